This design comes from an exercise in tuning for small area and a short achievable clock period on the open sky130 flow, not from production work. Function was checked by simulation only, so behaviour that the tests miss may differ from the original. Runs are listed by start time; runs that overlapped did not see each other's results, and the first one shown may already differ from the original design. Not every run is shown, and edits may drop behaviour that the tests do not exercise. Power figures rest on the tool's default switching activity, not on a simulated workload.

==> flow/design.v <==
module sbus_tracker #(
    parameter integer N        = 10,
    parameter integer ACTIVE   = 1811,
    parameter integer RELEASED = 174,
    parameter integer SUM_W    = 15,
    parameter integer WP_W     = 4
) (
    input  wire             clk,
    input  wire             rst,
    input  wire             add,       
    input  wire [10:0]      sample,
    output reg  [SUM_W-1:0] sum_o,
    output reg              maj_o
);
    localparam integer MAJ_THRESH = (N / 2) * ACTIVE + ((N + 1) / 2) * RELEASED;
    reg [11*N-1:0] win;    
    reg [WP_W-1:0] fill;   
    wire        full  = (fill == N);
    wire [10:0] leave = full ? win[11*(N-1) +: 11] : RELEASED[10:0];
    wire [SUM_W-1:0] rest = sum_o - {{(SUM_W-11){1'b0}}, leave};
    wire [SUM_W-1:0] nsum = rest + {{(SUM_W-11){1'b0}}, sample};
    always @(posedge clk) begin
        if (add)
            win <= {win[11*(N-1)-1:0], sample};
    end
    always @(posedge clk) begin
        if (rst) begin
            fill  <= {WP_W{1'b0}};
            sum_o <= N * RELEASED;
            maj_o <= (N * RELEASED > MAJ_THRESH);
        end else if (add) begin
            if (!full)
                fill <= fill + 1'b1;
            sum_o <= nsum;
            maj_o <= (nsum > MAJ_THRESH);
        end
    end
endmodule
module sbus_tri_cls #(
    parameter integer K              = 4,
    parameter integer CNT_W          = 2,
    parameter integer UP_ENTER_RAW   = 1356,
    parameter integer DOWN_ENTER_RAW = 542,
    parameter integer UP_EXIT_RAW    = 1113,
    parameter integer DOWN_EXIT_RAW  = 870
) (
    input  wire        clk,
    input  wire        rst,
    input  wire        step,      
    input  wire [10:0] raw,
    output reg  [1:0]  mode_o
);
    localparam [1:0] DOWN = 2'd0, MID = 2'd1, UP = 2'd2;
    reg [CNT_W-1:0] cnt;
    reg             pup;
    wire up_cand    = (raw >= UP_ENTER_RAW);
    wire down_cand  = (raw <= DOWN_ENTER_RAW);
    wire up_leave   = (raw <= UP_EXIT_RAW);
    wire down_leave = (raw >= DOWN_EXIT_RAW);
    wire in_mid = mode_o[0];
    wire in_up  = mode_o[1];
    wire cand   = up_cand | down_cand;            
    wire same   = (cnt != 0) && (pup == up_cand);
    wire leave  = in_up ? up_leave : down_leave;
    always @(posedge clk) begin
        if (rst) begin
            mode_o <= MID;
            cnt    <= {CNT_W{1'b0}};
            pup    <= 1'b0;
        end else if (step) begin
            if (in_mid) begin
                if (!cand) begin
                    cnt <= {CNT_W{1'b0}};
                end else if (same) begin
                    if (cnt == K - 1) begin
                        mode_o <= up_cand ? UP : DOWN;
                        cnt    <= {CNT_W{1'b0}};
                    end else begin
                        cnt <= cnt + 1'b1;
                    end
                end else begin
                    cnt <= 1;
                    pup <= up_cand;
                end
            end else begin
                if (leave) begin
                    if (cnt == K - 1) begin
                        mode_o <= MID;
                        cnt    <= {CNT_W{1'b0}};
                    end else begin
                        cnt <= cnt + 1'b1;
                    end
                end else begin
                    cnt <= {CNT_W{1'b0}};
                end
            end
        end
    end
endmodule
module sbus_bin_cls #(
    parameter integer K         = 4,
    parameter integer CNT_W     = 2,
    parameter integer ENTER_RAW = 1154,
    parameter integer EXIT_RAW  = 828
) (
    input  wire        clk,
    input  wire        rst,
    input  wire        step,      
    input  wire [10:0] raw,
    output reg         mode_o
);
    reg [CNT_W-1:0] cnt;
    wire hit = mode_o ? (raw <= EXIT_RAW) : (raw >= ENTER_RAW);
    always @(posedge clk) begin
        if (rst) begin
            mode_o <= 1'b0;
            cnt    <= {CNT_W{1'b0}};
        end else if (step) begin
            if (hit) begin
                if (cnt == K - 1) begin
                    mode_o <= ~mode_o;
                    cnt    <= {CNT_W{1'b0}};
                end else begin
                    cnt <= cnt + 1'b1;
                end
            end else begin
                cnt <= {CNT_W{1'b0}};
            end
        end
    end
endmodule
module sbus_fsv (
    input  wire         clk,
    input  wire         rst,
    input  wire         cmd_valid,
    input  wire [31:0]  cmd,
    input  wire [175:0] enc_ch,
    input  wire         enc_d17,
    input  wire         enc_d18,
    input  wire [1:0]   enc_st,
    output wire [199:0] frame_o,
    output wire         frame_ready_o,
    output wire [175:0] cs_ch_o,
    output wire         cs_d17_o,
    output wire         cs_d18_o,
    output wire [1:0]   cs_status_o,
    output wire [199:0] tx_frame_o,
    output wire [239:0] trk_sum_o,
    output wire [15:0]  trk_maj_o,
    output wire [3:0]   tri_mode_o,
    output wire [3:0]   bin_mode_o,
    output wire [15:0]  status_o,
    output wire [15:0]  desync_count_o,
    output wire [6:0]   evt_o
);
    localparam integer NT = 16;
    localparam integer NS = 2;
    localparam integer NB = 4;
    localparam integer K  = 4;
    localparam integer CNT_W = 2;
    localparam integer N  = 10;
    localparam integer SUM_W = 15;
    localparam [3:0] OP_NOP    = 4'h0,
                     OP_PUSH   = 4'h1,
                     OP_GAP    = 4'h2,
                     OP_DECODE = 4'h3,
                     OP_ENCODE = 4'h4,
                     OP_TADD   = 4'h5,
                     OP_TRI    = 4'h6,
                     OP_BIN    = 4'h7;
    localparam [1:0] CAUSE_NONE = 2'd0, CAUSE_BAD_END = 2'd1,
                     CAUSE_OVERRUN = 2'd2, CAUSE_GAP = 2'd3;
    wire [3:0]  op   = cmd[3:0];
    wire [3:0]  unit = cmd[7:4];
    wire [10:0] val  = cmd[18:8];
    wire [7:0]  byt  = cmd[15:8];
    wire is_push   = cmd_valid && (op == OP_PUSH);
    wire is_gap    = cmd_valid && (op == OP_GAP);
    wire is_decode = cmd_valid && (op == OP_DECODE);
    wire is_encode = cmd_valid && (op == OP_ENCODE);
    wire is_tadd   = cmd_valid && (op == OP_TADD);
    wire is_tri    = cmd_valid && (op == OP_TRI)  && (unit < NS);
    wire is_bin    = cmd_valid && (op == OP_BIN)  && (unit < NB);
    wire is_bad    = cmd_valid && (op[3] ||
                                   ((op == OP_TRI)  && !(unit < NS)) ||
                                   ((op == OP_BIN)  && !(unit < NB)));
    reg [4:0]   asm_cnt;
    reg         sync;            
    reg [183:0] stage;           
    reg [183:0] frame;           
    reg         frame_v;         
    reg         frame_ready;
    reg [15:0]  desync_count;
    reg [1:0]   last_cause;
    reg         bad_cmd;
    reg [175:0] cs_ch;
    reg         cs_d17, cs_d18;
    reg [1:0]   cs_status;
    reg [175:0] tx_ch;
    reg [3:0]   tx_flags;
    reg         tx_v;
    reg [6:0]   evt;
    wire at_last     = (asm_cnt == 5'd24);
    wire byte_zero   = (byt == 8'h00);
    wire last_byte   = is_push && at_last;
    wire end_bad     = last_byte && !byte_zero;
    wire end_overrun = last_byte && byte_zero && frame_ready;
    wire commit      = last_byte && byte_zero && !frame_ready;
    wire gap_desync  = is_gap && sync;
    wire       desync       = end_bad || end_overrun || gap_desync;
    wire [1:0] desync_cause = end_bad ? CAUSE_BAD_END :
                              end_overrun ? CAUSE_OVERRUN : CAUSE_GAP;
    wire consume = is_decode && frame_ready;
    wire start   = !sync && (byt == 8'h0F);
    wire advance = sync && !at_last;
    wire [175:0] payload = frame[175:0];      
    wire [7:0]   flags   = frame[183:176];    
    wire [1:0]   dec_status = flags[3] ? 2'd2 : flags[2] ? 2'd1 : 2'd0;
    wire enc_lost = (enc_st != 2'd0);
    wire enc_fs   = enc_st[1];
    integer i;
    always @(posedge clk) begin
        for (i = 1; i < 24; i = i + 1)
            if (asm_cnt == i)
                stage[8*(i-1) +: 8] <= byt;
    end
    always @(posedge clk) begin
        if (rst) begin
            asm_cnt      <= 5'd0;
            sync         <= 1'b0;
            frame        <= 184'd0;
            frame_v      <= 1'b0;
            frame_ready  <= 1'b0;
            desync_count <= 16'd0;
            last_cause   <= CAUSE_NONE;
            bad_cmd      <= 1'b0;
            cs_ch        <= 176'd0;
            cs_d17       <= 1'b0;
            cs_d18       <= 1'b0;
            cs_status    <= 2'd2;
            tx_ch        <= 176'd0;
            tx_flags     <= 4'd0;
            tx_v         <= 1'b0;
            evt          <= 7'd0;
        end else begin
            if ((is_push && (start || advance)) || (is_push && at_last) || gap_desync) begin
                if (is_push && start) begin
                    asm_cnt <= 5'd1;
                    sync    <= 1'b1;
                end else if (is_push && advance) begin
                    asm_cnt <= asm_cnt + 5'd1;
                end else begin
                    asm_cnt <= 5'd0;
                    sync    <= 1'b0;
                end
            end
            if (commit) begin
                frame       <= stage;
                frame_v     <= 1'b1;
                frame_ready <= 1'b1;
            end
            if (desync) begin
                if (desync_count != 16'hFFFF)
                    desync_count <= desync_count + 16'd1;
                last_cause <= desync_cause;
            end
            if (consume) begin
                cs_ch       <= payload;
                cs_d17      <= flags[0];
                cs_d18      <= flags[1];
                cs_status   <= dec_status;
                frame_ready <= 1'b0;
            end
            if (is_encode) begin
                tx_ch    <= enc_ch;
                tx_flags <= {enc_fs, enc_lost, enc_d18, enc_d17};
                tx_v     <= 1'b1;
            end
            if (is_bad)
                bad_cmd <= 1'b1;
            evt <= {is_bad, is_encode, consume,
                    desync ? desync_cause : 2'd0, desync, commit};
        end
    end
    genvar g;
    generate
        for (g = 0; g < NT; g = g + 1) begin : g_trk
            sbus_tracker #(
                .N(N), .ACTIVE(1811), .RELEASED(174), .SUM_W(SUM_W), .WP_W(4)
            ) u_trk (
                .clk(clk), .rst(rst),
                .add(is_tadd && (unit == g)),
                .sample(val),
                .sum_o(trk_sum_o[SUM_W*g +: SUM_W]),
                .maj_o(trk_maj_o[g])
            );
        end
        for (g = 0; g < NS; g = g + 1) begin : g_tri
            sbus_tri_cls #(.K(K), .CNT_W(CNT_W)) u_tri (
                .clk(clk), .rst(rst),
                .step(is_tri && (unit == g)),
                .raw(val),
                .mode_o(tri_mode_o[2*g +: 2])
            );
        end
        for (g = 0; g < NB; g = g + 1) begin : g_bin
            sbus_bin_cls #(.K(K), .CNT_W(CNT_W)) u_bin (
                .clk(clk), .rst(rst),
                .step(is_bin && (unit == g)),
                .raw(val),
                .mode_o(bin_mode_o[g])
            );
        end
    endgenerate
    assign frame_o        = {8'h00, frame, 4'h0, {4{frame_v}}};
    assign frame_ready_o  = frame_ready;
    assign cs_ch_o        = cs_ch;
    assign cs_d17_o       = cs_d17;
    assign cs_d18_o       = cs_d18;
    assign cs_status_o    = cs_status;
    assign tx_frame_o     = {8'h00, 4'h0, tx_flags, tx_ch, 4'h0, {4{tx_v}}};
    assign desync_count_o = desync_count;
    assign evt_o          = evt;
    assign status_o       = {4'b0000, bad_cmd, asm_cnt, cs_status, last_cause,
                             sync, frame_ready};
endmodule
==> flow/run.sh <==
#!/bin/bash
# synth_recipe.tcl (not shown) runs the flow's synth.tcl, then flattens the netlist and writes it again
# the make line also repeats each setting of config.mk as NAME=value (left out here)
make -C /OpenROAD-flow-scripts/flow DESIGN_CONFIG=/design/flow/config.mk WORK_HOME=/design/flow/orfs CLKGATE_MAP_FILE= SYNTH_SCRIPT=/design/flow/synth_recipe.tcl finish
==> flow/config.mk <==
export PLATFORM = sky130hd
export DESIGN_NAME = sbus_fsv
export DESIGN_NICKNAME = sbus_fsv
export VERILOG_FILES = /design/flow/design.v
export SDC_FILE = /design/flow/constraint.sdc
export NUM_CORES = 4
export LEC_CHECK = 0
export CAP_MARGIN = 20
export CORE_AREA = 2 2 448 448
export DIE_AREA = 0 0 450 450
export SLEW_MARGIN = 20
==> flow/constraint.sdc <==
create_clock -name core_clock -period 12.0 [get_ports {clk}]
set_input_delay 2.4000 -clock core_clock [delete_from_list [all_inputs] [get_ports {clk}]]
set_output_delay 2.4000 -clock core_clock [all_outputs]
set_load 0.01 [all_outputs]
==> results of run 1 <==
## cells in the final DEF (no fill, tap or decap), types with 32 or more instances in the layout
cell type           n
and2_1            113
or2_2              35
edfxtp_1         1944
clkbuf_1           71
conb_1             32
buf_4              75
o21ai_0           120
or3_1              35
fa_1              176
clkinv_2           46
clkdlybuf4s50_1  1041
nand2_1          1482
a211oi_1           78
a21o_1             49
clkinv_1           35
nor2_1            473
dfxtp_1           921
xnor2_1           101
o211ai_1           82
nand3_1            78
nand2b_1           39
o21a_1             44
ha_1              286
nor3_1             92
inv_1             451
and3_1             37
xor2_1            131
a21oi_1           801
clkbuf_16         311
## worst max-delay path, cell delays in order
cell             delay (ns)
clkdlybuf4s50_1        0.70
nand2b_1               0.24
nor4_1                 0.90
nand2_1                0.87
inv_4                  0.83
buf_4                  0.78
## flip-flops by register name, summed over array words and instances (netlist names), 16 cells and up
| signal | flops |
|---|---|
| desync_count | 16 |
| g_trk.u_trk.maj_o | 16 |
| g_trk.u_trk.win | 1760 |
| tx_ch | 176 |
| stage | 184 |
| frame | 184 |
| g_trk.u_trk.fill | 64 |
| g_trk.u_trk.sum_o | 240 |
| cs_ch | 176 |
## layout make-up
type / count / area (um2) / share of cell area (%)
Clock inverter: 127 / 1051 / 0.7995
Sequential cell: 2865 / 76810 / 58.43
Clock buffer: 404 / 8352 / 6.353
Multi-Input combinational cell: 4703 / 28920 / 22.00
Timing Repair Buffer: 1128 / 11140 / 8.473
Tap cell: 2640 / 3303 / 2.513
Antenna cell: 24 / 60.06 / 0.04569
Inverter: 473 / 1818 / 1.383
## cells by family after synthesis
| kind of cell | Yosys count |
|---|---|
| other cells | 1 |
| flops | 2865 |
| xor+xnor | 232 |
| fa+ha+maj | 462 |
| buf+inv | 833 |
| compound gates | 1418 |
| mux | 18 |
| simple gates | 2541 |
## through the flow
step | std cells | power [mW]
global placement | 11810 | 11.43
CTS | 12340 | 20.31
floorplan | 8401 | 11.13
global route | 12360 | 20.78
finish | 12360 | 20.14
detailed placement | 11810 | 11.44
## power groups by stage
stage | combinational [mW] | sequential, mW | clock [mW]
floorplan | 0.455 | 10.7 | 0
global placement | 0.760 | 10.7 | 0
detailed placement | 0.770 | 10.7 | 0
CTS | 0.775 | 10.5 | 9.08
global route | 0.853 | 10.5 | 9.47
finish | 0.783 | 10.5 | 8.90
## routing by layer
layer / up-vias / share of wire, % / global-route usage, %
met3: 525 / 11 / 10.88
li1: 31640 / - / -
met1: 33490 / 41 / 40.06
met4: 2 / 4.6 / 13.02
met5: - / 0.0043 / 0
met2: 2474 / 43 / 42.69
## path summary, 6_finish.rpt
| path | startpoint | end | depth (start not counted) |
|---|---|---|---|
| setup / recovery | cmd[0] | g_trk[2].u_trk.win[55] | 6 |
| hold / removal | g_trk[1].u_trk.win[13] | g_trk[1].u_trk.win[24] | 0 |
| setup reg to reg | g_trk[14].u_trk.fill[0] | g_trk[14].u_trk.maj_o | 14 |
| hold reg to reg | g_trk[1].u_trk.win[13] | g_trk[1].u_trk.win[24] | 0 |
==> flow_metrics.tcl, run 1 <==
set metrics [dict create \
    cts-buffers-inserted 304 \
    pwr-share-clk_pct 44.2 \
    die_y_um 450 \
    endpoint_kind "flop" \
    synth_edf_count 1944 \
    cts_hold_buf 0 \
    drt_iter0_markers 6499 \
    yosys_most_used_dff "edfxtp_1" \
    path_clk_slew_ns 0.06 \
    cap_violations 0 \
    slew_violations 0 \
    cts_tree "done" \
    cts_root_buf "clkbuf_16" \
    synth_top_area_share_pct 53.56 \
    wl_um 304800 \
    final_area_mm2 0.1315 \
    crit_fanout 71 \
    power.density_mw_per_mm2 153.2 \
    viasPerCell 5.511 \
    r2r_setup_slack_ns 7.48 \
    antenna_found_initial 39 \
    ys_seq_area_share_pct 70.48 \
    dr.pass1.iters 6 \
    switching_share_pct 20.93 \
    cts_resized 0 \
    p_seq_share_pct 51.9 \
    fin_skew_ns 0.03338 \
    synth_comb_area_leader "simple AND/OR/NAND/NOR gates" \
    maxSlewHeadroom_pct 6.293 \
    nets 10150 \
    avgSynthCellArea_um2 13.02 \
    syn-cell-area_mm2 0.1090 \
    rsz0062_at_grt "false" \
    portBuffers 1053 \
    syn-instance-count 8370 \
    via_count 68130 \
    synth_xor_area_share_pct 1.864 \
    drive_gt1_share_pct 6.134 \
    ys_ff_latch 2865 \
    yosysMostFrequentCell "edfxtp_1" \
    ys_top_cells_by_area "edfxtp_1 54%, dfxtp_1 17%, nand2_1 5.1%, a21oi_1 3.7%, ha_1 3.3%" \
    initial_core_util_pct 55.21 \
    fin_util_pct 66.59 \
    status "complete, no violations" \
    critical_path_class "primary input to flop" \
    synthAdderAreaFrac_pct 6.516 \
    place_hpwl_um 215500 \
    antenna_left 0 \
    p_sw_mw 4.215 \
    async_flop_share_pct 0 \
    areaGrowthSynthToFinish_pct 20.61 \
    row_count 163 \
    fp.dieArea_mm2 0.2025 \
    die_x_um 450 \
    yosys_warnings 4 \
    vdd_drop_max_mv 0.1605 \
    clockBufferDepth 4 \
    synth_top_area_cell "edfxtp_1" \
    synth_simple_gate_area_share_pct 10.04 \
    wl_per_cell_um 24.65 \
    place_area_mm2 0.1220 \
    leakagePower_nw 45.67 \
    clock_latency_ns 0.92 \
    min_period_ns 6.290 \
    min_period_over_period_pct 52.42 \
    grt_pass1_vias 64390 \
    synth-compound-area-share_pct 7.807 \
    clock-sinks 2865 \
    comb_power_share_pct 3.9 \
    fmax_mhz 159.0 \
    synth_cell_type_count 84 \
    gp_congestion 0.9859 \
    final.setup.worst_slack_ns 5.710 \
    hold_viol 0 \
    preCtsSetupSlack_ns 4.406 \
    internal_power_mw 15.93 \
    tightest_slew_ns 1.406 \
    synthMuxAreaShare_pct 0.1665 \
    ys_top_cells_by_count "1944 x edfxtp_1, 1482 x nand2_1, 921 x dfxtp_1, 801 x a21oi_1, 476 x nor2_1" \
    arrival_ns 6.83 \
    critPathRequiredTime_ns 12.54 \
    startpoint_type "primary input" \
    grt_overflow 0 \
    core_area_mm2 0.1974 \
    fin_setup_tns_ns 0 \
    drc_errors 0 \
    setup_viol 0 \
    post_cts_buffers 0 \
    htree_levels 5 \
    hold_class "flop to flop" \
    grt_pass1_wl_um 435900 \
    boundaryPins 1099 \
    whs_ns 0.3849 \
    grt_max_degree 219 \
    track_usage_pct 29.53 \
    fillers 14610 \
]
==> run 2: changes to the inputs <==
==> flow/flow/run.sh (new file) <==
#!/bin/bash
set -euo pipefail
MARGIN=${MARGIN:-8}
bash standard.sh SETUP_SLACK_MARGIN=$MARGIN TNS_END_PERCENT=100 finish > standard.log 2>&1
==> flow/standard.sh (new file) <==
#!/bin/bash
# synth_recipe.tcl (not shown) runs the flow's synth.tcl, then flattens the netlist and writes it again
# the make line also repeats each setting of config.mk as NAME=value (left out here)
make -C /OpenROAD-flow-scripts/flow DESIGN_CONFIG=/design/flow/config.mk WORK_HOME=/design/flow/orfs CLKGATE_MAP_FILE= SYNTH_SCRIPT=/design/flow/synth_recipe.tcl "${@:-finish}"
--- a/flow/config.mk
+++ b/flow/config.mk
@@ -7,5 +7,5 @@
 export LEC_CHECK = 0
-export CAP_MARGIN = 20
+export CAP_MARGIN = 40
 export CORE_AREA = 2 2 448 448
 export DIE_AREA = 0 0 450 450
-export SLEW_MARGIN = 20
+export SLEW_MARGIN = 40
removed: flow/run.sh
==> run 2 against run 1 <==
Worst hold slack better by 0.0012 ns. Sequential share of layout area shrank 3.7 points. Synthesized cell count stayed put. Critical path type unchanged. Sequential power about the same. Clock skew rose by 0.016 ns. Global-route usage up 2.0 points. Clock-buffer cell count down 4. Still clean on timing, DRC and antenna.
==> flow_metrics.tcl, run 2 <==
set metrics [dict create \
    power.density_mw_per_mm2 146.1 \
    cts_root_buf "clkbuf_16" \
    die_y_um 450 \
    fin_util_pct 71.64 \
    track_usage_pct 31.57 \
    ys_top_cells_by_area "edfxtp_1 54%, dfxtp_1 17%, nand2_1 5.1%, a21oi_1 3.7%, ha_1 3.3%" \
    place_hpwl_um 210500 \
    syn-instance-count 8370 \
    hold_class "flop to flop" \
    rsz0062_at_grt "true" \
    fmax_mhz 206.5 \
    vdd_drop_max_mv 0.1515 \
    crit_family "compound AO/OA/AOI/OAI gates" \
    drt_iter0_markers 6951 \
    clock-sinks 2865 \
    crit_chain "buf_16, buf_16, fa_2, inv_2, fa_2, nand2b_4, a211oi_4, o41a_1, a21oi_2, or3_4, xnor2_2, o31a_1, o31a_1" \
    nets 10550 \
    boundaryPins 1099 \
    arrival_ns 5.61 \
    yosysMostFrequentCell "edfxtp_1" \
    initial_core_util_pct 55.21 \
    avgSynthCellArea_um2 13.02 \
    fin_setup_tns_ns 0 \
    whs_ns 0.3861 \
    total_power_mw 20.66 \
    grt_pass1_wl_um 464900 \
    drive_gt1_share_pct 25.54 \
    ys_ff_latch 2865 \
    gp_congestion 1.026 \
    syn-cell-area_mm2 0.1090 \
    via_count 71400 \
    top_register "g_trk.u_trk.win" \
    drc_errors 0 \
    grt_pass1_vias 68490 \
    grt_max_degree 196 \
    leakagePower_nw 50.92 \
    critPathRequiredTime_ns 12.77 \
    slew_violations 0 \
    yosys_warnings 4 \
    grtUsageMet3_pct 8.957 \
    fin_skew_ns 0.04902 \
    endpoint_kind "flop" \
    areaGrowthSynthToFinish_pct 29.76 \
    wl_per_cell_um 25.96 \
    viasPerCell 5.596 \
    status "complete, no violations" \
    clock_latency_ns 0.92 \
    cts-buffers-inserted 303 \
    mostFrequentLayoutCell "edfxtp_1" \
    min_period_over_period_pct 40.35 \
    die_x_um 450 \
    cap_violations 0 \
    antenna_found_initial 28 \
    grt_overflow 0 \
    synth_edf_count 1944 \
    tightest_slew_ns 0.8699 \
    mostFrequentLayoutCells "1944 x edfxtp_1, 1446 x nand2_1, 716 x a21oi_1" \
    clockBufferDepth 4 \
    met1_usage_pct 41.60 \
    reg_top3 "g_trk.u_trk.win (1760), g_trk.u_trk.sum_o (240)" \
    portBuffers 1053 \
    ys_top_cells_by_count "1944 x edfxtp_1, 1482 x nand2_1, 921 x dfxtp_1, 801 x a21oi_1, 476 x nor2_1" \
    worst_path_largest_cell_delay_ns 0.57 \
    path_buf_inv 3 \
    fp.dieArea_mm2 0.2025 \
    crit_slowest_cell "fa_2" \
    gr-usage-met2_pct 48.19 \
    setup_viol 0 \
    hold_viol 0 \
    cts_tree "done" \
    core_area_mm2 0.1974 \
    ys_seq_area_share_pct 70.48 \
    synth_top_area_cell "edfxtp_1" \
    row_count 163 \
    critical_path_class "primary input to flop" \
    dr.pass1.iters 8 \
    largest_reg_flops 1760 \
    synth_top_area_share_pct 53.56 \
    crit_fanout 6 \
    antenna_left 0 \
    htree_levels 5 \
    min_period_ns 4.842 \
    path_clk_slew_ns 0.06 \
    startpoint_type "primary input" \
    synth_cell_type_count 84 \
    busiest_layer "met2" \
    maxSlewHeadroom_pct 40.51 \
    wl_um 331300 \
    yosys_most_used_dff "edfxtp_1" \
    async_flop_share_pct 0 \
]
run 2: kinds of logic (layout without fill, tap and decap cells):
group | Yosys count | after routing | share of synthesized area, %
flip-flops | 2865 | 2865 | 70.48
AND/OR/NAND/NOR | 2541 | 2545 | 10.04
AO/OA/AOI/OAI | 1418 | 1418 | 7.807
buffers and inverters | 833 | 2526 | 3.128
adder cells (fa/ha/maj) | 462 | 462 | 6.516
XOR/XNOR | 232 | 232 | 1.864
multiplexers | 18 | 18 | 0.1665
other | 1 | 53 | 0.003441
run 2: worst paths after layout:
check,startpoint,to,slack (ns),depth (start not counted)
setup reg to reg,g_trk[11].u_trk.fill[0],g_trk[11].u_trk.maj_o,7.87,16
setup / recovery,cmd[9],g_trk[14].u_trk.maj_o,7.16,13
hold reg to reg,g_trk[15].u_trk.win[10],g_trk[15].u_trk.win[21],0.39,0
hold / removal,g_trk[15].u_trk.win[10],g_trk[15].u_trk.win[21],0.39,0
run 2: report_power, final:
| group | internal (mW) | switching, mW | leakage, nW |
|---|---|---|---|
| Clock | 5.25 | 3.73 | 4.63 |
| Combinational | 0.568 | 0.680 | 21.3 |
| Sequential | 10.4 | 0.00923 | 25.0 |
run 2: metrics by stage:
| step | std cells | cell area (um2) | setup slack (ns) |
|---|---|---|---|
| after CTS | 12630 | 138800 | 7.282 |
| after detailed placement | 11800 | 123600 | 5.142 |
| after global routing | 12750 | 141400 | 7.122 |
| after global placement | 11800 | 123400 | 4.851 |
| final | 12760 | 141400 | 7.158 |
| after floorplan | 8401 | 111300 | 6.553 |
run 2: metal layers:
layer / up-vias / part of all wire [%]
met3: 648 / 9.0
li1: 32410 / -
met4: 0 / 5.7
met5: - / 0
met1: 35610 / 40
met2: 2728 / 45
run 2: repair_timing:
| action | CTS | global route |
|---|---|---|
| pin swaps | 310 | 239 |
| cloned | 38 | 10 |
| hold buffers | 0 | 0 |
| setup endpoints to repair | 3323 | 727 |
| resized for setup | 3650 | 390 |
| setup buffers | 263 | 99 |
run 2: cell type report:
class                           instances  area, um2
Antenna cell                           21      52.55
Tap cell                             2640       3303
Clock buffer                          400       8307
Timing Repair inverter                 15      151.4
Inverter                              473       2115
Timing Repair Buffer                 1511      15160
Fill cell                           13530      55990
Multi-Input combinational cell       4707      33790
Clock inverter                        127       1116
Sequential cell                      2865      77430
run 2: worst register-to-register path, stage by stage, from the launching register on:
cell       delay, ns
dfxtp_1         0.35
inv_1           0.09
ha_1            0.17
nand2_1         0.08
or2_2           0.33
nor2_1          0.19
fa_1            0.47
buf_4           0.15
ha_1            0.28
a21o_1          0.22
a221oi_2        0.30
xnor2_1         0.21
nor4_2          0.10
o41a_1          0.36
a2111oi_4       0.34
o31ai_1         0.11
a311oi_1        0.26
==> run 3: changes to the inputs <==
--- a/flow/design.v
+++ b/flow/design.v
@@ -16,14 +16,16 @@
     reg [11*N-1:0] win;    
-    reg [WP_W-1:0] fill;   
-    wire        full  = (fill == N);
-    wire [10:0] leave = full ? win[11*(N-1) +: 11] : RELEASED[10:0];
-    wire [SUM_W-1:0] rest = sum_o - {{(SUM_W-11){1'b0}}, leave};
-    wire [SUM_W-1:0] nsum = rest + {{(SUM_W-11){1'b0}}, sample};
-    always @(posedge clk) begin
-        if (add)
-            win <= {win[11*(N-1)-1:0], sample};
-    end
+    wire [10:0]      leave = win[11*(N-1) +: 11];
+    wire [SUM_W-1:0] rest  = sum_o - {{(SUM_W-11){1'b0}}, leave};
+    wire [SUM_W-1:0] nsum  = rest + {{(SUM_W-11){1'b0}}, sample};
+    localparam integer LO = MAJ_THRESH - 2046;
+    wire        below = (rest < LO);
+    wire        above = (rest > MAJ_THRESH);
+    wire [10:0] r     = rest[10:0] - LO[10:0];
+    wire [11:0] rc    = {1'b0, r} + {1'b0, sample} + 12'd1;
+    wire        nmaj  = above | (~below & rc[11]);
+    integer j;
     always @(posedge clk) begin
         if (rst) begin
-            fill  <= {WP_W{1'b0}};
+            for (j = 0; j < N; j = j + 1)
+                win[11*j +: 11] <= RELEASED[10:0];
             sum_o <= N * RELEASED;
@@ -31,6 +33,5 @@
         end else if (add) begin
-            if (!full)
-                fill <= fill + 1'b1;
+            win   <= {win[11*(N-1)-1:0], sample};
             sum_o <= nsum;
-            maj_o <= (nsum > MAJ_THRESH);
+            maj_o <= nmaj;
         end
==> flow/flow/run.sh (replaced) <==
#!/bin/bash
set -euo pipefail
bash standard.sh SETUP_SLACK_MARGIN=7.8 TNS_END_PERCENT=100 \
  "BUFFER_PORTS_ARGS=-buffer_cell sky130_fd_sc_hd__buf_1" finish > standard.log 2>&1
--- a/flow/config.mk
+++ b/flow/config.mk
@@ -9,2 +9,5 @@
 export CORE_AREA = 2 2 448 448
+export CTS_BUF_LIST = sky130_fd_sc_hd__clkbuf_16
+export CTS_CLUSTER_DIAMETER = 60
+export CTS_CLUSTER_SIZE = 24
 export DIE_AREA = 0 0 450 450
==> run 3 against run 2 <==
Utilization fell by 1.8 points. Maximum frequency increased by 6.8%. Routed wire length is 24% higher. Non-clock buffer count is 122 lower. Setup slack better by 0.31 ns. Cell area down 2.5%. Sequential power shrank 9.5%. Cell count increased by 45%. Synthesized cell count is 81% higher. Clock power down 26%. Register-to-register slack got worse by 0.21 ns. Die area did not move. Critical endpoint is now g_trk[15].u_trk.sum_o[14].
==> flow_metrics.tcl, run 3 <==
set metrics [dict create \
    gr-usage-met2_pct 59.64 \
    fin_cells 18540 \
    fp.dieArea_mm2 0.2025 \
    drt_iter0_markers 11030 \
    gp_congestion 1.200 \
    switching_share_pct 24.73 \
    whs_ns 0.4371 \
    cts_hold_buf 0 \
    maxSlewHeadroom_pct 31.64 \
    cap_violations 0 \
    async_flop_share_pct 0 \
    htree_levels 4 \
    synth_top_area_cell "dfxtp_1" \
    fmax_mhz 220.5 \
    worst_path_largest_cell_delay_ns 0.35 \
    grtUsageMet3_pct 7.041 \
    synthMuxAreaShare_pct 0.1881 \
    synth_cell_type_count 92 \
    tightest_slew_ns 1.025 \
    comb_power_share_pct 5.6 \
    busiest_layer "met2" \
    top_register "g_trk.u_trk.win" \
    endpoint_kind "flop" \
    mostFrequentLayoutCell "nand2_1" \
    clockBufferDepth 3 \
    synth_simple_gate_area_share_pct 23.50 \
    via_count 109700 \
    synth_xor_area_share_pct 3.544 \
    pwr-share-clk_pct 39.2 \
    clock_latency_ns 0.87 \
    mostFrequentLayoutCells "4951 x nand2_1, 2613 x dfxtp_1, 1851 x a21oi_1" \
    ys_top_cells_by_area "dfxtp_1 43%, nand2_1 15%, a21oi_1 7.9%, ha_1 5.9%, edfxtp_1 4.6%" \
    syn-instance-count 15120 \
    hold_class "flop to flop" \
    boundaryPins 1099 \
    status "complete, no violations" \
    cts-buffers-inserted 179 \
    r2r_start "g_trk[12].u_trk.sum_o[0]" \
    clock-sinks 2801 \
    internal_power_mw 12.83 \
    synth_edf_count 184 \
    avgSynthCellArea_um2 8.011 \
    placed_cells 17980 \
    path_clk_slew_ns 0.09 \
    reg_top3 "g_trk.u_trk.win (1760), g_trk.u_trk.sum_o (240)" \
    p_seq_share_pct 55.2 \
    ys_seq_area_share_pct 47.83 \
    drc_errors 0 \
    r2r_cells 16 \
    yosys_most_used_dff "dfxtp_1" \
    rsz0062_at_grt "true" \
    antenna_found_initial 21 \
    portBuffers 1053 \
    min_period_over_period_pct 37.80 \
    yosysMostFrequentCell "nand2_1" \
    die_x_um 450 \
    met1_usage_pct 48.60 \
    areaGrowthSynthToFinish_pct 13.89 \
    cts_tree "done" \
    track_usage_pct 37.94 \
    core_area_mm2 0.1974 \
    slew_violations 0 \
    critical_path_class "primary input to flop" \
    startpoint_type "primary input" \
    hold_start "g_trk[10].u_trk.win[26]" \
    synth-compound-area-share_pct 14.09 \
    hold_viol 0 \
    die_y_um 450 \
    arrival_ns 5.32 \
    yosys_warnings 4 \
    crit_fanout 8 \
    drive_gt1_share_pct 7.070 \
    largest_reg_flops 1760 \
    r2r-end "g_trk[12].u_trk.sum_o[12]" \
    synth_top_area_share_pct 43.27 \
    place_hpwl_um 276100 \
    leakagePower_nw 52.81 \
    wl_per_cell_um 22.14 \
    syn-cell-area_mm2 0.1211 \
    nets 16570 \
    viasPerCell 5.920 \
    hold_depth 2 \
    crit_slowest_cell "fa_2" \
    grt_max_degree 207 \
    setup_viol 0 \
    fin_setup_tns_ns 0 \
    wl_um 410400 \
    synth_comb_area_leader "simple AND/OR/NAND/NOR gates" \
    power.density_mw_per_mm2 123.6 \
    min_period_ns 4.536 \
    dr.pass1.iters 6 \
    synthAdderAreaFrac_pct 6.460 \
    critPathRequiredTime_ns 12.79 \
    ys_ff_latch 2801 \
    ys_top_cells_by_count "4966 x nand2_1, 2617 x dfxtp_1, 1915 x a21oi_1, 877 x clkbuf_1, 845 x nand3_1" \
    grt_pass1_vias 100500 \
    initial_core_util_pct 61.34 \
    crit_chain "clkbuf_16, buf_16, buf_16, ha_4, fa_2, a21o_1, a211oi_2, nor2_2, o41a_1, a41o_1, o21ai_2, nand2b_4, mux2i_2, or3_1, nand2_1" \
    r2r_setup_slack_ns 7.66 \
    vdd_drop_max_mv 0.1624 \
    antenna_left 0 \
    cts_root_buf "clkbuf_16" \
    row_count 163 \
    critPathMostFrequentCell "buf_16" \
    hold_path_end "g_trk[10].u_trk.win[37]" \
    grt_overflow 0 \
    fin_skew_ns 0.04139 \
    grt_pass1_wl_um 595000 \
    p_sw_mw 4.214 \
]
[run 3: cell count changes after synthesis, sizes merged, moves of 198 or more]
cell and delta:
nand2 +3483, edfxtp -1760, nand3 +767, ha +288, clkbuf +613, xnor2 +198
dfxtp +1696, a21oi +1114
[run 3: metal layers]
metal	vias to the layer above	routed length [um]
li1	51620	-
met1	52720	165200
met2	4369	183300
met3	1013	32250
met4	2	29600
met5	-	13
[run 3: how the worst max path moves through the flow]
stage / from / end / slack [ns] / cells past startpoint
after floorplan: cmd[8] / g_trk[3].u_trk.sum_o[12] / 7.13 / 12
after detailed placement: cmd[8] / g_trk[11].u_trk.sum_o[12] / 5.44 / 14
after CTS: cmd[8] / g_trk[11].u_trk.sum_o[12] / 7.46 / 14
after global routing: cmd[8] / g_trk[12].u_trk.sum_o[12] / 7.38 / 14
final: cmd[8] / g_trk[15].u_trk.sum_o[14] / 7.46 / 15
after global placement: cmd[8] / frame[118] / 5.45 / 8
[run 3: stage by stage]
step                util (%)  setup slack [ns]  power (mW)  area, um2
global route           69.85             7.384       17.48     137900
floorplan                  -             7.125       10.09     122200
detailed placement     64.30             5.437       10.37     126900
global placement       64.16             5.449       10.35     126700
finish                 69.85             7.464       17.04     137900
CTS                    68.58             7.462       16.98     135400
[run 3: cell type report]
class,instances,area (um2)
clock inverter,129,1534
multi-input combinational,11010,60670
tap,2640,3303
timing repair buffer,1389,8482
inverter,368,1404
sequential,2801,57920
clock buffer,182,4554
fill,14770,59520
antenna,12,30.03
[run 3: critical path: cells and delay by family]
| kind | cells | cell delay (ns) |
|---|---|---|
| compound gates | 5 | 1.18 |
| fa+ha+maj | 2 | 0.52 |
| buf+inv | 3 | 0.47 |
| mux | 1 | 0.08 |
| simple gates | 4 | 0.64 |
[run 3: power groups by stage]
stage	registers, mW	clock network [mW]	logic [mW]
finish	9.41	6.69	0.947
global route	9.41	7.07	0.994
CTS	9.41	6.73	0.848
detailed placement	9.63	0	0.748
global placement	9.63	0	0.719
floorplan	9.63	0	0.466
[run 3: cell families (layout without fill, tap and decap cells)]
| family | Yosys count | after routing |
|---|---|---|
| simple gates | 6879 | 6893 |
| fa+ha+maj | 606 | 606 |
| buf+inv | 1345 | 2068 |
| mux | 22 | 22 |
| flops | 2801 | 2801 |
| other cells | 1 | 44 |
| compound gates | 2971 | 2971 |
| xor+xnor | 490 | 490 |
[run 3: timing repair]
action / 4_1_cts / 5_1_grt
cloned: 22 / 11
pin swaps: 89 / 181
endpoints found under the setup margin: 2045 / 931
resized for setup: 251 / 319
setup buffers: 104 / 97
==> run 4: changes to the inputs <==
--- a/flow/config.mk
+++ b/flow/config.mk
@@ -9,5 +9,5 @@
 export CORE_AREA = 2 2 448 448
-export CTS_BUF_LIST = sky130_fd_sc_hd__clkbuf_16
-export CTS_CLUSTER_DIAMETER = 60
-export CTS_CLUSTER_SIZE = 24
+export CTS_BUF_LIST = sky130_fd_sc_hd__clkbuf_8
+export CTS_CLUSTER_DIAMETER = 45
+export CTS_CLUSTER_SIZE = 14
 export DIE_AREA = 0 0 450 450
==> run 4 against run 3 <==
First-iteration DRC count decreased by 4.1%. Clock-buffer cell count grew 172. Sequential cell count did not move. Routed wire length decreased by 1.8%. Worst hold slack got worse by 0.036 ns. Setup slack better by 0.20 ns. Largest power group unchanged.
==> flow_metrics.tcl, run 4 <==
set metrics [dict create \
    synth_top_area_cell "dfxtp_1" \
    min_period_over_period_pct 36.11 \
    r2r_setup_slack_ns 7.85 \
    cts_root_buf "clkbuf_8" \
    maxSlewHeadroom_pct 36.71 \
    reg_top3 "g_trk.u_trk.win (1760), g_trk.u_trk.sum_o (240)" \
    status "complete, no violations" \
    syn-instance-count 15120 \
    fin_skew_ns 0.07123 \
    ys_top_cells_by_count "4966 x nand2_1, 2617 x dfxtp_1, 1915 x a21oi_1, 877 x clkbuf_1, 845 x nand3_1" \
    place_hpwl_um 276100 \
    boundaryPins 1099 \
    min_period_ns 4.333 \
    syn-cell-area_mm2 0.1211 \
    ys_ff_latch 2801 \
    endpoint_kind "flop" \
    wl_um 403000 \
    mostFrequentLayoutCells "4952 x nand2_1, 2578 x dfxtp_1, 1863 x a21oi_1" \
    ys_seq_area_share_pct 47.83 \
    hold_viol 0 \
    clock_latency_ns 1.09 \
    top_register "g_trk.u_trk.win" \
    core_area_mm2 0.1974 \
    whs_ns 0.4015 \
    fillers 14910 \
    die_x_um 450 \
    largest_reg_flops 1760 \
    final.setup.worst_slack_ns 7.667 \
    wl_per_cell_um 21.59 \
    nets 16620 \
    drc_errors 0 \
    path_buf_inv 3 \
    gp_congestion 1.200 \
    leakagePower_nw 53.55 \
    cts_tree "done" \
    async_flop_share_pct 0 \
    crit_end "g_trk[12].u_trk.sum_o[12]" \
    crit_slowest_cell "or4_4" \
    viasPerCell 5.854 \
    crit_family "simple AND/OR/NAND/NOR gates" \
    tightest_slew_ns 0.9493 \
    drt_iter0_markers 10580 \
    cap_violations 0 \
    critPathMostFrequentCell "a21oi_2" \
    rsz0062_at_grt "true" \
    htree_levels 5 \
    preCtsSetupSlack_ns 5.437 \
    cts_hold_buf 0 \
    r2r-end "g_trk[8].u_trk.sum_o[12]" \
    crit_cells 14 \
    hold_class "flop to flop" \
    grt_pass1_wl_um 593500 \
    r2r_start "g_trk[8].u_trk.sum_o[0]" \
    r2r_cells 19 \
    mostFrequentLayoutCell "nand2_1" \
    clockBufferDepth 4 \
    dr.pass1.iters 6 \
    grt_overflow 0 \
    fin_setup_tns_ns 0 \
    cts-buffers-inserted 325 \
    grt_pass1_vias 101100 \
    via_count 109300 \
    worst_path_largest_cell_delay_ns 0.47 \
    crit_chain "clkbuf_16, buf_16, buf_6, ha_4, fa_2, a21o_1, a21oi_2, o21ai_1, or4_4, a311oi_4, nor2_1, xor2_1, or3_1, a21oi_2" \
    die_y_um 450 \
    path_clk_slew_ns 0.09 \
    drive_gt1_share_pct 8.984 \
    grt_max_degree 207 \
    portBuffers 1053 \
    yosys_warnings 4 \
    fp.dieArea_mm2 0.2025 \
    critPathLaunch "cmd[8]" \
    row_count 163 \
    total_power_mw 17.34 \
    power.density_mw_per_mm2 126.1 \
    antenna_left 0 \
    yosysMostFrequentCell "nand2_1" \
    arrival_ns 5.30 \
    critPathRequiredTime_ns 12.97 \
    ys_top_cells_by_area "dfxtp_1 43%, nand2_1 15%, a21oi_1 7.9%, ha_1 5.9%, edfxtp_1 4.6%" \
    crit_fanout 7 \
    areaGrowthSynthToFinish_pct 13.59 \
    hold_depth 2 \
    clock-sinks 2801 \
    critical_path_class "primary input to flop" \
    fmax_mhz 230.8 \
    synth_edf_count 184 \
    setup_viol 0 \
    track_usage_pct 37.75 \
    synth_cell_type_count 92 \
    vdd_drop_max_mv 0.1097 \
    yosys_most_used_dff "dfxtp_1" \
    initial_core_util_pct 61.34 \
    slew_violations 0 \
    startpoint_type "primary input" \
    synth_top_area_share_pct 43.27 \
    avgSynthCellArea_um2 8.011 \
    antenna_found_initial 17 \
]
run 4: cell counts after synthesis:
Identical to the previous run, type by type.
run 4: cells by family (layout without fill, tap and decap cells):
family	Yosys count	count (layout)	synth area share (%)
other	1	47	0.003097
DFF	2801	2801	47.83
xor gates and xnor gates	490	490	3.544
and+or+nand+nor	6879	6890	23.50
adders and majority gates	606	606	6.460
AOI/OAI and AO/OA	2971	2971	14.09
buffers and inverters	1345	2195	4.387
muxes	22	22	0.1881
run 4: power breakdown:
part	total, mW	internal (mW)	switching [mW]
clock network	7.06	3.40	3.66
registers	9.41	9.40	0.0104
logic	0.878	0.281	0.597
run 4: stage by stage:
step / util (%) / cell area [um2] / cells
2_1_floorplan: - / 122200 / 15150
3_3_place_gp: 64.16 / 126700 / 17970
3_5_place_dp: 64.30 / 126900 / 17980
4_1_cts: 68.88 / 136000 / 18590
5_1_grt: 69.66 / 137500 / 18650
6_report: 69.67 / 137500 / 18660
run 4: area by class of cell:
type | instances | area [um2] | share of cell area [%]
repair buffers | 1292 | 7602 | 5.527
clock inverters | 181 | 1978 | 1.438
well taps | 2640 | 3303 | 2.402
diodes | 15 | 37.54 | 0.02729
clock buffers | 354 | 4872 | 3.542
multi-input cells | 11010 | 60370 | 43.89
flip-flops and latches | 2801 | 57980 | 42.16
inverters | 368 | 1400 | 1.018
run 4: worst min-delay path by stage:
stage               slack [ns]               startpoint                 endpoint
floorplan                 0.43                  bad_cmd                  bad_cmd
global placement          0.44    g_trk[0].u_trk.win[0]   g_trk[0].u_trk.win[11]
detailed placement        0.44   g_trk[3].u_trk.win[59]   g_trk[3].u_trk.win[70]
CTS                       0.41  g_trk[13].u_trk.win[11]  g_trk[13].u_trk.win[22]
global route              0.43  g_trk[13].u_trk.win[11]  g_trk[13].u_trk.win[22]
finish                    0.40  g_trk[13].u_trk.win[11]  g_trk[13].u_trk.win[22]
run 4: what timing repair did:
| action | CTS | global route |
|---|---|---|
| cloned | 21 | 1 |
| resized for setup | 522 | 176 |
| pin swaps | 62 | 88 |
| setup buffers | 54 | 57 |
| endpoints found under the setup margin | 2011 | 621 |
run 4: tightest hold or removal path, delay by kind of cell, from the launching register on:
| kind | cells | cell delay, ns |
|---|---|---|
| compound gates | 1 | 0.05 |
| flops | 1 | 0.32 |
| simple gates | 1 | 0.05 |
run 4: routing by layer:
layer / part of all wire [%] / vias up / track usage (%)
met2: 45 / 4161 / 59.16
met1: 41 / 52350 / 48.55
li1: - / 51730 / -
met4: 6.9 / 2 / 23.05
met5: 0.0032 / - / 0
met3: 7.7 / 1012 / 6.769
==> run 5: changes to the inputs <==
==> flow/flow/run.sh (replaced) <==
#!/bin/bash
set -euo pipefail
bash standard.sh SETUP_SLACK_MARGIN=8.1 TNS_END_PERCENT=100 \
  "BUFFER_PORTS_ARGS=-buffer_cell sky130_fd_sc_hd__buf_1" finish > standard.log 2>&1
==> run 5 against run 4 <==
The flow now stops in global routing. Synthesized cell count did not move. Area after synthesis did not move.
==> flow_metrics.tcl, run 5 <==
set metrics [dict create \
    die_x_um 450 \
    lastStage "global routing" \
    synth_top_area_share_pct 43.27 \
    synth_edf_count 184 \
    cts_hold_buf 0 \
    row_count 163 \
    clockBufferDepth 4 \
    yosys_most_used_dff "dfxtp_1" \
    track_usage_pct 65.91 \
    syn-cell-area_mm2 0.1211 \
    yosysMostFrequentCell "nand2_1" \
    grt_pass1_wl_um 985300 \
    ys_top_cells_by_area "dfxtp_1 43%, nand2_1 15%, a21oi_1 7.9%, ha_1 5.9%, edfxtp_1 4.6%" \
    avgSynthCellArea_um2 8.011 \
    place_hpwl_um 288700 \
    gp_congestion 1.197 \
    die_y_um 450 \
    status "stopped before the end" \
    place_area_mm2 0.1281 \
    clock-sinks 2801 \
    ys_seq_area_share_pct 47.83 \
    initial_core_util_pct 61.34 \
    error_line "[ERROR GRT-0116] Global routing finished with congestion. Check the congestion regions in the DRC Viewer." \
    grt_max_degree 223 \
    grt_pass1_vias 140100 \
    htree_levels 5 \
    yosys_warnings 4 \
    boundaryPins 1099 \
    async_flop_share_pct 0 \
    cts-buffers-inserted 314 \
    synth_top_area_cell "dfxtp_1" \
    cts_root_buf "clkbuf_8" \
    syn-instance-count 15120 \
    preCtsSetupSlack_ns 5.335 \
    ys_ff_latch 2801 \
    ys_top_cells_by_count "4966 x nand2_1, 2617 x dfxtp_1, 1915 x a21oi_1, 877 x clkbuf_1, 845 x nand3_1" \
    portBuffers 1053 \
    synth_cell_type_count 92 \
    grt_overflow 266 \
]
[run 5: cell counts after synthesis]
Identical to the previous run, type by type.
[run 5: cell families after synthesis]
logic type / after synthesis / synth area share, %
multiplexers: 22 / 0.1881
adder cells (fa/ha/maj): 606 / 6.460
AND/OR/NAND/NOR: 6879 / 23.50
XOR/XNOR: 490 / 3.544
other: 1 / 0.003097
AO/OA/AOI/OAI: 2971 / 14.09
buffers and inverters: 1345 / 4.387
flip-flops: 2801 / 47.83
[run 5: through the flow]
step	cells	util [%]
floorplan	15150	-
global placement	17960	64.79
detailed placement	17970	64.91
CTS	19150	75.89
[run 5: worst max-delay path by stage]
stage                     startpoint                   endpoint  cells past startpoint
after global placement       cmd[12]  g_trk[11].u_trk.sum_o[12]                     13
after detailed placement     cmd[12]  g_trk[11].u_trk.sum_o[12]                     13
after floorplan               cmd[8]   g_trk[3].u_trk.sum_o[12]                     12
after CTS                     cmd[8]   g_trk[3].u_trk.sum_o[12]                     15
[run 5: per-layer routing]
metal | GRT overflow | global-route usage [%]
met5 | 0 | 31.13
met4 | 87 | 55.58
met3 | 28 | 48.69
met2 | 113 | 84.08
met1 | 38 | 68.61
[run 5: power by group through the flow]
stage          combinational [mW]  clock, mW  sequential [mW]
4_1_cts                     0.911       6.63             9.38
3_5_place_dp                0.749          0             9.63
3_3_place_gp                0.716          0             9.63
2_1_floorplan               0.483          0             9.63
[run 5: what timing repair did]
action / in CTS
cloned: 28
gates resized for setup: 3544
pin swaps: 140
setup buffers: 644
endpoints found under the setup margin: 3273
==> run 6: changes to the inputs <==
--- a/flow/design.v
+++ b/flow/design.v
@@ -18,3 +18,24 @@
     wire [SUM_W-1:0] rest  = sum_o - {{(SUM_W-11){1'b0}}, leave};
-    wire [SUM_W-1:0] nsum  = rest + {{(SUM_W-11){1'b0}}, sample};
+    wire [SUM_W-1:0] ad_b = {{(SUM_W-11){1'b0}}, sample};
+    wire [SUM_W-1:0] ad_g = rest & ad_b;
+    wire [SUM_W-1:0] ad_p = rest ^ ad_b;
+    reg  [SUM_W-1:0] pg, pp, ng, np;
+    integer l, i, k;
+    always @* begin
+        pg = ad_g;
+        pp = ad_p;
+        for (l = 0; (1 << l) < SUM_W; l = l + 1) begin
+            ng = pg;
+            np = pp;
+            for (i = 0; i < SUM_W; i = i + 1)
+                if ((i >> l) & 1) begin
+                    k = ((i >> l) << l) - 1;
+                    ng[i] = pg[i] | (pp[i] & pg[k]);
+                    np[i] = pp[i] & pp[k];
+                end
+            pg = ng;
+            pp = np;
+        end
+    end
+    wire [SUM_W-1:0] nsum = ad_p ^ {pg[SUM_W-2:0], 1'b0};
     localparam integer LO = MAJ_THRESH - 2046;
@@ -23,4 +44,17 @@
     wire [10:0] r     = rest[10:0] - LO[10:0];
-    wire [11:0] rc    = {1'b0, r} + {1'b0, sample} + 12'd1;
-    wire        nmaj  = above | (~below & rc[11]);
+    reg  [10:0] cg, cp;
+    integer m, n;
+    always @* begin
+        cg = r & sample;
+        cp = r ^ sample;
+        for (m = 1; m < 11; m = m * 2)
+            for (n = 0; n + m < 11; n = n + 2 * m) begin
+                cg[n + m] = cg[n + m] | (cp[n + m] & cg[n]);
+                cp[n + m] = cp[n + m] & cp[n];
+                cg[n] = cg[n + m];
+                cp[n] = cp[n + m];
+            end
+    end
+    wire        rc11  = cg[0] | cp[0];
+    wire        nmaj  = above | (~below & rc11);
     integer j;
==> flow/flow/run.sh (replaced) <==
#!/bin/bash
set -euo pipefail
bash standard.sh SETUP_SLACK_MARGIN=7.8 TNS_END_PERCENT=100 \
  "BUFFER_PORTS_ARGS=-buffer_cell sky130_fd_sc_hd__buf_1" finish > standard.log 2>&1
==> run 6 against run 5 <==
Now clean on timing, DRC and antenna. Synthesized cell count is 2.4% lower. Area after synthesis is 1.2% lower.
==> flow_metrics.tcl, run 6 <==
set metrics [dict create \
    status "complete, no violations" \
    power.density_mw_per_mm2 125.4 \
    cts-buffers-inserted 323 \
    seqCellArea_mm2 0.05809 \
    gp_congestion 1.226 \
    hold_class "flop to flop" \
    track_usage_pct 42.40 \
    ys_top_cells_by_area "dfxtp_1 44%, nand2_1 15%, a21oi_1 7.7%, ha_1 5.8%, edfxtp_1 4.6%" \
    clockBufferDepth 4 \
    drt_iter0_markers 15950 \
    mostFrequentLayoutCells "4908 x nand2_1, 2514 x dfxtp_1, 1789 x a21oi_1" \
    via_count 113400 \
    grt_max_degree 212 \
    placed_cells 17620 \
    boundaryPins 1099 \
    tightest_slew_ns 1.046 \
    total_power_mw 17.13 \
    wl_per_cell_um 25.63 \
    synth_edf_count 184 \
    crit_family "buffers and inverters" \
    avgSynthCellArea_um2 8.116 \
    critPathMostFrequentCell "nor2_1" \
    synth_top_area_cell "dfxtp_1" \
    startpoint_type "primary input" \
    yosysMostFrequentCell "nand2_1" \
    critical_path_class "primary input to flop" \
    endpoint_kind "flop" \
    largest_reg_flops 1760 \
    top_register "g_trk.u_trk.win" \
    fin_skew_ns 0.1123 \
    cts_tree "done" \
    reg_top3 "g_trk.u_trk.win (1760), g_trk.u_trk.sum_o (240)" \
    core_area_mm2 0.1974 \
    ys_seq_area_share_pct 48.39 \
    ys_top_cells_by_count "4934 x nand2_1, 2617 x dfxtp_1, 1845 x a21oi_1, 879 x clkbuf_1, 796 x nand3_1" \
    multi_input_area_mm2 0.05898 \
    mostFrequentLayoutCell "nand2_1" \
    hold_depth 2 \
    nets 16350 \
    antenna_left 0 \
    portBuffers 1053 \
    dr.pass1.iters 13 \
    antenna_found_initial 86 \
    crit_slowest_cell "buf_2" \
    fillers 13690 \
    crit_chain "buf_2, inv_1, nor2_1, buf_4, nand2_8, buf_6, nor2_1, o31ai_1, o21ai_1, mux2_1" \
    syn-cell-area_mm2 0.1197 \
    initial_core_util_pct 60.62 \
    wl_um 470700 \
    r2r_start "g_trk[2].u_trk.sum_o[0]" \
    yosys_warnings 4 \
    clock_latency_ns 1.13 \
    r2r_cells 16 \
    drive_gt1_share_pct 10.10 \
    slew_violations 0 \
    worst_path_largest_cell_delay_ns 0.78 \
    r2r-end "g_trk[2].u_trk.maj_o" \
    min_period_ns 4.496 \
    htree_levels 5 \
    leakagePower_nw 53.05 \
    synth_top_area_share_pct 43.78 \
    min_period_over_period_pct 37.46 \
    cts_hold_buf 0 \
    grt_pass1_wl_um 649400 \
    viasPerCell 6.171 \
    grt_pass1_vias 104200 \
    crit_fanout 81 \
    hold_viol 0 \
    cts_root_buf "clkbuf_8" \
    critPathRequiredTime_ns 12.95 \
    ys_ff_latch 2801 \
    areaGrowthSynthToFinish_pct 14.16 \
    place_hpwl_um 302700 \
    whs_ns 0.4087 \
    synth_cell_type_count 89 \
    grt_overflow 0 \
    fp.dieArea_mm2 0.2025 \
    syn-instance-count 14750 \
    setup_viol 0 \
    fin_cells 18370 \
    vdd_drop_max_mv 0.1145 \
    maxSlewHeadroom_pct 30.26 \
    row_count 163 \
    async_flop_share_pct 0 \
    yosys_most_used_dff "dfxtp_1" \
    path_buf_inv 4 \
    clock-sinks 2801 \
    drc_errors 0 \
    fin_util_pct 69.20 \
    r2r_setup_slack_ns 7.69 \
    hold_path_end "g_trk[3].u_trk.win[30]" \
    die_x_um 450 \
    rsz0062_at_grt "true" \
    cap_violations 0 \
    die_y_um 450 \
    fmax_mhz 222.4 \
    arrival_ns 5.45 \
    path_clk_slew_ns 0.09 \
    hold_start "g_trk[3].u_trk.win[19]" \
    fin_setup_tns_ns 0 \
]
## run 6: changes by cell type after synthesis, moves of 35 or more
| cell | delta |
|---|---|
| o21a_1 | +41 |
| o21ai_1 | +68 |
| a21oi_1 | -70 |
| nand3_1 | -49 |
| nor2_1 | -35 |
| fa_1 | +48 |
| o21ai_0 | -102 |
| inv_1 | -38 |
## run 6: how the worst max path moves through the flow
stage                                        from                       end  slack [ns]  cells past startpoint
final                                      cmd[5]  g_trk[2].u_trk.sum_o[14]        7.50                     10
after global routing      g_trk[2].u_trk.win[100]      g_trk[2].u_trk.maj_o        7.35                     18
after CTS                 g_trk[5].u_trk.sum_o[0]  g_trk[5].u_trk.sum_o[14]        7.61                     17
after detailed placement                  cmd[13]  g_trk[5].u_trk.sum_o[14]        5.74                     13
after global placement                     cmd[0]      g_trk[1].u_trk.maj_o        5.78                      8
after floorplan                            cmd[8]  g_trk[0].u_trk.sum_o[12]        7.11                     12
## run 6: timing repair
item / in CTS / in global routing
resized for setup: 667 / 340
setup buffers: 59 / 100
endpoints found under the setup margin: 2134 / 1462
pin swaps: 47 / 106
gates cloned: 12 / 9
## run 6: area by class of cell
class	instances	area share, %
timing repair buffer	1342	6.164
clock buffer	353	3.556
tap	2640	2.418
sequential	2801	42.52
antenna	42	0.07693
multi-input combinational	10690	43.17
clock inverter	165	1.159
inverter	335	0.9341
## run 6: worst min-delay path, stage by stage (launching register included)
cell and delay [ns]:
dfxtp_1 0.32, nand2_1 0.05, a21oi_1 0.05
## run 6: logic make-up (layout without fill, tap and decap cells)
logic type	Yosys count	after routing	share of synthesized area [%]
mux	23	23	0.1997
xor+xnor	437	437	3.198
fa+ha+maj	638	638	7.172
simple gates	6672	6684	22.85
flops	2801	2801	48.39
compound gates	2876	2876	13.89
other cells	1	74	0.003133
buf+inv	1298	2195	4.296
## run 6: per-stage QoR
step / worst slack (ns) / area, um2
after detailed placement: 5.741 / 125400
after CTS: 7.607 / 134100
after floorplan: 7.114 / 120500
after global placement: 5.783 / 125100
after global routing: 7.349 / 136600
final: 7.504 / 136600
## run 6: where the power goes
| part | internal (mW) | switching [mW] |
|---|---|---|
| combinational | 0.256 | 0.578 |
| clock | 3.15 | 3.74 |
| sequential | 9.39 | 0.0129 |
| total | 12.8 | 4.33 |
## run 6: per-layer routing
| metal | up-vias | track usage, % | part of all wire [%] |
|---|---|---|---|
| met3 | 2144 | 13.65 | 12 |
| met2 | 6991 | 64.28 | 43 |
| met5 | - | 0 | 0.049 |
| met4 | 26 | 30.56 | 9.1 |
| li1 | 50590 | - | - |
| met1 | 53600 | 50.68 | 36 |
==> run 7: changes to the inputs <==
==> flow/flow/run.sh (replaced) <==
#!/bin/bash
set -euo pipefail
bash standard.sh SETUP_SLACK_MARGIN=8.0 TNS_END_PERCENT=100 \
  "BUFFER_PORTS_ARGS=-buffer_cell sky130_fd_sc_hd__buf_1" finish > standard.log 2>&1
--- a/flow/config.mk
+++ b/flow/config.mk
@@ -8,3 +8,3 @@
 export CAP_MARGIN = 40
-export CORE_AREA = 2 2 448 448
+export CORE_AREA = 2 2 468 468
 export CTS_BUF_LIST = sky130_fd_sc_hd__clkbuf_8
@@ -12,3 +12,3 @@
 export CTS_CLUSTER_SIZE = 14
-export DIE_AREA = 0 0 450 450
+export DIE_AREA = 0 0 470 470
 export SLEW_MARGIN = 40
==> run 7 against run 6 <==
The flow now stops in global routing. Area after synthesis stayed put. Synthesized cell count stayed put.
==> flow_metrics.tcl, run 7 <==
set metrics [dict create \
    place_area_mm2 0.1257 \
    synthAdderAreaFrac_pct 7.172 \
    htree_levels 5 \
    die_y_um 470 \
    placed_cells 17830 \
    place_hpwl_um 302700 \
    ys_top_cells_by_count "4934 x nand2_1, 2617 x dfxtp_1, 1845 x a21oi_1, 879 x clkbuf_1, 796 x nand3_1" \
    lastStage "global routing" \
    synth_cell_type_count 89 \
    avgSynthCellArea_um2 8.116 \
    clockBufferDepth 4 \
    worst_endpoint "g_trk[2].u_trk.sum_o[12]$_SDFFE_PP0P_/D" \
    ys_ff_latch 2801 \
    status "stopped before the end" \
    preCtsSetupSlack_ns 5.567 \
    ys_seq_area_share_pct 48.39 \
    synth-compound-area-share_pct 13.89 \
    yosysMostFrequentCell "nand2_1" \
    syn-instance-count 14750 \
    die_x_um 470 \
    synth_xor_area_share_pct 3.198 \
    synth_top_area_share_pct 43.78 \
    syn-cell-area_mm2 0.1197 \
    worst-ep-kind "sequential cell input" \
    yosys_warnings 4 \
    antenna_found_initial 117 \
    row_count 171 \
    synth_comb_area_leader "simple AND/OR/NAND/NOR gates" \
    synthMuxAreaShare_pct 0.1997 \
    synth_simple_gate_area_share_pct 22.85 \
    ys_top_cells_by_area "dfxtp_1 44%, nand2_1 15%, a21oi_1 7.7%, ha_1 5.8%, edfxtp_1 4.6%" \
    synth_top_area_cell "dfxtp_1" \
    cts_hold_buf 0 \
    synth_edf_count 184 \
    initial_core_util_pct 55.27 \
    grt_overflow 3 \
    boundaryPins 1099 \
    yosys_most_used_dff "dfxtp_1" \
    async_flop_share_pct 0 \
    error_line "[ERROR GRT-0232] Routing congestion too high. Check the congestion heatmap in the GUI." \
    grt_max_degree 208 \
    cts-buffers-inserted 343 \
    cts_root_buf "clkbuf_8" \
    gp_congestion 1.227 \
    portBuffers 1053 \
    clock-sinks 2801 \
    track_usage_pct 48.68 \
]
==> run 7: worst max path at each step <==
stage,end,slack [ns],cells after the start
2_1_floorplan,g_trk[0].u_trk.sum_o[12],7.11,12
3_3_place_gp,g_trk[0].u_trk.sum_o[12],5.65,14
3_5_place_dp,g_trk[0].u_trk.sum_o[12],5.57,14
4_1_cts,g_trk[0].u_trk.sum_o[12],7.64,14
==> run 7: stage by stage <==
step	hold WS, ns	total power, mW	utilization (%)
2_1_floorplan	0.4278	10.04	-
3_3_place_gp	0.4315	10.29	57.94
3_5_place_dp	0.4427	10.32	58.05
4_1_cts	0.4049	17.78	67.93
==> run 7: routing by layer <==
layer / GRT usage, % / overflow
met1: 54.64 / 0
met2: 70.80 / 1
met3: 24.41 / 0
met4: 34.08 / 2
met5: 9.107 / 0
==> run 7: cells by family after synthesis <==
family | Yosys count
muxes | 23
AOI/OAI and AO/OA | 2876
DFF | 2801
xor gates and xnor gates | 437
and+or+nand+nor | 6672
other | 1
adders and majority gates | 638
buffers and inverters | 1298
==> run 7: timing repair <==
item,CTS
gates resized for setup,3495
setup endpoints to repair,2853
endpoints found under the hold margin,0
cloned,18
setup buffers,548
pin swaps,91
==> run 7: power groups by stage <==
stage	sequential, mW	combinational, mW	clock [mW]
after global placement	9.63	0.662	0
after floorplan	9.63	0.413	0
after detailed placement	9.63	0.689	0
after CTS	9.37	0.807	7.60
==> run 8: changes to the inputs <==
--- a/flow/design.v
+++ b/flow/design.v
@@ -18,24 +18,3 @@
     wire [SUM_W-1:0] rest  = sum_o - {{(SUM_W-11){1'b0}}, leave};
-    wire [SUM_W-1:0] ad_b = {{(SUM_W-11){1'b0}}, sample};
-    wire [SUM_W-1:0] ad_g = rest & ad_b;
-    wire [SUM_W-1:0] ad_p = rest ^ ad_b;
-    reg  [SUM_W-1:0] pg, pp, ng, np;
-    integer l, i, k;
-    always @* begin
-        pg = ad_g;
-        pp = ad_p;
-        for (l = 0; (1 << l) < SUM_W; l = l + 1) begin
-            ng = pg;
-            np = pp;
-            for (i = 0; i < SUM_W; i = i + 1)
-                if ((i >> l) & 1) begin
-                    k = ((i >> l) << l) - 1;
-                    ng[i] = pg[i] | (pp[i] & pg[k]);
-                    np[i] = pp[i] & pp[k];
-                end
-            pg = ng;
-            pp = np;
-        end
-    end
-    wire [SUM_W-1:0] nsum = ad_p ^ {pg[SUM_W-2:0], 1'b0};
+    wire [SUM_W-1:0] nsum  = rest + {{(SUM_W-11){1'b0}}, sample};
     localparam integer LO = MAJ_THRESH - 2046;
@@ -44,17 +23,4 @@
     wire [10:0] r     = rest[10:0] - LO[10:0];
-    reg  [10:0] cg, cp;
-    integer m, n;
-    always @* begin
-        cg = r & sample;
-        cp = r ^ sample;
-        for (m = 1; m < 11; m = m * 2)
-            for (n = 0; n + m < 11; n = n + 2 * m) begin
-                cg[n + m] = cg[n + m] | (cp[n + m] & cg[n]);
-                cp[n + m] = cp[n + m] & cp[n];
-                cg[n] = cg[n + m];
-                cp[n] = cp[n + m];
-            end
-    end
-    wire        rc11  = cg[0] | cp[0];
-    wire        nmaj  = above | (~below & rc11);
+    wire [11:0] rc    = {1'b0, r} + {1'b0, sample} + 12'd1;
+    wire        nmaj  = above | (~below & rc[11]);
     integer j;
==> flow/flow/run.sh (replaced) <==
#!/bin/bash
set -euo pipefail
bash standard.sh SETUP_SLACK_MARGIN=7.8 TNS_END_PERCENT=100 \
  "BUFFER_PORTS_ARGS=-buffer_cell sky130_fd_sc_hd__buf_1" finish > standard.log 2>&1
==> run 8 against run 7 <==
The run now finishes clean. Area after synthesis grew 1.2%. Synthesized cell count increased by 2.5%.
==> flow_metrics.tcl, run 8 <==
set metrics [dict create \
    clock_latency_ns 1.13 \
    cts_root_buf "clkbuf_8" \
    fp.dieArea_mm2 0.2209 \
    clockBufferDepth 4 \
    top_register "g_trk.u_trk.win" \
    pwr-share-clk_pct 42.2 \
    endpoint_kind "flop" \
    yosys_warnings 4 \
    p_seq_share_pct 52.9 \
    areaGrowthSynthToFinish_pct 14.63 \
    viasPerCell 5.673 \
    synth_edf_count 184 \
    switching_share_pct 24.89 \
    dr.pass1.iters 8 \
    avgSynthCellArea_um2 8.011 \
    reg_top3 "g_trk.u_trk.win (1760), g_trk.u_trk.sum_o (240)" \
    grt_max_degree 182 \
    ys_ff_latch 2801 \
    internal_power_mw 13.36 \
    worst_path_largest_cell_delay_ns 0.54 \
    final_area_mm2 0.1388 \
    crit_chain "clkbuf_4, buf_16, ha_1, and3_1, o21a_1, a21oi_1, o21bai_1, or4b_4, nand2_1, xnor2_1, or3_1, a21oi_1" \
    path_clk_slew_ns 0.08 \
    ys_seq_area_share_pct 47.83 \
    rsz0062_at_grt "true" \
    largest_reg_flops 1760 \
    synth_top_area_share_pct 43.27 \
    leakagePower_nw 53.98 \
    syn-instance-count 15120 \
    wl_per_cell_um 21.04 \
    slew_violations 0 \
    track_usage_pct 34.00 \
    status "complete, no violations" \
    synth_top_area_cell "dfxtp_1" \
    cts-buffers-inserted 350 \
    arrival_ns 5.45 \
    syn-cell-area_mm2 0.1211 \
    ys_top_cells_by_count "4966 x nand2_1, 2617 x dfxtp_1, 1915 x a21oi_1, 877 x clkbuf_1, 845 x nand3_1" \
    crit_fanout 55 \
    initial_core_util_pct 55.92 \
    min_period_ns 4.471 \
    min_period_over_period_pct 37.26 \
    vdd_drop_max_mv 0.1420 \
    fin_setup_tns_ns 0 \
    cap_violations 0 \
    synth_cell_type_count 92 \
    gp_congestion 1.060 \
    fmax_mhz 223.7 \
    grt_pass1_wl_um 585400 \
    nets 16680 \
    via_count 107600 \
    critPathRequiredTime_ns 12.98 \
    htree_levels 5 \
    hold_class "flop to flop" \
    p_sw_mw 4.426 \
    yosys_most_used_dff "dfxtp_1" \
    drt_iter0_markers 8831 \
    portBuffers 1053 \
    startpoint_type "primary input" \
    place_hpwl_um 270400 \
    cts_tree "done" \
    crit_slowest_cell "ha_1" \
    critical_path_class "primary input to flop" \
    die_y_um 470 \
    tightest_slew_ns 1.017 \
    setup_viol 0 \
    yosysMostFrequentCell "nand2_1" \
    clock-sinks 2801 \
    fin_cells 18980 \
    die_x_um 470 \
    grt_pass1_vias 98970 \
    row_count 171 \
    placed_cells 18190 \
    async_flop_share_pct 0 \
    antenna_left 0 \
    core_area_mm2 0.2165 \
    antenna_found_initial 33 \
    mostFrequentLayoutCell "nand2_1" \
    grt_overflow 0 \
    mostFrequentLayoutCells "4951 x nand2_1, 2560 x dfxtp_1, 1865 x a21oi_1" \
    wl_um 399300 \
    critPathMostFrequentCell "a21oi_1" \
    boundaryPins 1099 \
    drc_errors 0 \
    place_area_mm2 0.1273 \
    hold_viol 0 \
    fillers 18020 \
    power.density_mw_per_mm2 128.1 \
    maxSlewHeadroom_pct 32.22 \
    drive_gt1_share_pct 9.563 \
    fin_skew_ns 0.09181 \
    ys_top_cells_by_area "dfxtp_1 43%, nand2_1 15%, a21oi_1 7.9%, ha_1 5.9%, edfxtp_1 4.6%" \
    comb_power_share_pct 4.9 \
]
## run 8: cell count changes after synthesis, sizes merged, moves of 35 or more
cell   previous run  this run
o21a            120        79
inv             333       368
nand3           796       845
a21oi          1845      1915
fa               80        32
nor2            405       440
## run 8: worst paths after layout
check        cells after the start               startpoint                       end  slack [ns]
max reg2reg                     19  g_trk[4].u_trk.sum_o[0]      g_trk[4].u_trk.maj_o        7.66
max                             12                  cmd[15]  g_trk[8].u_trk.sum_o[12]        7.53
min                              2   g_trk[2].u_trk.win[63]    g_trk[2].u_trk.win[74]        0.41
min reg2reg                      2   g_trk[2].u_trk.win[63]    g_trk[2].u_trk.win[74]        0.41
## run 8: metal layers
| metal | vias up | share of wire, % | global-route usage [%] |
|---|---|---|---|
| li1 | 51890 | - | - |
| met5 | - | 0.0068 | 0 |
| met1 | 51510 | 42 | 43.99 |
| met2 | 3386 | 46 | 55.22 |
| met3 | 851 | 6.2 | 5.274 |
| met4 | 4 | 5.7 | 17.12 |
## run 8: stage by stage
step	util (%)	hold WS [ns]	total power [mW]	setup slack [ns]
global placement	58.64	0.4353	10.35	5.679
detailed placement	58.80	0.4395	10.38	5.595
floorplan	-	0.4278	10.09	7.125
CTS	63.20	0.4025	17.83	7.552
global route	64.10	0.4281	18.32	7.523
finish	64.11	0.4074	17.78	7.529
## run 8: kinds of logic after synthesis
kind of cell / share of synthesized area (%)
AO/OA/AOI/OAI: 14.09
XOR/XNOR: 3.544
adder cells (fa/ha/maj): 6.460
buffers and inverters: 4.387
flip-flops: 47.83
multiplexers: 0.1881
other: 0.003097
AND/OR/NAND/NOR: 23.50
## run 8: area by class of cell
type	count	area, um2	area share, %
multi-input combinational	11010	60310	43.45
sequential	2801	58010	41.79
timing repair buffer	1326	7925	5.709
clock buffer	389	5354	3.857
tap	2854	3571	2.573
clock inverter	213	2198	1.584
inverter	368	1398	1.007
antenna	17	42.54	0.03065
## run 8: critical path: cells and delay by family
family | cells | cell delay, ns
and+or+nand+nor | 4 | 1.14
xor gates and xnor gates | 1 | 0.08
AOI/OAI and AO/OA | 4 | 0.59
adders and majority gates | 1 | 0.54
buffers and inverters | 2 | 0.48
## run 8: repair_timing
item / 4_1_cts / 5_1_grt
endpoints found under the setup margin: 1411 / 936
pin swaps: 45 / 103
gates cloned: 12 / 8
hold buffers: 0 / 0
resized for setup: 479 / 208
setup buffers: 59 / 86
## run 8: power groups by stage
stage,Clock [mW],Sequential [mW],Combinational (mW)
floorplan,0,9.63,0.466
global placement,0,9.63,0.724
detailed placement,0,9.63,0.750
CTS,7.61,9.41,0.807
global route,7.99,9.41,0.922
finish,7.51,9.41,0.868

==> static timing again, ports no longer ideal <==
In the flow no input, the clock included, has a driving cell. The finished layouts below were timed again as built, in two steps. Step 1: set_driving_cell puts a clkbuf_16 on clk and a buf_2 on each other input, an assumption about the parent block. Step 2, shift: input delay + t, output delay - t, t = (earliest + latest rising clock arrival at the registers) / 2. This alone moves slack from input paths to output paths. Slacks: no drivers / after step 1 / after step 2; pairs: no drivers / after step 1.
run	t, ns	setup WS [ns]	worst register clock-pin slew, ns
run 1	0.968	5.710 / 5.669 / 4.701	0.07 / 0.07
run 2	0.965	7.158 / 7.013 / 6.048	0.07 / 0.07
run 3	0.964	7.464 / 7.340 / 6.376	0.09 / 0.09
run 4	1.155	7.667 / 7.455 / 6.301	0.09 / 0.09
run 6	1.179	7.504 / 7.411 / 6.232	0.12 / 0.12
run 8	1.167	7.529 / 7.522 / 6.355	0.10 / 0.10
After both steps every run listed still meets setup and hold. For run 4, which loses most, drivers alone change the setup slack by -0.212 ns; drivers and shift together by -1.366 ns.
